This design comes from an exercise in tuning for small area on the open sky130 flow, not from production work. Where RTL was checked, it was by simulation tests only, not by an equivalence proof against the original. The runs stand in the order in which they began. Some may have run side by side, so a run need not build on the results above it, and the first need not be the original design. The series may have gaps, and a smaller design here may also do less where the tests do not look. Function not checked in run 1: the RTL went through the layout flow alone. Power is estimated from default activity; no workload was simulated.

[run.sh]
#!/bin/bash
# synth_recipe.tcl (not shown) runs the flow's synth.tcl, then flattens the netlist and writes it again
# the make line also repeats each setting of config.mk as NAME=value (left out here)
make -C /OpenROAD-flow-scripts/flow DESIGN_CONFIG=/design/flow/config.mk WORK_HOME=/design/flow/orfs CLKGATE_MAP_FILE= SYNTH_SCRIPT=/design/flow/synth_recipe.tcl finish
[config.mk]
export PLATFORM = sky130hd
export DESIGN_NAME = biquad_chain
export DESIGN_NICKNAME = biquad_chain
export VERILOG_FILES = /design/flow/design.v
export SDC_FILE = /design/flow/constraint.sdc
export NUM_CORES = 4
export LEC_CHECK = 0
export CAP_MARGIN = 20
export CORE_MARGIN = 2
export CORE_UTILIZATION = 40
export SLEW_MARGIN = 20
[constraint.sdc]
create_clock -name core_clock -period 22.0 [get_ports {clk}]
set_input_delay 4.4000 -clock core_clock [delete_from_list [all_inputs] [get_ports {clk}]]
set_output_delay 4.4000 -clock core_clock [all_outputs]
set_load 0.01 [all_outputs]
[design.v]
module biquad_chain (
    input  wire        clk,
    input  wire        rst,
    input  wire        cfg_we,
    input  wire [3:0]  cfg_addr,
    input  wire [17:0] cfg_data,
    input  wire        in_valid,
    output wire        in_ready,
    input  wire [15:0] in_l,
    input  wire [15:0] in_r,
    output wire        out_valid,
    input  wire        out_ready,
    output wire [15:0] out_l,
    output wire [15:0] out_r
);
    wire signed [17:0] coef [0:15];
    genvar gi;
    generate
        for (gi = 0; gi < 16; gi = gi + 1) begin : g_coef
            localparam [17:0] RESET_VAL = ((gi % 5 == 0) || (gi == 15)) ? 18'd16384 : 18'd0;
            reg [17:0] r;
            always @(posedge clk) begin
                if (rst)
                    r <= RESET_VAL;
                else if (cfg_we && cfg_addr == gi)
                    r <= cfg_data;
            end
            assign coef[gi] = r;
        end
    endgenerate
    reg        busy;
    reg [4:0]  step;
    reg        ov;
    reg signed [15:0] m, s, y;
    reg signed [39:0] t;
    reg signed [39:0] z1 [0:2];
    reg signed [39:0] z2 [0:2];
    reg [15:0] ol, orr;
    assign in_ready  = !busy && (!ov || out_ready);
    assign out_valid = ov;
    assign out_l     = ol;
    assign out_r     = orr;
    wire [1:0] k = (step < 5'd5) ? 2'd0 : (step < 5'd10) ? 2'd1 : 2'd2;
    wire [2:0] j = step - {k, 2'b00} - {3'b000, k};    
    wire signed [15:0] x = (k == 2'd0) ? m : s;
    wire signed [16:0] dsum  = $signed({m[15], m}) + $signed({s[15], s});
    wire signed [16:0] ddiff = $signed({m[15], m}) - $signed({s[15], s});
    reg  [3:0]         csel;
    reg  signed [16:0] opb;
    always @(*) begin
        csel = 4'd15;
        opb  = dsum;
        if (step < 5'd15) begin
            case (j)
                3'd0:    begin csel = 4'd5 * k + 4'd0; opb = {x[15], x}; end
                3'd1:    begin csel = 4'd5 * k + 4'd1; opb = {x[15], x}; end
                3'd2:    begin csel = 4'd5 * k + 4'd3; opb = {y[15], y}; end
                3'd3:    begin csel = 4'd5 * k + 4'd2; opb = {x[15], x}; end
                default: begin csel = 4'd5 * k + 4'd4; opb = {y[15], y}; end
            endcase
        end else if (step == 5'd16) begin
            opb = ddiff;
        end
    end
    wire signed [17:0] opa  = coef[csel];
    wire signed [34:0] prod = opa * opb;
    wire signed [39:0] prod40 = {{5{prod[34]}}, prod};
    wire signed [39:0] acc   = prod40 + z1[k];
    wire signed [39:0] acc_r = acc + 40'sd8192;
    wire signed [25:0] yw    = acc_r[39:14];
    wire signed [15:0] ysat  = (yw > 26'sd32767) ? 16'sh7fff : (yw < -26'sd32768) ? 16'sh8000 : yw[15:0];
    wire signed [34:0] prod_r = prod + 35'sd8192;
    wire signed [20:0] dw     = prod_r[34:14];
    wire signed [15:0] dsat   = (dw > 21'sd32767) ? 16'sh7fff : (dw < -21'sd32768) ? 16'sh8000 : dw[15:0];
    wire signed [16:0] sum_lr  = $signed({in_l[15], in_l}) + $signed({in_r[15], in_r});
    wire signed [16:0] diff_lr = $signed({in_l[15], in_l}) - $signed({in_r[15], in_r});
    integer i;
    always @(posedge clk) begin
        if (rst) begin
            busy <= 1'b0;
            step <= 5'd0;
            ov   <= 1'b0;
            for (i = 0; i < 3; i = i + 1) begin
                z1[i] <= 40'sd0;
                z2[i] <= 40'sd0;
            end
        end else begin
            if (ov && out_ready)
                ov <= 1'b0;
            if (!busy) begin
                if (in_valid && in_ready) begin
                    m    <= sum_lr[16:1];
                    s    <= diff_lr[16:1];
                    busy <= 1'b1;
                    step <= 5'd0;
                end
            end else begin
                step <= step + 5'd1;
                if (step < 5'd15) begin
                    case (j)
                        3'd0: y     <= ysat;
                        3'd1: t     <= z2[k] + prod40;
                        3'd2: z1[k] <= t - prod40;
                        3'd3: t     <= prod40;
                        default: begin
                            z2[k] <= t - prod40;
                            if (k == 2'd0) m <= y;
                            else           s <= y;
                        end
                    endcase
                end else if (step == 5'd15) begin
                    ol <= dsat;
                end else begin
                    orr  <= dsat;
                    ov   <= 1'b1;
                    busy <= 1'b0;
                end
            end
        end
    end
endmodule
==> results by group, run 1 <==
Logic synthesis
  • Sequential share of the synthesized area: 35.7%
  • Netlist Area Pre-Place: 0.0468 sq mm
  • Yosys warns: 1
  • Cells after Synth: 5324
  • Distinct cell type count after synthesis: 107
  • Ys async rst share: 0%
  • Avg Inst Size Synth: 8.80 sq um
  • FF+latch count, synth: 655
  • Leading area contributor after synthesis: edfxtp_1
  • Synth area leaders: edfxtp_1 23%, fa_1 14%, dfxtp_1 13%
  • Post-synth EDFFs: 360
  • Top cell type's share of synthesized area: 23.1%
  • Ys flop type: edfxtp_1

Clock network
  • Clk buf depth: 3
  • CTS tree: done
  • Worst-Skew Late Latency: 700 ps
  • H-tree depth: 3
  • Clock Tree Root: clkbuf_16
  • CTS Buf Count: 76
  • Clk sinks: 655
  • Cts hold-fix bufs: 0
  • Post-cts repair resize count: 0
  • # Post-CTS Setup Buffers: 0
  • Worst-path clk slew: 60 ps

Detailed routing
  • Final WL: 149 mm
  • WL per Instance: 21.6 microns
  • Pre-antenna DRT Iters: 5
  • Detailed Route Iter0 Violations: 3915
  • DR vias: 38600
  • Routed vias/inst: 5.60
  • DRC: 0
  • Post-route ant nets: 0

Setup path
  • CP endpoint kind: flop
  • Top cell by count, worst path: fa_1
  • CP Class: flop to flop
  • Setup crit start kind: flop
  • Critical Path RT: 22410 ps
  • Crit-path max FO: 45
  • WP data arrival: 17580 ps
  • Crit-path slowest cell: a2111oi_0
  • Max incr delay on CP: 860 ps

Finish
  • Final Core Density: 44.9%
  • Most common cell after layout, fill and taps aside: nand2_1
  • Most frequent cells in the layout: 870 x nand2_1, 686 x nor2_1, 500 x inv_1, 499 x a21oi_1, 360 x edfxtp_1
  • N_diodes: 0
  • Share of cells above drive strength 1: 5.92%
  • Design area: 0.0522 sq mm
  • Area Growth Syn to Fin: 11.5%
  • Nets: 5957

Flow run
  • Max-Cap Viols: 0

Global route
  • Initial antenna violation count: 3
  • GRT Total Usage: 24.7%
  • Number of global-route vias before repair: 38200
  • Pin count of the biggest net entering global routing: 114
  • Global-route wire length before repair: 229 mm
  • Grt ovf: 0

Die
  • Die height: 346 microns
  • Die Width: 346 microns
  • Die footprint: 0.120 sq mm
  • Core region area: 0.116 sq mm
  • Standard-cell row count: 125
  • I/O Pins: 93
  • Initial Utilization: 40.3%

Timing
  • Clock skew: 50.5 ps
  • Setup TNS: 0 ps
  • Least-Margin Pin Slew: 1180 ps
  • WHS: 452 ps
  • Final setup violation count: 0
  • Hold Fails Final Rpt: 0
  • Tmin final: 17170 ps
  • Max Freq: 58.3 MHz
  • Fin. max-slew vios: 0
  • Worst slew margin: 21.5%
  • Period utilization: 78.0%
  • Unrepaired setup endpoints after global routing: no

Min path
  • Hold crit path type: flop to flop

Placed design
  • IO Port Bufs: 92
  • Routability congestion estimate: 0.935
  • Hpwl dp: 106 mm
  • DP Area: 0.0494 sq mm

Outcome
  • Status: finished clean
==> kinds of logic after synthesis <==
group,synth area share (%)
compound gates,15.8
flops,35.7
fa+ha+maj,21.0
simple gates,17.0
mux,0.350
xor+xnor,3.94
buf+inv,6.23
==> final cells by class <==
cell class              instances  area [sq um]
fillers                     11300         64000
multi-input cells            3903         27400
flip-flops and latches        655         16700
clock buffers                  96          2100
well taps                    1524          1910
inverters                     500          1880
repair buffers                174          1550
clock inverters                40           637
==> worst max-delay path, delay by kind of cell (launching register included) <==
kind                     cells  cell delay [ps]
AO/OA/AOI/OAI               27             6980
adder cells (fa/ha/maj)     12             5060
AND/OR/NAND/NOR              9             2100
buffers and inverters        8             1230
XOR/XNOR                     2              850
flip-flops                   1              420
multiplexers                 1              210
==> worst paths after layout <==
kind / start / endpoint / slack, ps / depth (start not counted)
max reg2reg: step[1] / t[38] / 4830 / 59
min reg2reg: g_coef[7].r[0] / g_coef[7].r[0] / 450 / 2
min: g_coef[7].r[0] / g_coef[7].r[0] / 450 / 2
max: step[1] / t[38] / 4830 / 59
==> state kept, by name, summed over array words and instances (netlist names) <==
register,count
busy,1
g_coef.r,288
m,16
ol,16
orr,16
ov,1
s,16
step,5
t,40
y,16
z1,120
z2,120
==> cells in the mapped netlist (all sizes together), types with 8 or more instances <==
| cell type | number |
|---|---|
| nor4 | 9 |
| nor2b | 19 |
| a22o | 37 |
| o21bai | 30 |
| nand3 | 66 |
| a221oi | 42 |
| nand4 | 21 |
| dfxtp | 295 |
| a21oi | 504 |
| and3 | 24 |
| a22oi | 45 |
| o22a | 20 |
| a21boi | 11 |
| o21ai | 183 |
| ha | 269 |
| a211oi | 21 |
| and2 | 12 |
| a21o | 65 |
| o211ai | 9 |
| mux2i | 13 |
| or2 | 21 |
| nor2 | 700 |
| a211o | 8 |
| o21a | 32 |
| xnor2 | 153 |
| nand2b | 52 |
| fa | 319 |
| o31ai | 22 |
| nor3 | 49 |
| a31oi | 10 |
| xor2 | 57 |
| o22ai | 75 |
| buf | 39 |
| nand2 | 878 |
| clkbuf | 227 |
| or3 | 19 |
| edfxtp | 360 |
| inv | 500 |
==> metal layers <==
layer / part of all wire (%) / global-route usage [%]
met5: 0 / 0
met4: 3.0 / 7.72
met3: 7.2 / 3.73
met2: 46 / 39.8
met1: 44 / 34.1
==> through the flow <==
| step | cells | setup slack, ps |
|---|---|---|
| after floorplan | 5324 | 6970 |
| after global placement | 6755 | 5330 |
| after detailed placement | 6755 | 5110 |
| after CTS | 6891 | 5040 |
| after global routing | 6892 | 3830 |
| final | 6892 | 4830 |
Power of run 1 is left out: the tool's default activity adds up to more than one toggle a clock period on the data nets, which glitch-free logic cannot reach.
==> run 2: changes to the inputs <==
==> design.v (replaced) <==
module biquad_chain (
    input  wire        clk,
    input  wire        rst,
    input  wire        cfg_we,
    input  wire [3:0]  cfg_addr,
    input  wire [17:0] cfg_data,
    input  wire        in_valid,
    output wire        in_ready,
    input  wire [15:0] in_l,
    input  wire [15:0] in_r,
    output wire        out_valid,
    input  wire        out_ready,
    output wire [15:0] out_l,
    output wire [15:0] out_r
);
    reg  [5:0] ph;
    reg        active;       
    reg        fresh;        
    reg        ov;
    assign in_ready  = (ph == 6'd63) && (!ov || out_ready);
    assign out_valid = ov;
    wire accept = in_valid && in_ready;
    function [1:0] dig;
        input [5:0] p;
        begin
            if (p >= 6'd56)      dig = (p == 6'd56) ? 2'd0 : (p == 6'd57) ? 2'd1 : 2'd2;
            else if (p >= 6'd49) dig = 2'd0;
            else                 dig = (p - 6'd1) % 3;
        end
    endfunction
    wire [1:0] di = dig(ph);
    reg [17:0] cr [0:15];
    function [3:0] slot_of;
        input [3:0] a;
        case (a)
            4'd0: slot_of = 4'd0;   4'd1: slot_of = 4'd3;   4'd2: slot_of = 4'd9;
            4'd3: slot_of = 4'd6;   4'd4: slot_of = 4'd12;  4'd5: slot_of = 4'd1;
            4'd6: slot_of = 4'd4;   4'd7: slot_of = 4'd10;  4'd8: slot_of = 4'd7;
            4'd9: slot_of = 4'd13;  4'd10: slot_of = 4'd15; 4'd11: slot_of = 4'd2;
            4'd12: slot_of = 4'd11; 4'd13: slot_of = 4'd5;  4'd14: slot_of = 4'd14;
            default: slot_of = 4'd8;
        endcase
    endfunction
    wire [3:0] wpos = slot_of(cfg_addr) - ph[3:0] - 4'd1;
    wire [17:0] wdat  = cfg_data & {18{~rst}};
    wire [17:0] wdat1 = wdat | {3'd0, rst, 14'd0};
    genvar gp;
    generate
        for (gp = 0; gp < 16; gp = gp + 1) begin : g_ring
            wire wsel = rst || (cfg_we && wpos == gp);
            always @(posedge clk) begin
                if (wsel)
                    cr[gp] <= (gp == 0 || gp == 1 || gp == 15 || gp == 8) ? wdat1 : wdat;
                else
                    cr[gp] <= cr[(gp + 1) % 16];
            end
        end
    endgenerate
    wire [5:0] cdig = (di == 2'd0) ? cr[0][5:0] : (di == 2'd1) ? cr[15][11:6] : cr[14][17:12];
    reg [15:0] ra, rb, rc;
    reg [16:0] v;
    reg [1:0] xs, ys;
    reg       sb;
    wire [5:0] pn = ph + 6'd1;
    always @(*) begin
        xs = 2'd0; ys = 2'd0; sb = 1'b0;
        if (pn >= 6'd1 && pn < 6'd16) begin             
            case ((pn - 6'd1) / 3)
                0, 1, 3: begin xs = 2'd1; ys = 2'd2; sb = 1'b1; end    
                default: begin ys = 2'd3; sb = 1'b1; end              
            endcase
        end else if (pn >= 6'd16 && pn < 6'd31) begin   
            case ((pn - 6'd16) / 3)
                0, 1, 3: begin xs = 2'd1; end                         
                default: begin ys = 2'd2; sb = 1'b1; end              
            endcase
        end else if (pn >= 6'd31 && pn < 6'd49) begin
            case ((pn - 6'd31) / 3)
                0, 1, 4: begin ys = 2'd3; end                         
                2, 5:    begin ys = 2'd1; sb = 1'b1; end              
                default: begin xs = 2'd1; ys = 2'd2; end              
            endcase
        end else begin
            xs = 2'd2; ys = 2'd1; sb = 1'b1;                          
        end
    end
    wire [16:0] xo = (xs == 2'd1) ? {ra[15], ra} : (xs == 2'd2) ? {rb[15], rb} : 17'd0;
    wire [16:0] yo = (ys == 2'd1) ? {ra[15], ra} : (ys == 2'd2) ? {rb[15], rb} :
                     (ys == 2'd3) ? {rc[15], rc} : 17'd0;
    wire [16:0] yx = yo ^ {17{sb}};
    wire [17:0] oc;
    wire [16:0] vn;
    assign oc[0] = sb;
    genvar gb;
    generate
        for (gb = 0; gb < 17; gb = gb + 1) begin : g_opadd
            assign vn[gb]   = xo[gb] ^ yx[gb] ^ oc[gb];
            assign oc[gb+1] = (xo[gb] & yx[gb]) | (xo[gb] & oc[gb]) | (yx[gb] & oc[gb]);
        end
    endgenerate
    reg  [29:0] acc;
    reg  [17:0] lo;
    reg  [34:0] z1f [0:2];
    reg  [33:0] z2f [0:2];
    wire [35:0] res = {acc[17:0], lo};        
    reg [2:0] ss;
    always @(*) begin
        ss = 3'd0;
        if (di == 2'd0) begin
            if (ph >= 6'd1 && ph < 6'd31) begin
                case ((ph - 6'd1) % 15 / 3)
                    0: ss = 3'd1;
                    1: ss = 3'd2;
                    3: ss = 3'd4;
                    default: ss = 3'd3;
                endcase
            end else if (ph >= 6'd31 && ph < 6'd49) begin
                case ((ph - 6'd31) / 3)
                    0: ss = 3'd1;
                    1: ss = 3'd2;
                    3, 4: ss = 3'd4;
                    default: ss = 3'd3;
                endcase
            end else begin
                ss = 3'd4;
            end
            if (fresh && (ss == 3'd1 || ss == 3'd2)) ss = 3'd4;
        end
    end
    wire [35:0] src = (ss == 3'd0) ? {{6{acc[29]}}, acc} :
                      (ss == 3'd1) ? {z1f[0][34], z1f[0]} :
                      (ss == 3'd2) ? {{2{z2f[0][33]}}, z2f[0]} :
                      (ss == 3'd3) ? res : 36'd8192;
    wire [35:0] sum;
    bq_mac u_mac (.src(src), .v(v), .d(cdig), .n(di == 2'd2), .s(sum));
    wire        ovf = !(&acc[17:11] || !(|acc[17:11]));
    wire [15:0] ysat = ovf ? (acc[17] ? 16'h8000 : 16'h7fff) : {acc[11:0], lo[17:14]};
    wire [16:0] ic;
    wire [15:0] isum;
    assign ic[0] = 1'b0;
    generate
        for (gb = 0; gb < 16; gb = gb + 1) begin : g_inadd
            assign isum[gb]  = in_l[gb] ^ in_r[gb] ^ ic[gb];
            assign ic[gb+1]  = (in_l[gb] & in_r[gb]) | (in_l[gb] & ic[gb]) | (in_r[gb] & ic[gb]);
        end
    endgenerate
    wire [15:0] mid = {in_l[15] ^ in_r[15] ^ ic[16], isum[15:1]};
    reg [15:0] ol, orr;
    assign out_l = ol;
    assign out_r = orr;
    always @(posedge clk) begin
        acc <= sum[35:6];
        lo  <= {sum[5:0], lo[17:6]};
        v   <= vn;
    end
    always @(posedge clk) begin
        if (rst) begin
            ph     <= 6'd0;
            active <= 1'b0;
            fresh  <= 1'b1;
            ov     <= 1'b0;
        end else begin
            ph <= ph + 6'd1;
            if (ov && out_ready)
                ov <= 1'b0;
            if (accept)
                active <= 1'b1;
            if (active && ph == 6'd59) begin
                active <= 1'b0;
                fresh  <= 1'b0;
                ov     <= 1'b1;
            end
        end
    end
    always @(posedge clk) begin
        if (accept) begin
            ra <= mid;
            rb <= in_r;
        end
        if (active) begin
            case (ph)
                6'd4:  rc  <= ysat;             
                6'd19: rb  <= ysat;             
                6'd34: ra  <= ysat;             
                6'd43: ol  <= ysat;
                6'd59: orr <= ysat;
                default: ;
            endcase
        end
    end
    wire push1 = active && (ph == 6'd10 || ph == 6'd25 || ph == 6'd40);
    wire push2 = active && (ph == 6'd16 || ph == 6'd31 || ph == 6'd49);
    always @(posedge clk) begin
        if (push1) begin
            z1f[0] <= z1f[1];
            z1f[1] <= z1f[2];
            z1f[2] <= res[34:0];
        end
        if (push2) begin
            z2f[0] <= z2f[1];
            z2f[1] <= z2f[2];
            z2f[2] <= res[33:0];
        end
    end
endmodule
module bq_mac (
    input  wire [35:0] src,
    input  wire [16:0] v,
    input  wire [5:0]  d,
    input  wire        n,
    output wire [35:0] s
);
    wire p1 = (d[0] & v[0]);
    wire p2 = (d[0] & v[1]);
    wire p3 = (d[0] & v[2]);
    wire p4 = (d[0] & v[3]);
    wire p5 = (d[0] & v[4]);
    wire p6 = (d[0] & v[5]);
    wire p7 = (d[0] & v[6]);
    wire p8 = (d[0] & v[7]);
    wire p9 = (d[0] & v[8]);
    wire p10 = (d[0] & v[9]);
    wire p11 = (d[0] & v[10]);
    wire p12 = (d[0] & v[11]);
    wire p13 = (d[0] & v[12]);
    wire p14 = (d[0] & v[13]);
    wire p15 = (d[0] & v[14]);
    wire p16 = (d[0] & v[15]);
    wire p17 = ~(d[0] & v[16]);
    wire p18 = (d[1] & v[0]);
    wire p19 = (d[1] & v[1]);
    wire p20 = (d[1] & v[2]);
    wire p21 = (d[1] & v[3]);
    wire p22 = (d[1] & v[4]);
    wire p23 = (d[1] & v[5]);
    wire p24 = (d[1] & v[6]);
    wire p25 = (d[1] & v[7]);
    wire p26 = (d[1] & v[8]);
    wire p27 = (d[1] & v[9]);
    wire p28 = (d[1] & v[10]);
    wire p29 = (d[1] & v[11]);
    wire p30 = (d[1] & v[12]);
    wire p31 = (d[1] & v[13]);
    wire p32 = (d[1] & v[14]);
    wire p33 = (d[1] & v[15]);
    wire p34 = ~(d[1] & v[16]);
    wire p35 = (d[2] & v[0]);
    wire p36 = (d[2] & v[1]);
    wire p37 = (d[2] & v[2]);
    wire p38 = (d[2] & v[3]);
    wire p39 = (d[2] & v[4]);
    wire p40 = (d[2] & v[5]);
    wire p41 = (d[2] & v[6]);
    wire p42 = (d[2] & v[7]);
    wire p43 = (d[2] & v[8]);
    wire p44 = (d[2] & v[9]);
    wire p45 = (d[2] & v[10]);
    wire p46 = (d[2] & v[11]);
    wire p47 = (d[2] & v[12]);
    wire p48 = (d[2] & v[13]);
    wire p49 = (d[2] & v[14]);
    wire p50 = (d[2] & v[15]);
    wire p51 = ~(d[2] & v[16]);
    wire p52 = (d[3] & v[0]);
    wire p53 = (d[3] & v[1]);
    wire p54 = (d[3] & v[2]);
    wire p55 = (d[3] & v[3]);
    wire p56 = (d[3] & v[4]);
    wire p57 = (d[3] & v[5]);
    wire p58 = (d[3] & v[6]);
    wire p59 = (d[3] & v[7]);
    wire p60 = (d[3] & v[8]);
    wire p61 = (d[3] & v[9]);
    wire p62 = (d[3] & v[10]);
    wire p63 = (d[3] & v[11]);
    wire p64 = (d[3] & v[12]);
    wire p65 = (d[3] & v[13]);
    wire p66 = (d[3] & v[14]);
    wire p67 = (d[3] & v[15]);
    wire p68 = ~(d[3] & v[16]);
    wire p69 = (d[4] & v[0]);
    wire p70 = (d[4] & v[1]);
    wire p71 = (d[4] & v[2]);
    wire p72 = (d[4] & v[3]);
    wire p73 = (d[4] & v[4]);
    wire p74 = (d[4] & v[5]);
    wire p75 = (d[4] & v[6]);
    wire p76 = (d[4] & v[7]);
    wire p77 = (d[4] & v[8]);
    wire p78 = (d[4] & v[9]);
    wire p79 = (d[4] & v[10]);
    wire p80 = (d[4] & v[11]);
    wire p81 = (d[4] & v[12]);
    wire p82 = (d[4] & v[13]);
    wire p83 = (d[4] & v[14]);
    wire p84 = (d[4] & v[15]);
    wire p85 = ~(d[4] & v[16]);
    wire p86 = ((d[5] & v[0]) ^ n);
    wire p87 = ((d[5] & v[1]) ^ n);
    wire p88 = ((d[5] & v[2]) ^ n);
    wire p89 = ((d[5] & v[3]) ^ n);
    wire p90 = ((d[5] & v[4]) ^ n);
    wire p91 = ((d[5] & v[5]) ^ n);
    wire p92 = ((d[5] & v[6]) ^ n);
    wire p93 = ((d[5] & v[7]) ^ n);
    wire p94 = ((d[5] & v[8]) ^ n);
    wire p95 = ((d[5] & v[9]) ^ n);
    wire p96 = ((d[5] & v[10]) ^ n);
    wire p97 = ((d[5] & v[11]) ^ n);
    wire p98 = ((d[5] & v[12]) ^ n);
    wire p99 = ((d[5] & v[13]) ^ n);
    wire p100 = ((d[5] & v[14]) ^ n);
    wire p101 = ((d[5] & v[15]) ^ n);
    wire p102 = (~(d[5] & v[16]) ^ n);
    wire s103 = src[5] ^ p6 ^ p22;
    wire c104 = (src[5] & p6) | (src[5] & p22) | (p6 & p22);
    wire s105 = src[6] ^ p7 ^ p23;
    wire c106 = (src[6] & p7) | (src[6] & p23) | (p7 & p23);
    wire s107 = src[7] ^ p8 ^ p24;
    wire c108 = (src[7] & p8) | (src[7] & p24) | (p8 & p24);
    wire s109 = src[8] ^ p9 ^ p25;
    wire c110 = (src[8] & p9) | (src[8] & p25) | (p9 & p25);
    wire s111 = src[9] ^ p10 ^ p26;
    wire c112 = (src[9] & p10) | (src[9] & p26) | (p10 & p26);
    wire s113 = src[10] ^ p11 ^ p27;
    wire c114 = (src[10] & p11) | (src[10] & p27) | (p11 & p27);
    wire s115 = src[11] ^ p12 ^ p28;
    wire c116 = (src[11] & p12) | (src[11] & p28) | (p12 & p28);
    wire s117 = src[12] ^ p13 ^ p29;
    wire c118 = (src[12] & p13) | (src[12] & p29) | (p13 & p29);
    wire s119 = src[13] ^ p14 ^ p30;
    wire c120 = (src[13] & p14) | (src[13] & p30) | (p14 & p30);
    wire s121 = src[14] ^ p15 ^ p31;
    wire c122 = (src[14] & p15) | (src[14] & p31) | (p15 & p31);
    wire s123 = src[15] ^ p16 ^ p32;
    wire c124 = (src[15] & p16) | (src[15] & p32) | (p16 & p32);
    wire s125 = src[16] ^ p17 ^ p33;
    wire c126 = (src[16] & p17) | (src[16] & p33) | (p17 & p33);
    wire s127 = p49 ^ p65;
    wire c128 = p49 & p65;
    wire s129 = src[17] ^ p34 ^ p50;
    wire c130 = (src[17] & p34) | (src[17] & p50) | (p34 & p50);
    wire s131 = src[3] ^ p4;
    wire c132 = src[3] & p4;
    wire s133 = src[4] ^ p5 ^ p21;
    wire c134 = (src[4] & p5) | (src[4] & p21) | (p5 & p21);
    wire s135 = p37 ^ p53;
    wire c136 = p37 & p53;
    wire s137 = p38 ^ p54 ^ p70;
    wire c138 = (p38 & p54) | (p38 & p70) | (p54 & p70);
    wire s139 = p86 ^ n ^ s103;
    wire c140 = (p86 & n) | (p86 & s103) | (n & s103);
    wire s141 = p39 ^ p55 ^ p71;
    wire c142 = (p39 & p55) | (p39 & p71) | (p55 & p71);
    wire s143 = p87 ^ s105 ^ c104;
    wire c144 = (p87 & s105) | (p87 & c104) | (s105 & c104);
    wire s145 = p40 ^ p56 ^ p72;
    wire c146 = (p40 & p56) | (p40 & p72) | (p56 & p72);
    wire s147 = p88 ^ s107 ^ c106;
    wire c148 = (p88 & s107) | (p88 & c106) | (s107 & c106);
    wire s149 = p41 ^ p57 ^ p73;
    wire c150 = (p41 & p57) | (p41 & p73) | (p57 & p73);
    wire s151 = p89 ^ s109 ^ c108;
    wire c152 = (p89 & s109) | (p89 & c108) | (s109 & c108);
    wire s153 = p42 ^ p58 ^ p74;
    wire c154 = (p42 & p58) | (p42 & p74) | (p58 & p74);
    wire s155 = p90 ^ s111 ^ c110;
    wire c156 = (p90 & s111) | (p90 & c110) | (s111 & c110);
    wire s157 = p43 ^ p59 ^ p75;
    wire c158 = (p43 & p59) | (p43 & p75) | (p59 & p75);
    wire s159 = p91 ^ s113 ^ c112;
    wire c160 = (p91 & s113) | (p91 & c112) | (s113 & c112);
    wire s161 = p44 ^ p60 ^ p76;
    wire c162 = (p44 & p60) | (p44 & p76) | (p60 & p76);
    wire s163 = p92 ^ s115 ^ c114;
    wire c164 = (p92 & s115) | (p92 & c114) | (s115 & c114);
    wire s165 = p45 ^ p61 ^ p77;
    wire c166 = (p45 & p61) | (p45 & p77) | (p61 & p77);
    wire s167 = p93 ^ s117 ^ c116;
    wire c168 = (p93 & s117) | (p93 & c116) | (s117 & c116);
    wire s169 = p46 ^ p62 ^ p78;
    wire c170 = (p46 & p62) | (p46 & p78) | (p62 & p78);
    wire s171 = p94 ^ s119 ^ c118;
    wire c172 = (p94 & s119) | (p94 & c118) | (s119 & c118);
    wire s173 = p47 ^ p63 ^ p79;
    wire c174 = (p47 & p63) | (p47 & p79) | (p63 & p79);
    wire s175 = p95 ^ s121 ^ c120;
    wire c176 = (p95 & s121) | (p95 & c120) | (s121 & c120);
    wire s177 = p48 ^ p64 ^ p80;
    wire c178 = (p48 & p64) | (p48 & p80) | (p64 & p80);
    wire s179 = p96 ^ s123 ^ c122;
    wire c180 = (p96 & s123) | (p96 & c122) | (s123 & c122);
    wire s181 = p81 ^ p97 ^ s125;
    wire c182 = (p81 & p97) | (p81 & s125) | (p97 & s125);
    wire s183 = ~(s127 ^ c124);
    wire c184 = s127 | c124;
    wire s185 = p66 ^ p82 ^ p98;
    wire c186 = (p66 & p82) | (p66 & p98) | (p82 & p98);
    wire s187 = s129 ^ c126 ^ c128;
    wire c188 = (s129 & c126) | (s129 & c128) | (c126 & c128);
    wire s189 = src[18] ^ p51 ^ p67;
    wire c190 = (src[18] & p51) | (src[18] & p67) | (p51 & p67);
    wire s191 = p83 ^ p99 ^ c130;
    wire c192 = (p83 & p99) | (p83 & c130) | (p99 & c130);
    wire s193 = src[19] ^ p68 ^ p84;
    wire c194 = (src[19] & p68) | (src[19] & p84) | (p68 & p84);
    wire s195 = src[2] ^ p3;
    wire c196 = src[2] & p3;
    wire s197 = p20 ^ p36 ^ p52;
    wire c198 = (p20 & p36) | (p20 & p52) | (p36 & p52);
    wire s199 = p69 ^ s133 ^ s135;
    wire c200 = (p69 & s133) | (p69 & s135) | (s133 & s135);
    wire s201 = s137 ^ s139 ^ c134;
    wire c202 = (s137 & s139) | (s137 & c134) | (s139 & c134);
    wire s203 = s141 ^ s143 ^ c138;
    wire c204 = (s141 & s143) | (s141 & c138) | (s143 & c138);
    wire s205 = s145 ^ s147 ^ c142;
    wire c206 = (s145 & s147) | (s145 & c142) | (s147 & c142);
    wire s207 = s149 ^ s151 ^ c146;
    wire c208 = (s149 & s151) | (s149 & c146) | (s151 & c146);
    wire s209 = s153 ^ s155 ^ c150;
    wire c210 = (s153 & s155) | (s153 & c150) | (s155 & c150);
    wire s211 = s157 ^ s159 ^ c154;
    wire c212 = (s157 & s159) | (s157 & c154) | (s159 & c154);
    wire s213 = s161 ^ s163 ^ c158;
    wire c214 = (s161 & s163) | (s161 & c158) | (s163 & c158);
    wire s215 = s165 ^ s167 ^ c162;
    wire c216 = (s165 & s167) | (s165 & c162) | (s167 & c162);
    wire s217 = s169 ^ s171 ^ c166;
    wire c218 = (s169 & s171) | (s169 & c166) | (s171 & c166);
    wire s219 = s173 ^ s175 ^ c170;
    wire c220 = (s173 & s175) | (s173 & c170) | (s175 & c170);
    wire s221 = s177 ^ s179 ^ c174;
    wire c222 = (s177 & s179) | (s177 & c174) | (s179 & c174);
    wire s223 = s181 ^ s183 ^ c178;
    wire c224 = (s181 & s183) | (s181 & c178) | (s183 & c178);
    wire s225 = s185 ^ s187 ^ c182;
    wire c226 = (s185 & s187) | (s185 & c182) | (s187 & c182);
    wire s227 = s189 ^ s191 ^ c186;
    wire c228 = (s189 & s191) | (s189 & c186) | (s191 & c186);
    wire s229 = p100 ^ s193 ^ c190;
    wire c230 = (p100 & s193) | (p100 & c190) | (s193 & c190);
    wire s231 = src[20] ^ p85 ^ p101;
    wire c232 = (src[20] & p85) | (src[20] & p101) | (p85 & p101);
    wire s233 = src[1] ^ p2;
    wire c234 = src[1] & p2;
    wire s235 = p19 ^ p35 ^ s195;
    wire c236 = (p19 & p35) | (p19 & s195) | (p35 & s195);
    wire s237 = s131 ^ s197 ^ c196;
    wire c238 = (s131 & s197) | (s131 & c196) | (s197 & c196);
    wire s239 = c132 ^ s199 ^ c198;
    wire c240 = (c132 & s199) | (c132 & c198) | (s199 & c198);
    wire s241 = c136 ^ s201 ^ c200;
    wire c242 = (c136 & s201) | (c136 & c200) | (s201 & c200);
    wire s243 = c140 ^ s203 ^ c202;
    wire c244 = (c140 & s203) | (c140 & c202) | (s203 & c202);
    wire s245 = c144 ^ s205 ^ c204;
    wire c246 = (c144 & s205) | (c144 & c204) | (s205 & c204);
    wire s247 = c148 ^ s207 ^ c206;
    wire c248 = (c148 & s207) | (c148 & c206) | (s207 & c206);
    wire s249 = c152 ^ s209 ^ c208;
    wire c250 = (c152 & s209) | (c152 & c208) | (s209 & c208);
    wire s251 = c156 ^ s211 ^ c210;
    wire c252 = (c156 & s211) | (c156 & c210) | (s211 & c210);
    wire s253 = c160 ^ s213 ^ c212;
    wire c254 = (c160 & s213) | (c160 & c212) | (s213 & c212);
    wire s255 = c164 ^ s215 ^ c214;
    wire c256 = (c164 & s215) | (c164 & c214) | (s215 & c214);
    wire s257 = c168 ^ s217 ^ c216;
    wire c258 = (c168 & s217) | (c168 & c216) | (s217 & c216);
    wire s259 = c172 ^ s219 ^ c218;
    wire c260 = (c172 & s219) | (c172 & c218) | (s219 & c218);
    wire s261 = c176 ^ s221 ^ c220;
    wire c262 = (c176 & s221) | (c176 & c220) | (s221 & c220);
    wire s263 = c180 ^ s223 ^ c222;
    wire c264 = (c180 & s223) | (c180 & c222) | (s223 & c222);
    wire s265 = c184 ^ s225 ^ c224;
    wire c266 = (c184 & s225) | (c184 & c224) | (s225 & c224);
    wire s267 = c188 ^ s227 ^ c226;
    wire c268 = (c188 & s227) | (c188 & c226) | (s227 & c226);
    wire s269 = c192 ^ s229 ^ c228;
    wire c270 = (c192 & s229) | (c192 & c228) | (s229 & c228);
    wire s271 = c194 ^ s231 ^ c230;
    wire c272 = (c194 & s231) | (c194 & c230) | (s231 & c230);
    wire s273 = src[21] ^ p102 ^ c232;
    wire c274 = (src[21] & p102) | (src[21] & c232) | (p102 & c232);
    wire s275 = ~src[22];
    wire s276 = ~src[23];
    wire s277 = ~src[24];
    wire s278 = ~src[25];
    wire s279 = ~src[26];
    wire s280 = ~src[27];
    wire s281 = ~src[28];
    wire s282 = ~src[29];
    wire s283 = ~src[30];
    wire s284 = ~src[31];
    wire s285 = ~src[32];
    wire s286 = ~src[33];
    wire s287 = ~src[34];
    wire s288 = ~src[35];
    wire s289 = src[0] ^ p1;
    wire c290 = src[0] & p1;
    wire s291 = p18 ^ s233 ^ c290;
    wire c292 = (p18 & s233) | (p18 & c290) | (s233 & c290);
    wire s293 = s235 ^ c234 ^ c292;
    wire c294 = (s235 & c234) | (s235 & c292) | (c234 & c292);
    wire s295 = s237 ^ c236 ^ c294;
    wire c296 = (s237 & c236) | (s237 & c294) | (c236 & c294);
    wire s297 = s239 ^ c238 ^ c296;
    wire c298 = (s239 & c238) | (s239 & c296) | (c238 & c296);
    wire s299 = s241 ^ c240 ^ c298;
    wire c300 = (s241 & c240) | (s241 & c298) | (c240 & c298);
    wire s301 = s243 ^ c242 ^ c300;
    wire c302 = (s243 & c242) | (s243 & c300) | (c242 & c300);
    wire s303 = s245 ^ c244 ^ c302;
    wire c304 = (s245 & c244) | (s245 & c302) | (c244 & c302);
    wire s305 = s247 ^ c246 ^ c304;
    wire c306 = (s247 & c246) | (s247 & c304) | (c246 & c304);
    wire s307 = s249 ^ c248 ^ c306;
    wire c308 = (s249 & c248) | (s249 & c306) | (c248 & c306);
    wire s309 = s251 ^ c250 ^ c308;
    wire c310 = (s251 & c250) | (s251 & c308) | (c250 & c308);
    wire s311 = s253 ^ c252 ^ c310;
    wire c312 = (s253 & c252) | (s253 & c310) | (c252 & c310);
    wire s313 = s255 ^ c254 ^ c312;
    wire c314 = (s255 & c254) | (s255 & c312) | (c254 & c312);
    wire s315 = s257 ^ c256 ^ c314;
    wire c316 = (s257 & c256) | (s257 & c314) | (c256 & c314);
    wire s317 = s259 ^ c258 ^ c316;
    wire c318 = (s259 & c258) | (s259 & c316) | (c258 & c316);
    wire s319 = s261 ^ c260 ^ c318;
    wire c320 = (s261 & c260) | (s261 & c318) | (c260 & c318);
    wire s321 = s263 ^ c262 ^ c320;
    wire c322 = (s263 & c262) | (s263 & c320) | (c262 & c320);
    wire s323 = s265 ^ c264 ^ c322;
    wire c324 = (s265 & c264) | (s265 & c322) | (c264 & c322);
    wire s325 = s267 ^ c266 ^ c324;
    wire c326 = (s267 & c266) | (s267 & c324) | (c266 & c324);
    wire s327 = s269 ^ c268 ^ c326;
    wire c328 = (s269 & c268) | (s269 & c326) | (c268 & c326);
    wire s329 = s271 ^ c270 ^ c328;
    wire c330 = (s271 & c270) | (s271 & c328) | (c270 & c328);
    wire s331 = s273 ^ c272 ^ c330;
    wire c332 = (s273 & c272) | (s273 & c330) | (c272 & c330);
    wire s333 = s275 ^ c274 ^ c332;
    wire c334 = (s275 & c274) | (s275 & c332) | (c274 & c332);
    wire s335 = s276 ^ src[22] ^ c334;
    wire c336 = (s276 & src[22]) | (s276 & c334) | (src[22] & c334);
    wire s337 = s277 ^ src[23] ^ c336;
    wire c338 = (s277 & src[23]) | (s277 & c336) | (src[23] & c336);
    wire s339 = s278 ^ src[24] ^ c338;
    wire c340 = (s278 & src[24]) | (s278 & c338) | (src[24] & c338);
    wire s341 = s279 ^ src[25] ^ c340;
    wire c342 = (s279 & src[25]) | (s279 & c340) | (src[25] & c340);
    wire s343 = s280 ^ src[26] ^ c342;
    wire c344 = (s280 & src[26]) | (s280 & c342) | (src[26] & c342);
    wire s345 = s281 ^ src[27] ^ c344;
    wire c346 = (s281 & src[27]) | (s281 & c344) | (src[27] & c344);
    wire s347 = s282 ^ src[28] ^ c346;
    wire c348 = (s282 & src[28]) | (s282 & c346) | (src[28] & c346);
    wire s349 = s283 ^ src[29] ^ c348;
    wire c350 = (s283 & src[29]) | (s283 & c348) | (src[29] & c348);
    wire s351 = s284 ^ src[30] ^ c350;
    wire c352 = (s284 & src[30]) | (s284 & c350) | (src[30] & c350);
    wire s353 = s285 ^ src[31] ^ c352;
    wire c354 = (s285 & src[31]) | (s285 & c352) | (src[31] & c352);
    wire s355 = s286 ^ src[32] ^ c354;
    wire c356 = (s286 & src[32]) | (s286 & c354) | (src[32] & c354);
    wire s357 = s287 ^ src[33] ^ c356;
    wire c358 = (s287 & src[33]) | (s287 & c356) | (src[33] & c356);
    wire s359 = s288 ^ src[34] ^ c358;
    wire c360 = (s288 & src[34]) | (s288 & c358) | (src[34] & c358);
    assign s[0] = s289;
    assign s[1] = s291;
    assign s[2] = s293;
    assign s[3] = s295;
    assign s[4] = s297;
    assign s[5] = s299;
    assign s[6] = s301;
    assign s[7] = s303;
    assign s[8] = s305;
    assign s[9] = s307;
    assign s[10] = s309;
    assign s[11] = s311;
    assign s[12] = s313;
    assign s[13] = s315;
    assign s[14] = s317;
    assign s[15] = s319;
    assign s[16] = s321;
    assign s[17] = s323;
    assign s[18] = s325;
    assign s[19] = s327;
    assign s[20] = s329;
    assign s[21] = s331;
    assign s[22] = s333;
    assign s[23] = s335;
    assign s[24] = s337;
    assign s[25] = s339;
    assign s[26] = s341;
    assign s[27] = s343;
    assign s[28] = s345;
    assign s[29] = s347;
    assign s[30] = s349;
    assign s[31] = s351;
    assign s[32] = s353;
    assign s[33] = s355;
    assign s[34] = s357;
    assign s[35] = s359;
endmodule
--- a/config.mk
+++ b/config.mk
@@ -5,6 +5,7 @@
 export SDC_FILE = /design/flow/constraint.sdc
 export NUM_CORES = 4
 export LEC_CHECK = 0
+export ABC_AREA = 1
 export CAP_MARGIN = 20
 export CORE_MARGIN = 2
 export CORE_UTILIZATION = 40
==> results by group, run 2 <==
Timing
  • Worst slew margin: 25.4% (was 21.5%)
  • Least-Margin Pin Slew: 1110 ps (was 1180 ps)
  • Clock skew: 31.1 ps (was 50.5 ps)
  • Final setup violation count: 0 (unchanged)
  • Setup TNS: 0 ps (unchanged)
  • Hold Fails Final Rpt: 0 (unchanged)
  • Period utilization: 94.5% (was 78.0%)
  • Unrepaired setup endpoints after global routing: no (unchanged)
  • Max Freq: 48.1 MHz (was 58.3 MHz)
  • Fin. max-slew vios: 0 (unchanged)
  • Tmin final: 20790 ps (was 17170 ps)

Setup path
  • Crit-path slowest cell: fa_1 (was a2111oi_0)
  • Max incr delay on CP: 570 ps (was 860 ps)
  • Setup crit start kind: flop (unchanged)
  • Crit-path max FO: 30 (was 45)
  • CP Class: flop to flop (unchanged)
  • CP endpoint kind: flop (unchanged)
  • Top cell by count, worst path: fa_1 (unchanged)
  • WP data arrival: 21280 ps (was 17580 ps)
  • Critical Path RT: 22490 ps (was 22410 ps)

Detailed routing
  • DRC: 0 (unchanged)
  • WL per Instance: 17.3 microns (was 21.6 microns)
  • Detailed Route Iter0 Violations: 1702 (was 3915)
  • Pre-antenna DRT Iters: 6 (was 5)
  • DR vias: 21000 (was 38600)
  • Routed vias/inst: 5.05 (was 5.60)
  • Final WL: 71.8 mm (was 149 mm)
  • Post-route ant nets: 0 (unchanged)

Clock network
  • Worst-path clk slew: 60 ps (about the same)
  • # Post-CTS Setup Buffers: 0 (unchanged)
  • Clk sinks: 649 (was 655)
  • Cts hold-fix bufs: 0 (unchanged)
  • Clock Tree Root: clkbuf_16 (unchanged)
  • H-tree depth: 3 (unchanged)
  • CTS Buf Count: 69 (was 76)
  • Worst-Skew Late Latency: 620 ps (was 700 ps)
  • CTS tree: done (unchanged)
  • Clk buf depth: 3 (unchanged)

Logic synthesis
  • Yosys warns: 4 (was 1)
  • Ys async rst share: 0% (unchanged)
  • Ys flop type: dfxtp_1 (was edfxtp_1)
  • Top-count cell post-synth: nand2_1 (unchanged)
  • Post-synth top cells: 590 x nand2_1, 394 x dfxtp_1, 327 x o21ai_0, 324 x inv_1, 264 x nand3_1 (was 878 x nand2_1, 698 x nor2_1, 500 x inv_1, 499 x a21oi_1, 360 x edfxtp_1)
  • Avg Inst Size Synth: 9.63 sq um (was 8.80 sq um)
  • FF+latch count, synth: 649 (was 655)
  • Cells after Synth: 3079 (was 5324)
  • Distinct cell type count after synthesis: 60 (was 107)
  • Sequential share of the synthesized area: 52.4% (was 35.7%)
  • Netlist Area Pre-Place: 0.0296 sq mm (was 0.0468 sq mm)
  • Synth area leaders: dfxtp_1 27%, edfxtp_1 26%, fa_1 9.9% (was edfxtp_1 23%, fa_1 14%, dfxtp_1 13%)
  • Top cell type's share of synthesized area: 26.6% (was 23.1%)
  • Leading area contributor after synthesis: dfxtp_1 (was edfxtp_1)
  • Post-synth EDFFs: 255 (was 360)

Finish
  • Most common cell after layout, fill and taps aside: nand2_1 (unchanged)
  • Largest regs: cr x288, z1f x105, z2f x102 (was g_coef.r x288, z1 x120, z2 x120)
  • Biggest register: cr (was g_coef.r)
  • Nets: 3387 (was 5957)
  • Area Growth Syn to Fin: 13.9% (was 11.5%)
  • # fillers: 6912 (was 11300)
  • Most frequent cells in the layout: 584 x nand2_1, 393 x dfxtp_1, 327 x o21ai_0, 322 x inv_1, 264 x nand3_1 (was 870 x nand2_1, 686 x nor2_1, 500 x inv_1, 499 x a21oi_1, 360 x edfxtp_1)
  • Largest register FFs: 288 (unchanged)
  • Share of cells above drive strength 1: 9.02% (was 5.92%)

Global route
  • Initial antenna violation count: 1 (was 3)
  • Grt ovf: 0 (unchanged)
  • GRT Total Usage: 18.8% (was 24.7%)
  • Number of global-route vias before repair: 20000 (was 38200)
  • Global-route wire length before repair: 114 mm (was 229 mm)
  • Pin count of the biggest net entering global routing: 88 (was 114)

Placed design
  • Hpwl dp: 49.6 mm (was 106 mm)
  • IO Port Bufs: 92 (unchanged)
  • Routability congestion estimate: 0.895 (was 0.935)

Die
  • I/O Pins: 93 (unchanged)
  • Standard-cell row count: 99 (was 125)
  • Die footprint: 0.0763 sq mm (was 0.120 sq mm)
  • Initial Utilization: 40.5% (was 40.3%)
  • Die height: 276 microns (was 346 microns)
  • Core region area: 0.0732 sq mm (was 0.116 sq mm)
  • Die Width: 276 microns (was 346 microns)

Outcome
  • Status: finished clean (unchanged)

Flow run
  • Max-Cap Viols: 0 (unchanged)

Min path
  • Hold crit path type: flop to flop (unchanged)
-- run 2: cell types whose count changed after synthesis, sizes merged, moves of 105 or more --
cell    change
fa        -173
nand2     -259
ha        -226
clkbuf    -128
xnor2     -150
edfxtp    -105
nand3     +213
o21ai     +177
nor2      -495
inv       -150
a21oi     -466
-- run 2: area by class of cell --
class,count,area [sq um],area share (%)
antenna,1,2.50,0.00741
clock buffer,97,1960,5.82
clock inverter,27,290,0.860
inverter,351,1330,3.95
multi-input combinational,1942,12200,36.2
sequential,649,15500,46.0
tap,959,1200,3.55
timing repair buffer,126,1220,3.61
-- run 2: final timing paths --
check	from	end	slack (ps)	cells after the start
max	ph[0]	acc[29]	1210	91
min	z1f[1][18]	z1f[0][18]	390	0
max reg2reg	ph[0]	acc[29]	1210	91
min reg2reg	z1f[1][18]	z1f[0][18]	390	0
-- run 2: stage by stage --
step / hold WS, ps / cell area [sq um] / cells / util [%] / worst slack (ps)
floorplan: 358 / 29700 / 3086 / - / 3160
global placement: 392 / 31400 / 4020 / 42.9 / 1010
detailed placement: 402 / 31400 / 4020 / 42.9 / 681
CTS: 396 / 33600 / 4144 / 46.0 / 620
global route: 401 / 33800 / 4151 / 46.1 / 106
finish: 393 / 33800 / 4152 / 46.1 / 1210
-- run 2: cell families (layout without fill, tap and decap cells) --
family	after synthesis	count (layout)	synth area share [%]
AOI/OAI and AO/OA	477	477	8.95
xor gates and xnor gates	37	37	1.12
adders and majority gates	189	189	11.7
buffers and inverters	495	601	6.63
DFF	649	649	52.4
muxes	18	18	0.684
other	1	9	0.0127
and+or+nand+nor	1213	1213	18.5
-- run 2: layer usage --
metal / track usage [%] / part of all wire (%) / vias to the layer above
met5: 0 / 0 / -
met4: 5.02 / 1.9 / 0
met2: 29.1 / 45 / 517
met1: 27.0 / 48 / 10100
met3: 3.64 / 5.8 / 90
li1: - / - / 10300
-- run 2: timing repair --
action	4_1_cts	5_1_grt
setup endpoints to repair	0	3
resized for setup	0	6
hold endpoints to repair	0	0
-- run 2: critical path: cells and delay by family (launching register included) --
family / cells / cell delay (ps)
AO/OA/AOI/OAI: 5 / 840
adder cells (fa/ha/maj): 39 / 14280
buffers and inverters: 15 / 1580
flip-flops: 1 / 530
AND/OR/NAND/NOR: 32 / 3390
Power of run 2 is left out for the same reason.
==> run 3: changes to the inputs <==
==> design.v (replaced) <==
module biquad_chain (
    input  wire        clk,
    input  wire        rst,
    input  wire        cfg_we,
    input  wire [3:0]  cfg_addr,
    input  wire [17:0] cfg_data,
    input  wire        in_valid,
    output wire        in_ready,
    input  wire [15:0] in_l,
    input  wire [15:0] in_r,
    output wire        out_valid,
    input  wire        out_ready,
    output wire [15:0] out_l,
    output wire [15:0] out_r
);
    reg  [5:0] ph;
    reg        active;       
    reg        fresh;        
    reg        ov;
    assign in_ready  = (ph == 6'd63) && (!ov || out_ready);
    assign out_valid = ov;
    wire accept = in_valid && in_ready;
    function [1:0] dig;
        input [5:0] p;
        begin
            if (p >= 6'd56)      dig = (p == 6'd56) ? 2'd0 : (p == 6'd57) ? 2'd1 : 2'd2;
            else if (p >= 6'd49) dig = 2'd0;
            else                 dig = (p - 6'd1) % 3;
        end
    endfunction
    reg  [1:0] di;           
    reg [17:0] cr [0:15];
    function [3:0] slot_of;
        input [3:0] a;
        case (a)
            4'd0: slot_of = 4'd0;   4'd1: slot_of = 4'd3;   4'd2: slot_of = 4'd9;
            4'd3: slot_of = 4'd6;   4'd4: slot_of = 4'd12;  4'd5: slot_of = 4'd1;
            4'd6: slot_of = 4'd4;   4'd7: slot_of = 4'd10;  4'd8: slot_of = 4'd7;
            4'd9: slot_of = 4'd13;  4'd10: slot_of = 4'd15; 4'd11: slot_of = 4'd2;
            4'd12: slot_of = 4'd11; 4'd13: slot_of = 4'd5;  4'd14: slot_of = 4'd14;
            default: slot_of = 4'd8;
        endcase
    endfunction
    wire [3:0] wpos = slot_of(cfg_addr) - ph[3:0] - 4'd1;
    wire [17:0] wdat  = cfg_data & {18{~rst}};
    wire [17:0] wdat1 = wdat | {3'd0, rst, 14'd0};
    genvar gp;
    generate
        for (gp = 0; gp < 16; gp = gp + 1) begin : g_ring
            wire wsel = rst || (cfg_we && wpos == gp);
            always @(posedge clk) begin
                if (wsel)
                    cr[gp] <= (gp == 0 || gp == 1 || gp == 15 || gp == 8) ? wdat1 : wdat;
                else
                    cr[gp] <= cr[(gp + 1) % 16];
            end
        end
    endgenerate
    wire [5:0] cdig = (di == 2'd0) ? cr[0][5:0] : (di == 2'd1) ? cr[15][11:6] : cr[14][17:12];
    wire       cdl  = (di == 2'd1) ? cr[15][5] : (di == 2'd2) ? cr[14][11] : 1'b0;
    reg [15:0] ya, yb, ol, orr;
    reg [16:0] v;
    reg [1:0] xs, ys;
    reg       sb;
    wire [5:0] pn = ph + 6'd1;
    always @(*) begin
        xs = 2'd0; ys = 2'd0; sb = 1'b0;
        if (pn >= 6'd1 && pn < 6'd16) begin             
            case ((pn - 6'd1) / 3)
                0, 1, 3: begin xs = 2'd1; ys = 2'd1; sb = 1'b1; end    
                default: begin ys = 2'd3; sb = 1'b1; end              
            endcase
        end else if (pn >= 6'd16 && pn < 6'd31) begin   
            case ((pn - 6'd16) / 3)
                0, 1, 3: begin xs = 2'd1; end                         
                default: begin ys = 2'd2; sb = 1'b1; end              
            endcase
        end else if (pn >= 6'd31 && pn < 6'd49) begin
            case ((pn - 6'd31) / 3)
                0, 1, 4: begin ys = 2'd3; end                         
                2, 5:    begin ys = 2'd1; sb = 1'b1; end              
                default: begin xs = 2'd2; ys = 2'd1; end              
            endcase
        end else begin
            xs = 2'd2; ys = 2'd1; sb = 1'b1;                          
        end
    end
    wire [16:0] xo = (xs == 2'd1) ? {ol[15], ol} : (xs == 2'd2) ? {yb[15], yb} : 17'd0;
    wire [16:0] yo = (ys == 2'd1) ? {orr[15], orr} : (ys == 2'd2) ? {yb[15], yb} :
                     (ys == 2'd3) ? {ya[15], ya} : 17'd0;
    wire [16:0] yx = yo ^ {17{sb}};
    wire [17:0] oc;
    wire [16:0] vn;
    assign oc[0] = sb;
    genvar gb;
    generate
        for (gb = 0; gb < 17; gb = gb + 1) begin : g_opadd
            assign vn[gb]   = xo[gb] ^ yx[gb] ^ oc[gb];
            assign oc[gb+1] = (xo[gb] & yx[gb]) | (xo[gb] & oc[gb]) | (yx[gb] & oc[gb]);
        end
    endgenerate
    reg  [29:0] acc;
    reg  [17:0] lo;
    reg  [34:0] z1f [0:2];
    reg  [33:0] z2f [0:2];
    wire [35:0] res = {acc[17:0], lo};        
    reg [2:0] ss, ssn;
    always @(*) begin
        ssn = 3'd0;
        if (dig(pn) == 2'd0) begin
            if (pn >= 6'd1 && pn < 6'd31) begin
                case ((pn - 6'd1) % 15 / 3)
                    0: ssn = 3'd1;
                    1: ssn = 3'd2;
                    3: ssn = 3'd4;
                    default: ssn = 3'd3;
                endcase
            end else if (pn >= 6'd31 && pn < 6'd49) begin
                case ((pn - 6'd31) / 3)
                    0: ssn = 3'd1;
                    1: ssn = 3'd2;
                    3, 4: ssn = 3'd4;
                    default: ssn = 3'd3;
                endcase
            end else begin
                ssn = 3'd4;
            end
            if (fresh && (ssn == 3'd1 || ssn == 3'd2)) ssn = 3'd4;
        end
    end
    wire [35:0] src = (ss == 3'd0) ? {{6{acc[29]}}, acc} :
                      (ss == 3'd1) ? {z1f[0][34], z1f[0]} :
                      (ss == 3'd2) ? {{2{z2f[0][33]}}, z2f[0]} :
                      (ss == 3'd3) ? res : 36'd8192;
    wire [35:0] sum;
    bq_mac u_mac (.src(src), .v(v), .d(cdig), .dl(cdl), .s(sum));
    wire        ovf = !(&acc[17:11] || !(|acc[17:11]));
    wire [15:0] ysat = ovf ? (acc[17] ? 16'h8000 : 16'h7fff) : {acc[11:0], lo[17:14]};
    wire [16:0] ic;
    wire [15:0] isum;
    assign ic[0] = 1'b0;
    generate
        for (gb = 0; gb < 16; gb = gb + 1) begin : g_inadd
            assign isum[gb]  = in_l[gb] ^ in_r[gb] ^ ic[gb];
            assign ic[gb+1]  = (in_l[gb] & in_r[gb]) | (in_l[gb] & ic[gb]) | (in_r[gb] & ic[gb]);
        end
    endgenerate
    wire [15:0] mid = {in_l[15] ^ in_r[15] ^ ic[16], isum[15:1]};
    assign out_l = ol;
    assign out_r = orr;
    always @(posedge clk) begin
        acc <= sum[35:6];
        lo  <= {sum[5:0], lo[17:6]};
        v   <= vn;
    end
    always @(posedge clk) begin
        if (rst) begin
            di     <= 2'd0;
            ss     <= 3'd4;
            ph     <= 6'd0;
            active <= 1'b0;
            fresh  <= 1'b1;
            ov     <= 1'b0;
        end else begin
            ph <= ph + 6'd1;
            di <= dig(pn);
            ss <= ssn;
            if (ov && out_ready)
                ov <= 1'b0;
            if (accept)
                active <= 1'b1;
            if (active && ph == 6'd59) begin
                active <= 1'b0;
                fresh  <= 1'b0;
                ov     <= 1'b1;
            end
        end
    end
    always @(posedge clk) begin
        if (accept) begin
            ol  <= mid;
            orr <= in_r;
        end
        if (active) begin
            case (ph)
                6'd4:  ya  <= ysat;             
                6'd19: yb  <= ysat;             
                6'd34: orr <= ysat;             
                6'd43: ol  <= ysat;             
                6'd59: orr <= ysat;             
                default: ;
            endcase
        end
    end
    wire push1 = active && (ph == 6'd10 || ph == 6'd25 || ph == 6'd40);
    wire push2 = active && (ph == 6'd16 || ph == 6'd31 || ph == 6'd49);
    always @(posedge clk) begin
        if (push1) begin
            z1f[0] <= z1f[1];
            z1f[1] <= z1f[2];
            z1f[2] <= res[34:0];
        end
        if (push2) begin
            z2f[0] <= z2f[1];
            z2f[1] <= z2f[2];
            z2f[2] <= res[33:0];
        end
    end
endmodule
module bq_mac (
    input  wire [35:0] src,
    input  wire [16:0] v,
    input  wire [5:0]  d,
    input  wire        dl,
    output wire [35:0] s
);
    wire bo1 = d[0] ^ dl;
    wire bt2 = (d[1] & ~d[0] & ~dl) | (~d[1] & d[0] & dl);
    wire p3 = ((bo1 & v[0]) ^ d[1]);
    wire p4 = (((bo1 & v[1]) | (bt2 & v[0])) ^ d[1]);
    wire p5 = (((bo1 & v[2]) | (bt2 & v[1])) ^ d[1]);
    wire p6 = (((bo1 & v[3]) | (bt2 & v[2])) ^ d[1]);
    wire p7 = (((bo1 & v[4]) | (bt2 & v[3])) ^ d[1]);
    wire p8 = (((bo1 & v[5]) | (bt2 & v[4])) ^ d[1]);
    wire p9 = (((bo1 & v[6]) | (bt2 & v[5])) ^ d[1]);
    wire p10 = (((bo1 & v[7]) | (bt2 & v[6])) ^ d[1]);
    wire p11 = (((bo1 & v[8]) | (bt2 & v[7])) ^ d[1]);
    wire p12 = (((bo1 & v[9]) | (bt2 & v[8])) ^ d[1]);
    wire p13 = (((bo1 & v[10]) | (bt2 & v[9])) ^ d[1]);
    wire p14 = (((bo1 & v[11]) | (bt2 & v[10])) ^ d[1]);
    wire p15 = (((bo1 & v[12]) | (bt2 & v[11])) ^ d[1]);
    wire p16 = (((bo1 & v[13]) | (bt2 & v[12])) ^ d[1]);
    wire p17 = (((bo1 & v[14]) | (bt2 & v[13])) ^ d[1]);
    wire p18 = (((bo1 & v[15]) | (bt2 & v[14])) ^ d[1]);
    wire p19 = (((bo1 & v[16]) | (bt2 & v[15])) ^ d[1]);
    wire p20 = ~(((bo1 & v[16]) | (bt2 & v[16])) ^ d[1]);
    wire bo21 = d[2] ^ d[1];
    wire bt22 = (d[3] & ~d[2] & ~d[1]) | (~d[3] & d[2] & d[1]);
    wire p23 = ((bo21 & v[0]) ^ d[3]);
    wire p24 = (((bo21 & v[1]) | (bt22 & v[0])) ^ d[3]);
    wire p25 = (((bo21 & v[2]) | (bt22 & v[1])) ^ d[3]);
    wire p26 = (((bo21 & v[3]) | (bt22 & v[2])) ^ d[3]);
    wire p27 = (((bo21 & v[4]) | (bt22 & v[3])) ^ d[3]);
    wire p28 = (((bo21 & v[5]) | (bt22 & v[4])) ^ d[3]);
    wire p29 = (((bo21 & v[6]) | (bt22 & v[5])) ^ d[3]);
    wire p30 = (((bo21 & v[7]) | (bt22 & v[6])) ^ d[3]);
    wire p31 = (((bo21 & v[8]) | (bt22 & v[7])) ^ d[3]);
    wire p32 = (((bo21 & v[9]) | (bt22 & v[8])) ^ d[3]);
    wire p33 = (((bo21 & v[10]) | (bt22 & v[9])) ^ d[3]);
    wire p34 = (((bo21 & v[11]) | (bt22 & v[10])) ^ d[3]);
    wire p35 = (((bo21 & v[12]) | (bt22 & v[11])) ^ d[3]);
    wire p36 = (((bo21 & v[13]) | (bt22 & v[12])) ^ d[3]);
    wire p37 = (((bo21 & v[14]) | (bt22 & v[13])) ^ d[3]);
    wire p38 = (((bo21 & v[15]) | (bt22 & v[14])) ^ d[3]);
    wire p39 = (((bo21 & v[16]) | (bt22 & v[15])) ^ d[3]);
    wire p40 = ~(((bo21 & v[16]) | (bt22 & v[16])) ^ d[3]);
    wire bo41 = d[4] ^ d[3];
    wire bt42 = (d[5] & ~d[4] & ~d[3]) | (~d[5] & d[4] & d[3]);
    wire p43 = ((bo41 & v[0]) ^ d[5]);
    wire p44 = (((bo41 & v[1]) | (bt42 & v[0])) ^ d[5]);
    wire p45 = (((bo41 & v[2]) | (bt42 & v[1])) ^ d[5]);
    wire p46 = (((bo41 & v[3]) | (bt42 & v[2])) ^ d[5]);
    wire p47 = (((bo41 & v[4]) | (bt42 & v[3])) ^ d[5]);
    wire p48 = (((bo41 & v[5]) | (bt42 & v[4])) ^ d[5]);
    wire p49 = (((bo41 & v[6]) | (bt42 & v[5])) ^ d[5]);
    wire p50 = (((bo41 & v[7]) | (bt42 & v[6])) ^ d[5]);
    wire p51 = (((bo41 & v[8]) | (bt42 & v[7])) ^ d[5]);
    wire p52 = (((bo41 & v[9]) | (bt42 & v[8])) ^ d[5]);
    wire p53 = (((bo41 & v[10]) | (bt42 & v[9])) ^ d[5]);
    wire p54 = (((bo41 & v[11]) | (bt42 & v[10])) ^ d[5]);
    wire p55 = (((bo41 & v[12]) | (bt42 & v[11])) ^ d[5]);
    wire p56 = (((bo41 & v[13]) | (bt42 & v[12])) ^ d[5]);
    wire p57 = (((bo41 & v[14]) | (bt42 & v[13])) ^ d[5]);
    wire p58 = (((bo41 & v[15]) | (bt42 & v[14])) ^ d[5]);
    wire p59 = (((bo41 & v[16]) | (bt42 & v[15])) ^ d[5]);
    wire p60 = ~(((bo41 & v[16]) | (bt42 & v[16])) ^ d[5]);
    wire s61 = src[4] ^ p7;
    wire c62 = src[4] & p7;
    wire s63 = src[5] ^ p8;
    wire c64 = src[5] & p8;
    wire s65 = src[6] ^ p9;
    wire c66 = src[6] & p9;
    wire s67 = src[7] ^ p10;
    wire c68 = src[7] & p10;
    wire s69 = src[8] ^ p11;
    wire c70 = src[8] & p11;
    wire s71 = src[9] ^ p12;
    wire c72 = src[9] & p12;
    wire s73 = src[10] ^ p13;
    wire c74 = src[10] & p13;
    wire s75 = src[11] ^ p14;
    wire c76 = src[11] & p14;
    wire s77 = src[12] ^ p15;
    wire c78 = src[12] & p15;
    wire s79 = src[13] ^ p16;
    wire c80 = src[13] & p16;
    wire s81 = src[14] ^ p17;
    wire c82 = src[14] & p17;
    wire s83 = src[15] ^ p18;
    wire c84 = src[15] & p18;
    wire s85 = src[16] ^ p19;
    wire c86 = src[16] & p19;
    wire s87 = src[17] ^ p20 ^ p38;
    wire c88 = (src[17] & p20) | (src[17] & p38) | (p20 & p38);
    wire s89 = src[18] ^ p39;
    wire c90 = src[18] & p39;
    wire s91 = src[2] ^ p5;
    wire c92 = src[2] & p5;
    wire s93 = src[3] ^ p6;
    wire c94 = src[3] & p6;
    wire s95 = p25 ^ p43 ^ d[5];
    wire c96 = (p25 & p43) | (p25 & d[5]) | (p43 & d[5]);
    wire s97 = p26 ^ p44 ^ s63;
    wire c98 = (p26 & p44) | (p26 & s63) | (p44 & s63);
    wire s99 = p27 ^ p45 ^ s65;
    wire c100 = (p27 & p45) | (p27 & s65) | (p45 & s65);
    wire s101 = p28 ^ p46 ^ s67;
    wire c102 = (p28 & p46) | (p28 & s67) | (p46 & s67);
    wire s103 = p29 ^ p47 ^ s69;
    wire c104 = (p29 & p47) | (p29 & s69) | (p47 & s69);
    wire s105 = p30 ^ p48 ^ s71;
    wire c106 = (p30 & p48) | (p30 & s71) | (p48 & s71);
    wire s107 = p31 ^ p49 ^ s73;
    wire c108 = (p31 & p49) | (p31 & s73) | (p49 & s73);
    wire s109 = p32 ^ p50 ^ s75;
    wire c110 = (p32 & p50) | (p32 & s75) | (p50 & s75);
    wire s111 = p33 ^ p51 ^ s77;
    wire c112 = (p33 & p51) | (p33 & s77) | (p51 & s77);
    wire s113 = p34 ^ p52 ^ s79;
    wire c114 = (p34 & p52) | (p34 & s79) | (p52 & s79);
    wire s115 = p35 ^ p53 ^ s81;
    wire c116 = (p35 & p53) | (p35 & s81) | (p53 & s81);
    wire s117 = p36 ^ p54 ^ s83;
    wire c118 = (p36 & p54) | (p36 & s83) | (p54 & s83);
    wire s119 = p37 ^ p55 ^ s85;
    wire c120 = (p37 & p55) | (p37 & s85) | (p55 & s85);
    wire s121 = p56 ^ s87 ^ c86;
    wire c122 = (p56 & s87) | (p56 & c86) | (s87 & c86);
    wire s123 = p57 ^ s89 ^ c88;
    wire c124 = (p57 & s89) | (p57 & c88) | (s89 & c88);
    wire s125 = src[19] ^ p40 ^ p58;
    wire c126 = (src[19] & p40) | (src[19] & p58) | (p40 & p58);
    wire s127 = src[20] ^ p59;
    wire c128 = src[20] & p59;
    wire s129 = src[0] ^ p3;
    wire c130 = src[0] & p3;
    wire s131 = src[1] ^ p4;
    wire c132 = src[1] & p4;
    wire s133 = p23 ^ d[3] ^ s91;
    wire c134 = (p23 & d[3]) | (p23 & s91) | (d[3] & s91);
    wire s135 = p24 ^ s93 ^ c92;
    wire c136 = (p24 & s93) | (p24 & c92) | (s93 & c92);
    wire s137 = s61 ^ s95 ^ c94;
    wire c138 = (s61 & s95) | (s61 & c94) | (s95 & c94);
    wire s139 = c62 ^ s97 ^ c96;
    wire c140 = (c62 & s97) | (c62 & c96) | (s97 & c96);
    wire s141 = c64 ^ s99 ^ c98;
    wire c142 = (c64 & s99) | (c64 & c98) | (s99 & c98);
    wire s143 = c66 ^ s101 ^ c100;
    wire c144 = (c66 & s101) | (c66 & c100) | (s101 & c100);
    wire s145 = c68 ^ s103 ^ c102;
    wire c146 = (c68 & s103) | (c68 & c102) | (s103 & c102);
    wire s147 = c70 ^ s105 ^ c104;
    wire c148 = (c70 & s105) | (c70 & c104) | (s105 & c104);
    wire s149 = c72 ^ s107 ^ c106;
    wire c150 = (c72 & s107) | (c72 & c106) | (s107 & c106);
    wire s151 = c74 ^ s109 ^ c108;
    wire c152 = (c74 & s109) | (c74 & c108) | (s109 & c108);
    wire s153 = c76 ^ s111 ^ c110;
    wire c154 = (c76 & s111) | (c76 & c110) | (s111 & c110);
    wire s155 = c78 ^ s113 ^ c112;
    wire c156 = (c78 & s113) | (c78 & c112) | (s113 & c112);
    wire s157 = c80 ^ s115 ^ c114;
    wire c158 = (c80 & s115) | (c80 & c114) | (s115 & c114);
    wire s159 = c82 ^ s117 ^ c116;
    wire c160 = (c82 & s117) | (c82 & c116) | (s117 & c116);
    wire s161 = c84 ^ s119 ^ c118;
    wire c162 = (c84 & s119) | (c84 & c118) | (s119 & c118);
    wire s163 = ~(s121 ^ c120);
    wire c164 = s121 | c120;
    wire s165 = ~(s123 ^ c122);
    wire c166 = s123 | c122;
    wire s167 = c90 ^ s125 ^ c124;
    wire c168 = (c90 & s125) | (c90 & c124) | (s125 & c124);
    wire s169 = ~(s127 ^ c126);
    wire c170 = s127 | c126;
    wire s171 = src[21] ^ p60 ^ c128;
    wire c172 = (src[21] & p60) | (src[21] & c128) | (p60 & c128);
    wire s173 = ~src[22];
    wire s174 = ~src[23];
    wire s175 = ~src[24];
    wire s176 = ~src[25];
    wire s177 = ~src[26];
    wire s178 = ~src[27];
    wire s179 = ~src[28];
    wire s180 = ~src[29];
    wire s181 = ~src[30];
    wire s182 = ~src[31];
    wire s183 = ~src[32];
    wire s184 = ~src[33];
    wire s185 = ~src[34];
    wire s186 = ~src[35];
    wire s187 = d[1] ^ s129;
    wire c188 = d[1] & s129;
    wire s189 = s131 ^ c130 ^ c188;
    wire c190 = (s131 & c130) | (s131 & c188) | (c130 & c188);
    wire s191 = s133 ^ c132 ^ c190;
    wire c192 = (s133 & c132) | (s133 & c190) | (c132 & c190);
    wire s193 = s135 ^ c134 ^ c192;
    wire c194 = (s135 & c134) | (s135 & c192) | (c134 & c192);
    wire s195 = s137 ^ c136 ^ c194;
    wire c196 = (s137 & c136) | (s137 & c194) | (c136 & c194);
    wire s197 = s139 ^ c138 ^ c196;
    wire c198 = (s139 & c138) | (s139 & c196) | (c138 & c196);
    wire s199 = s141 ^ c140 ^ c198;
    wire c200 = (s141 & c140) | (s141 & c198) | (c140 & c198);
    wire s201 = s143 ^ c142 ^ c200;
    wire c202 = (s143 & c142) | (s143 & c200) | (c142 & c200);
    wire s203 = s145 ^ c144 ^ c202;
    wire c204 = (s145 & c144) | (s145 & c202) | (c144 & c202);
    wire s205 = s147 ^ c146 ^ c204;
    wire c206 = (s147 & c146) | (s147 & c204) | (c146 & c204);
    wire s207 = s149 ^ c148 ^ c206;
    wire c208 = (s149 & c148) | (s149 & c206) | (c148 & c206);
    wire s209 = s151 ^ c150 ^ c208;
    wire c210 = (s151 & c150) | (s151 & c208) | (c150 & c208);
    wire s211 = s153 ^ c152 ^ c210;
    wire c212 = (s153 & c152) | (s153 & c210) | (c152 & c210);
    wire s213 = s155 ^ c154 ^ c212;
    wire c214 = (s155 & c154) | (s155 & c212) | (c154 & c212);
    wire s215 = s157 ^ c156 ^ c214;
    wire c216 = (s157 & c156) | (s157 & c214) | (c156 & c214);
    wire s217 = s159 ^ c158 ^ c216;
    wire c218 = (s159 & c158) | (s159 & c216) | (c158 & c216);
    wire s219 = s161 ^ c160 ^ c218;
    wire c220 = (s161 & c160) | (s161 & c218) | (c160 & c218);
    wire s221 = s163 ^ c162 ^ c220;
    wire c222 = (s163 & c162) | (s163 & c220) | (c162 & c220);
    wire s223 = s165 ^ c164 ^ c222;
    wire c224 = (s165 & c164) | (s165 & c222) | (c164 & c222);
    wire s225 = s167 ^ c166 ^ c224;
    wire c226 = (s167 & c166) | (s167 & c224) | (c166 & c224);
    wire s227 = s169 ^ c168 ^ c226;
    wire c228 = (s169 & c168) | (s169 & c226) | (c168 & c226);
    wire s229 = s171 ^ c170 ^ c228;
    wire c230 = (s171 & c170) | (s171 & c228) | (c170 & c228);
    wire s231 = s173 ^ c172 ^ c230;
    wire c232 = (s173 & c172) | (s173 & c230) | (c172 & c230);
    wire s233 = s174 ^ src[22] ^ c232;
    wire c234 = (s174 & src[22]) | (s174 & c232) | (src[22] & c232);
    wire s235 = s175 ^ src[23] ^ c234;
    wire c236 = (s175 & src[23]) | (s175 & c234) | (src[23] & c234);
    wire s237 = s176 ^ src[24] ^ c236;
    wire c238 = (s176 & src[24]) | (s176 & c236) | (src[24] & c236);
    wire s239 = s177 ^ src[25] ^ c238;
    wire c240 = (s177 & src[25]) | (s177 & c238) | (src[25] & c238);
    wire s241 = s178 ^ src[26] ^ c240;
    wire c242 = (s178 & src[26]) | (s178 & c240) | (src[26] & c240);
    wire s243 = s179 ^ src[27] ^ c242;
    wire c244 = (s179 & src[27]) | (s179 & c242) | (src[27] & c242);
    wire s245 = s180 ^ src[28] ^ c244;
    wire c246 = (s180 & src[28]) | (s180 & c244) | (src[28] & c244);
    wire s247 = s181 ^ src[29] ^ c246;
    wire c248 = (s181 & src[29]) | (s181 & c246) | (src[29] & c246);
    wire s249 = s182 ^ src[30] ^ c248;
    wire c250 = (s182 & src[30]) | (s182 & c248) | (src[30] & c248);
    wire s251 = s183 ^ src[31] ^ c250;
    wire c252 = (s183 & src[31]) | (s183 & c250) | (src[31] & c250);
    wire s253 = s184 ^ src[32] ^ c252;
    wire c254 = (s184 & src[32]) | (s184 & c252) | (src[32] & c252);
    wire s255 = s185 ^ src[33] ^ c254;
    wire c256 = (s185 & src[33]) | (s185 & c254) | (src[33] & c254);
    wire s257 = s186 ^ src[34] ^ c256;
    wire c258 = (s186 & src[34]) | (s186 & c256) | (src[34] & c256);
    assign s[0] = s187;
    assign s[1] = s189;
    assign s[2] = s191;
    assign s[3] = s193;
    assign s[4] = s195;
    assign s[5] = s197;
    assign s[6] = s199;
    assign s[7] = s201;
    assign s[8] = s203;
    assign s[9] = s205;
    assign s[10] = s207;
    assign s[11] = s209;
    assign s[12] = s211;
    assign s[13] = s213;
    assign s[14] = s215;
    assign s[15] = s217;
    assign s[16] = s219;
    assign s[17] = s221;
    assign s[18] = s223;
    assign s[19] = s225;
    assign s[20] = s227;
    assign s[21] = s229;
    assign s[22] = s231;
    assign s[23] = s233;
    assign s[24] = s235;
    assign s[25] = s237;
    assign s[26] = s239;
    assign s[27] = s241;
    assign s[28] = s243;
    assign s[29] = s245;
    assign s[30] = s247;
    assign s[31] = s249;
    assign s[32] = s251;
    assign s[33] = s253;
    assign s[34] = s255;
    assign s[35] = s257;
endmodule
==> flow/run.sh (new file) <==
#!/bin/bash
# Standard layout, with the port buffers made of the smallest buffer cell
# (sky130_fd_sc_hd__buf_1) instead of the default clkdlybuf4s50_1.
set -euo pipefail
export BUFFER_PORTS_ARGS="-buffer_cell sky130_fd_sc_hd__buf_1"
bash standard.sh > standard.log 2>&1
==> standard.sh (new file) <==
#!/bin/bash
# synth_recipe.tcl (not shown) runs the flow's synth.tcl, then flattens the netlist and writes it again
# the make line also repeats each setting of config.mk as NAME=value (left out here)
make -C /OpenROAD-flow-scripts/flow DESIGN_CONFIG=/design/flow/config.mk WORK_HOME=/design/flow/orfs CLKGATE_MAP_FILE= SYNTH_SCRIPT=/design/flow/synth_recipe.tcl "${@:-finish}"
--- a/config.mk
+++ b/config.mk
@@ -8,5 +8,8 @@
 export ABC_AREA = 1
 export CAP_MARGIN = 20
 export CORE_MARGIN = 2
-export CORE_UTILIZATION = 40
+export CORE_UTILIZATION = 50
+export CTS_BUF_LIST = sky130_fd_sc_hd__clkbuf_16
+export CTS_CLUSTER_DIAMETER = 100
+export CTS_CLUSTER_SIZE = 25
 export SLEW_MARGIN = 20
removed: run.sh
==> results by group, run 3 <==
Timing
  • Final setup violation count: 0 (unchanged)
  • Setup TNS: 0 ps (unchanged)
  • Max Freq: 72.3 MHz (was 48.1 MHz)
  • Worst slew margin: 27.7% (was 25.4%)
  • Unrepaired setup endpoints after global routing: no (unchanged)
  • Clock skew: 19.6 ps (was 31.1 ps)
  • Tmin final: 13820 ps (was 20790 ps)
  • Hold Fails Final Rpt: 0 (unchanged)
  • Period utilization: 62.8% (was 94.5%)
  • Least-Margin Pin Slew: 1080 ps (was 1110 ps)
  • Fin. max-slew vios: 0 (unchanged)
  • Final WS setup: 8180 ps (was 1210 ps)

Logic synthesis
  • FF+latch count, synth: 638 (was 649)
  • Fraction of the mapped netlist area in compound gates: 10.9% (was 8.95%)
  • Netlist Area Pre-Place: 0.0279 sq mm (was 0.0296 sq mm)
  • Ys async rst share: 0% (unchanged)
  • Sequential share of the synthesized area: 54.4% (was 52.4%)
  • Ys flop type: dfxtp_1 (unchanged)
  • Avg Inst Size Synth: 9.59 sq um (was 9.63 sq um)
  • Top cell type's share of synthesized area: 28.7% (was 26.6%)
  • Main combinational cell family by area after synthesis: simple AND/OR/NAND/NOR gates (unchanged)
  • Leading area contributor after synthesis: dfxtp_1 (unchanged)
  • Synth area leaders: dfxtp_1 29%, edfxtp_1 26%, nand2_1 7.8% (was dfxtp_1 27%, edfxtp_1 26%, fa_1 9.9%)
  • Post-synth EDFFs: 239 (was 255)
  • Top-count cell post-synth: nand2_1 (unchanged)
  • Adder-Cell Fraction of Synth Area: 9.32% (was 11.7%)
  • Post-synth top cells: 582 x nand2_1, 399 x dfxtp_1, 334 x o21ai_0, 291 x inv_1, 239 x edfxtp_1 (was 590 x nand2_1, 394 x dfxtp_1, 327 x o21ai_0, 324 x inv_1, 264 x nand3_1)
  • Cells after Synth: 2905 (was 3079)
  • Yosys warns: 4 (unchanged)
  • Distinct cell type count after synthesis: 58 (was 60)
  • Post-synthesis simple-gate area fraction: 16.3% (was 18.5%)
  • XOR/XNOR Fraction of Synth Area: 2.14% (was 1.12%)
  • Mux cell area share after synthesis: 0.597% (was 0.684%)

Clock network
  • CTS tree: done (unchanged)
  • # Post-CTS Setup Buffers: 0 (unchanged)
  • Worst-Skew Late Latency: 610 ps (was 620 ps)
  • Clk sinks: 638 (was 649)
  • H-tree depth: 1 (was 3)
  • CTS Buf Count: 29 (was 69)
  • Cts hold-fix bufs: 0 (unchanged)
  • Clk buf depth: 3 (unchanged)
  • Worst-path clk slew: 100 ps (was 60 ps)
  • Clock Tree Root: clkbuf_16 (unchanged)
  • Post-cts repair resize count: 0 (unchanged)

Placed design
  • Routability congestion estimate: 0.915 (was 0.895)
  • Setup slack at placement: 8190 ps (was 681 ps)
  • DP Area: 0.0288 sq mm (was 0.0314 sq mm)
  • IO Port Bufs: 92 (unchanged)
  • Hpwl dp: 48.4 mm (was 49.6 mm)

Die
  • Die Width: 240 microns (was 276 microns)
  • Die height: 240 microns (was 276 microns)
  • Die footprint: 0.0576 sq mm (was 0.0763 sq mm)
  • Initial Utilization: 50.6% (was 40.5%)
  • Standard-cell row count: 86 (was 99)
  • Core region area: 0.0551 sq mm (was 0.0732 sq mm)
  • I/O Pins: 93 (unchanged)

Power and ir drop
  • Leakage power total: 0.0121 uW
  • Cell internal pwr: 2420 uW
  • Clock network power share: 15.0%
  • Switching power share of the total: 40.5%
  • Combinational power share: 48.2%
  • Sequential power share: 36.9%
  • Net Sw Power: 1640 uW
  • Worst VDD drop: 0.141 mV
  • Power Dens Cells: 137 mW/mm^2
  • Total power: 4060 uW

Setup path
  • Max incr delay on CP: 530 ps (was 570 ps)
  • Worst path top cell family by delay: adder cells (unchanged)
  • Crit-path max FO: 20 (was 30)
  • Setup crit start kind: flop (unchanged)
  • Crit-path slowest cell: dfxtp_1 (was fa_1)
  • CP endpoint kind: flop (unchanged)
  • Critical Path RT: 22560 ps (was 22490 ps)
  • CP Class: flop to flop (unchanged)
  • CP bufs+invs: 10 (was 15)
  • WP data arrival: 14380 ps (was 21280 ps)
  • Top cell by count, worst path: fa_1 (unchanged)

Flow run
  • Max-Cap Viols: 0 (unchanged)

Detailed routing
  • Pre-antenna DRT Iters: 5 (was 6)
  • WL per Instance: 18.3 microns (was 17.3 microns)
  • Post-route ant nets: 0 (unchanged)
  • DR vias: 19800 (was 21000)
  • DRC: 0 (unchanged)
  • Detailed Route Iter0 Violations: 1325 (was 1702)
  • Routed vias/inst: 5.39 (was 5.05)
  • Final WL: 67.3 mm (was 71.8 mm)

Finish
  • Most common cell after layout, fill and taps aside: nand2_1 (unchanged)
  • Area Growth Syn to Fin: 6.28% (was 13.9%)
  • Largest regs: cr x288, z1f x105, z2f x102 (unchanged)
  • Flip-flop and latch area: 0.0152 sq mm (was 0.0155 sq mm)
  • Share of cells above drive strength 1: 5.61% (was 9.02%)
  • Footprint of the multi-input gates: 0.0110 sq mm (was 0.0122 sq mm)
  • # fillers: 5050 (was 6912)
  • Biggest register: cr (unchanged)
  • Largest register FFs: 288 (unchanged)
  • Nets: 3118 (was 3387)
  • Most frequent cells in the layout: 579 x nand2_1, 399 x dfxtp_1, 334 x o21ai_0, 300 x inv_1, 239 x edfxtp_1 (was 584 x nand2_1, 393 x dfxtp_1, 327 x o21ai_0, 322 x inv_1, 264 x nand3_1)
  • N_diodes: 0 (was 1)
  • Design area: 0.0296 sq mm (was 0.0338 sq mm)

Global route
  • Grt ovf: 0 (unchanged)
  • Pin count of the biggest net entering global routing: 79 (was 88)
  • Initial antenna violation count: 0 (was 1)
  • GRT Total Usage: 23.7% (was 18.8%)
  • Global-route wire length before repair: 108 mm (was 114 mm)
  • Number of global-route vias before repair: 19300 (was 20000)

Min path
  • Hold crit path type: flop to flop (unchanged)

Outcome
  • Status: finished clean (unchanged)
[run 3: stage by stage]
stage / hold WS, ps / instances / utilization, %
floorplan: 358 / 2905 / -
global placement: 400 / 3628 / 52.2
detailed placement: 391 / 3628 / 52.2
CTS: 414 / 3672 / 53.7
global route: 423 / 3672 / 53.7
finish: 415 / 3672 / 53.7
[run 3: power by group through the flow]
stage | Sequential, uW | Clock [uW] | Combinational, uW
finish | 1500 | 608 | 1950
global route | 1510 | 667 | 2260
CTS | 1500 | 626 | 1980
detailed placement | 1520 | 0 | 1950
global placement | 1520 | 0 | 1940
floorplan | 1480 | 0 | 1320
[run 3: routing by layer]
metal / part of all wire, % / global-route usage (%) / up-vias / wire length, microns
li1: - / - / 9656 / -
met2: 48 / 40.1 / 371 / 32300
met1: 46 / 33.0 / 9675 / 31200
met3: 3.5 / 2.23 / 83 / 2360
met4: 2.0 / 5.25 / 0 / 1380
met5: 0 / 0 / - / 0
[run 3: cells by family (layout without fill, tap and decap cells)]
logic type | count (synthesis) | after routing
buffers and inverters | 456 | 475
other | 1 | 1
AND/OR/NAND/NOR | 1043 | 1043
AO/OA/AOI/OAI | 538 | 538
multiplexers | 15 | 15
flip-flops | 638 | 638
adder cells (fa/ha/maj) | 148 | 148
XOR/XNOR | 66 | 66
[run 3: final cells by class]
class | instances | area share (%)
flip-flops and latches | 638 | 51.2
multi-input cells | 1811 | 37.1
clock buffers | 29 | 2.45
repair buffers | 113 | 1.70
inverters | 318 | 4.05
well taps | 748 | 3.16
clock inverters | 15 | 0.313
[run 3: path summary, 6_finish.rpt]
kind	cells after the start	start	slack, ps	to
worst max-delay path	50	di[1]	8180	acc[28]
worst min-delay path	0	lo[13]	420	lo[7]
worst max register to register	50	di[1]	8180	acc[28]
worst min register to register	0	lo[13]	420	lo[7]
==> run 4: changes to the inputs <==
==> run.sh (new file) <==
#!/bin/bash
# synth_recipe.tcl (not shown) runs the flow's synth.tcl, then flattens the netlist and writes it again
# the make line also repeats each setting of config.mk as NAME=value (left out here)
make -C /OpenROAD-flow-scripts/flow DESIGN_CONFIG=/design/flow/config.mk WORK_HOME=/design/flow/orfs CLKGATE_MAP_FILE= SYNTH_SCRIPT=/design/flow/synth_recipe.tcl finish
removed: flow/run.sh
removed: standard.sh
==> results by group, run 4 <==
Logic synthesis
  • Netlist Area Pre-Place: 0.0279 sq mm (unchanged)
  • Leading area contributor after synthesis: dfxtp_1 (unchanged)
  • Synth area leaders: dfxtp_1 29%, edfxtp_1 26%, nand2_1 7.8% (unchanged)
  • Sequential share of the synthesized area: 54.4% (unchanged)
  • Ys async rst share: 0% (unchanged)
  • Yosys warns: 4 (unchanged)
  • Top cell type's share of synthesized area: 28.7% (unchanged)
  • FF+latch count, synth: 638 (unchanged)
  • Cells after Synth: 2905 (unchanged)
  • Post-synth top cells: 582 x nand2_1, 399 x dfxtp_1, 334 x o21ai_0, 291 x inv_1, 239 x edfxtp_1 (unchanged)
  • Top-count cell post-synth: nand2_1 (unchanged)
  • Ys flop type: dfxtp_1 (unchanged)
  • Post-synth EDFFs: 239 (unchanged)
  • Distinct cell type count after synthesis: 58 (unchanged)
  • Avg Inst Size Synth: 9.59 sq um (unchanged)

Clock network
  • Worst-Skew Late Latency: 620 ps (was 610 ps)
  • Clk buf depth: 3 (unchanged)
  • Worst-path clk slew: 100 ps (about the same)
  • Clock Tree Root: clkbuf_16 (unchanged)
  • H-tree depth: 1 (unchanged)
  • CTS Buf Count: 30 (was 29)
  • # Post-CTS Setup Buffers: 0 (unchanged)
  • CTS tree: done (unchanged)
  • Cts hold-fix bufs: 0 (unchanged)
  • Post-cts repair resize count: 0 (unchanged)
  • Clk sinks: 638 (unchanged)

Global route
  • Grt ovf: 0 (unchanged)
  • Number of global-route vias before repair: 19300 (about the same)
  • GRT Total Usage: 24.3% (was 23.7%)
  • Global-route wire length before repair: 110 mm (was 108 mm)
  • Pin count of the biggest net entering global routing: 83 (was 79)
  • Initial antenna violation count: 0 (unchanged)

Finish
  • Area Growth Syn to Fin: 8.73% (was 6.28%)
  • Non-Filler Instances: 3681 (was 3672)
  • Most common cell after layout, fill and taps aside: nand2_1 (unchanged)
  • Share of cells above drive strength 1: 5.69% (was 5.61%)
  • Nets: 3125 (was 3118)
  • Biggest register: cr (unchanged)
  • Largest register FFs: 288 (unchanged)
  • Most frequent cells in the layout: 580 x nand2_1, 399 x dfxtp_1, 334 x o21ai_0, 302 x inv_1, 239 x edfxtp_1 (was 579 x nand2_1, 399 x dfxtp_1, 334 x o21ai_0, 300 x inv_1, 239 x edfxtp_1)
  • N_diodes: 0 (unchanged)
  • Largest regs: cr x288, z1f x105, z2f x102 (unchanged)

Setup path
  • CP endpoint kind: flop (unchanged)
  • Max incr delay on CP: 810 ps (was 530 ps)
  • CP bufs+invs: 8 (was 10)
  • Crit-path max FO: 20 (unchanged)
  • Worst path top cell family by delay: adder cells (unchanged)
  • Top cell by count, worst path: fa_1 (unchanged)
  • Setup crit start kind: flop (unchanged)
  • Critical Path RT: 22570 ps (was 22560 ps)
  • WP data arrival: 14420 ps (was 14380 ps)
  • CP Class: flop to flop (unchanged)
  • Crit-path slowest cell: o21ai_1 (was dfxtp_1)

Outcome
  • Status: finished clean (unchanged)

Timing
  • Final setup violation count: 0 (unchanged)
  • Max Freq: 72.2 MHz (was 72.3 MHz)
  • Unrepaired setup endpoints after global routing: no (unchanged)
  • Period utilization: 63.0% (was 62.8%)
  • Hold Fails Final Rpt: 0 (unchanged)
  • Tmin final: 13850 ps (was 13820 ps)
  • Clock skew: 21.6 ps (was 19.6 ps)
  • Worst slew margin: 28.4% (was 27.7%)
  • WHS: 411 ps (was 415 ps)
  • Least-Margin Pin Slew: 1070 ps (was 1080 ps)
  • Fin. max-slew vios: 0 (unchanged)
  • Setup TNS: 0 ps (unchanged)

Detailed routing
  • Routed vias/inst: 5.40 (was 5.39)
  • DRC: 0 (unchanged)
  • Detailed Route Iter0 Violations: 1648 (was 1325)
  • Pre-antenna DRT Iters: 6 (was 5)
  • DR vias: 19900 (was 19800)
  • Final WL: 69.1 mm (was 67.3 mm)
  • WL per Instance: 18.8 microns (was 18.3 microns)
  • Post-route ant nets: 0 (unchanged)

Placed design
  • Dpl cells: 3632 (was 3628)
  • IO Port Bufs: 92 (unchanged)
  • Hpwl dp: 49.7 mm (was 48.4 mm)
  • Routability congestion estimate: 0.907 (was 0.915)

Flow run
  • Max-Cap Viols: 0 (unchanged)

Power and ir drop
  • Worst VDD drop: 0.149 mV (was 0.141 mV)
  • Leakage power total: 0.0124 uW (was 0.0121 uW)
  • Power Dens Cells: 136 mW/mm^2 (was 137 mW/mm^2)

Die
  • Standard-cell row count: 86 (unchanged)
  • Core region area: 0.0551 sq mm (unchanged)
  • Die footprint: 0.0576 sq mm (unchanged)
  • Die Width: 240 microns (unchanged)
  • Die height: 240 microns (unchanged)
  • Initial Utilization: 50.6% (unchanged)
  • I/O Pins: 93 (unchanged)

Min path
  • Hold crit path type: flop to flop (unchanged)
run 4: changes by cell type in the layout (fill, tap and decap cells not counted), sizes merged:
cell	delta
buf	-86
clkinv	+3
clkbuf	+1
clkdlybuf4s50	+92
bufinv	-1
run 4: worst paths after layout:
kind | startpoint | to | cells past startpoint | slack, ps
setup / recovery | di[1] | acc[28] | 48 | 8150
hold / removal | lo[11] | lo[5] | 0 | 410
setup reg to reg | di[1] | acc[28] | 48 | 8150
hold reg to reg | lo[11] | lo[5] | 0 | 410
run 4: worst reg2reg max path, delay by kind of cell (launching register included):
family          cells  cell delay, ps
fa+ha+maj          33           10360
compound gates      4            1280
buf+inv             8            1200
flops               1             400
simple gates        2             360
xor+xnor            1             210
run 4: stage by stage:
step	power (uW)	worst slack [ps]	utilization (%)	cell area, sq um
finish	4110	8150	55.0	30300
global route	4490	7400	55.0	30300
CTS	4150	8220	54.9	30200
detailed placement	3540	8300	53.3	29400
global placement	3490	8500	53.3	29400
floorplan	2800	9480	-	27900
run 4: per-layer routing:
layer | share of wire (%) | global-route usage [%] | vias to the layer above
met5 | 0 | 0 | -
met4 | 2.1 | 4.78 | 0
met3 | 3.8 | 2.25 | 83
met2 | 48 | 41.1 | 412
met1 | 46 | 34.1 | 9728
li1 | - | - | 9658
run 4: area by class of cell:
class | count | area (sq um)
Fill cell | 5018 | 24800
Sequential cell | 638 | 15200
Multi-Input combinational cell | 1811 | 11000
Inverter | 318 | 1200
Timing Repair Buffer | 119 | 1150
Tap cell | 748 | 936
Clock buffer | 30 | 751
Clock inverter | 17 | 115
run 4: cells by family (layout without fill, tap and decap cells):
| logic type | after synthesis | after routing | synth area share, % |
|---|---|---|---|
| mux | 15 | 15 | 0.597 |
| flops | 638 | 638 | 54.4 |
| simple gates | 1043 | 1043 | 16.3 |
| xor+xnor | 66 | 66 | 2.14 |
| fa+ha+maj | 148 | 148 | 9.32 |
| other cells | 1 | 1 | 0.0135 |
| buf+inv | 456 | 484 | 6.32 |
| compound gates | 538 | 538 | 10.9 |
run 4: power by group:
part | internal [uW] | switching, uW
sequential | 1420 | 76.5
combinational | 768 | 1230
clock | 252 | 366
==> run 5: changes to the inputs <==
--- a/design.v
+++ b/design.v
@@ -20,14 +20,6 @@
     assign in_ready  = (ph == 6'd63) && (!ov || out_ready);
     assign out_valid = ov;
     wire accept = in_valid && in_ready;
-    function [1:0] dig;
-        input [5:0] p;
-        begin
-            if (p >= 6'd56)      dig = (p == 6'd56) ? 2'd0 : (p == 6'd57) ? 2'd1 : 2'd2;
-            else if (p >= 6'd49) dig = 2'd0;
-            else                 dig = (p - 6'd1) % 3;
-        end
-    endfunction
     reg  [1:0] di;           
     reg [17:0] cr [0:15];
     function [3:0] slot_of;
@@ -60,42 +52,93 @@
     wire       cdl  = (di == 2'd1) ? cr[15][5] : (di == 2'd2) ? cr[14][11] : 1'b0;
     reg [15:0] ya, yb, ol, orr;
     reg [16:0] v;
-    reg [1:0] xs, ys;
-    reg       sb;
-    wire [5:0] pn = ph + 6'd1;
+    reg [10:0] ctl_n;
     always @(*) begin
-        xs = 2'd0; ys = 2'd0; sb = 1'b0;
-        if (pn >= 6'd1 && pn < 6'd16) begin             
-            case ((pn - 6'd1) / 3)
-                0, 1, 3: begin xs = 2'd1; ys = 2'd1; sb = 1'b1; end    
-                default: begin ys = 2'd3; sb = 1'b1; end              
-            endcase
-        end else if (pn >= 6'd16 && pn < 6'd31) begin   
-            case ((pn - 6'd16) / 3)
-                0, 1, 3: begin xs = 2'd1; end                         
-                default: begin ys = 2'd2; sb = 1'b1; end              
-            endcase
-        end else if (pn >= 6'd31 && pn < 6'd49) begin
-            case ((pn - 6'd31) / 3)
-                0, 1, 4: begin ys = 2'd3; end                         
-                2, 5:    begin ys = 2'd1; sb = 1'b1; end              
-                default: begin xs = 2'd2; ys = 2'd1; end              
-            endcase
-        end else begin
-            xs = 2'd2; ys = 2'd1; sb = 1'b1;                          
-        end
+        case (ph)
+            6'd0: ctl_n = 11'b01011100100;
+            6'd1: ctl_n = 11'b01011100001;
+            6'd2: ctl_n = 11'b01011100010;
+            6'd3: ctl_n = 11'b01011101000;
+            6'd4: ctl_n = 11'b01011100001;
+            6'd5: ctl_n = 11'b01011100010;
+            6'd6: ctl_n = 11'b00111001100;
+            6'd7: ctl_n = 11'b00111000001;
+            6'd8: ctl_n = 11'b00111000010;
+            6'd9: ctl_n = 11'b01011110000;
+            6'd10: ctl_n = 11'b01011100001;
+            6'd11: ctl_n = 11'b01011100010;
+            6'd12: ctl_n = 11'b00111001100;
+            6'd13: ctl_n = 11'b00111000001;
+            6'd14: ctl_n = 11'b00111000010;
+            6'd15: ctl_n = 11'b01010100100;
+            6'd16: ctl_n = 11'b01010100001;
+            6'd17: ctl_n = 11'b01010100010;
+            6'd18: ctl_n = 11'b01010101000;
+            6'd19: ctl_n = 11'b01010100001;
+            6'd20: ctl_n = 11'b01010100010;
+            6'd21: ctl_n = 11'b00101001100;
+            6'd22: ctl_n = 11'b00101000001;
+            6'd23: ctl_n = 11'b00101000010;
+            6'd24: ctl_n = 11'b01010110000;
+            6'd25: ctl_n = 11'b01010100001;
+            6'd26: ctl_n = 11'b01010100010;
+            6'd27: ctl_n = 11'b00101001100;
+            6'd28: ctl_n = 11'b00101000001;
+            6'd29: ctl_n = 11'b00101000010;
+            6'd30: ctl_n = 11'b00110000100;
+            6'd31: ctl_n = 11'b00110000001;
+            6'd32: ctl_n = 11'b00110000010;
+            6'd33: ctl_n = 11'b00110001000;
+            6'd34: ctl_n = 11'b00110000001;
+            6'd35: ctl_n = 11'b00110000010;
+            6'd36: ctl_n = 11'b00011001100;
+            6'd37: ctl_n = 11'b00011000001;
+            6'd38: ctl_n = 11'b00011000010;
+            6'd39: ctl_n = 11'b10010010000;
+            6'd40: ctl_n = 11'b10010000001;
+            6'd41: ctl_n = 11'b10010000010;
+            6'd42: ctl_n = 11'b00110010000;
+            6'd43: ctl_n = 11'b00110000001;
+            6'd44: ctl_n = 11'b00110000010;
+            6'd45: ctl_n = 11'b00011001100;
+            6'd46: ctl_n = 11'b00011000001;
+            6'd47: ctl_n = 11'b00011000010;
+            6'd48: ctl_n = 11'b10011010000;
+            6'd49: ctl_n = 11'b10011010000;
+            6'd50: ctl_n = 11'b10011010000;
+            6'd51: ctl_n = 11'b10011010000;
+            6'd52: ctl_n = 11'b10011010000;
+            6'd53: ctl_n = 11'b10011010000;
+            6'd54: ctl_n = 11'b10011010000;
+            6'd55: ctl_n = 11'b10011010000;
+            6'd56: ctl_n = 11'b10011000001;
+            6'd57: ctl_n = 11'b10011000010;
+            6'd58: ctl_n = 11'b10011000010;
+            6'd59: ctl_n = 11'b10011000010;
+            6'd60: ctl_n = 11'b10011000010;
+            6'd61: ctl_n = 11'b10011000010;
+            6'd62: ctl_n = 11'b10011000010;
+            6'd63: ctl_n = 11'b10011010000;
+            default: ctl_n = 11'd0;
+        endcase
     end
+    wire [1:0] xs = ctl_n[10:9];
+    wire [1:0] ys = ctl_n[8:7];
+    wire       sb = ctl_n[6];
+    wire       sh = ctl_n[5];
+    wire [2:0] ssn = (fresh && (ctl_n[4:2] == 3'd1 || ctl_n[4:2] == 3'd2)) ? 3'd4 : ctl_n[4:2];
     wire [16:0] xo = (xs == 2'd1) ? {ol[15], ol} : (xs == 2'd2) ? {yb[15], yb} : 17'd0;
     wire [16:0] yo = (ys == 2'd1) ? {orr[15], orr} : (ys == 2'd2) ? {yb[15], yb} :
                      (ys == 2'd3) ? {ya[15], ya} : 17'd0;
     wire [16:0] yx = yo ^ {17{sb}};
     wire [17:0] oc;
-    wire [16:0] vn;
+    wire [16:0] vs;
+    wire [16:0] vn = sh ? {vs[16], vs[16:1]} : vs;
     assign oc[0] = sb;
     genvar gb;
     generate
         for (gb = 0; gb < 17; gb = gb + 1) begin : g_opadd
-            assign vn[gb]   = xo[gb] ^ yx[gb] ^ oc[gb];
+            assign vs[gb]   = xo[gb] ^ yx[gb] ^ oc[gb];
             assign oc[gb+1] = (xo[gb] & yx[gb]) | (xo[gb] & oc[gb]) | (yx[gb] & oc[gb]);
         end
     endgenerate
@@ -104,30 +147,7 @@
     reg  [34:0] z1f [0:2];
     reg  [33:0] z2f [0:2];
     wire [35:0] res = {acc[17:0], lo};        
-    reg [2:0] ss, ssn;
-    always @(*) begin
-        ssn = 3'd0;
-        if (dig(pn) == 2'd0) begin
-            if (pn >= 6'd1 && pn < 6'd31) begin
-                case ((pn - 6'd1) % 15 / 3)
-                    0: ssn = 3'd1;
-                    1: ssn = 3'd2;
-                    3: ssn = 3'd4;
-                    default: ssn = 3'd3;
-                endcase
-            end else if (pn >= 6'd31 && pn < 6'd49) begin
-                case ((pn - 6'd31) / 3)
-                    0: ssn = 3'd1;
-                    1: ssn = 3'd2;
-                    3, 4: ssn = 3'd4;
-                    default: ssn = 3'd3;
-                endcase
-            end else begin
-                ssn = 3'd4;
-            end
-            if (fresh && (ssn == 3'd1 || ssn == 3'd2)) ssn = 3'd4;
-        end
-    end
+    reg [2:0] ss;
     wire [35:0] src = (ss == 3'd0) ? {{6{acc[29]}}, acc} :
                       (ss == 3'd1) ? {z1f[0][34], z1f[0]} :
                       (ss == 3'd2) ? {{2{z2f[0][33]}}, z2f[0]} :
@@ -136,16 +156,6 @@
     bq_mac u_mac (.src(src), .v(v), .d(cdig), .dl(cdl), .s(sum));
     wire        ovf = !(&acc[17:11] || !(|acc[17:11]));
     wire [15:0] ysat = ovf ? (acc[17] ? 16'h8000 : 16'h7fff) : {acc[11:0], lo[17:14]};
-    wire [16:0] ic;
-    wire [15:0] isum;
-    assign ic[0] = 1'b0;
-    generate
-        for (gb = 0; gb < 16; gb = gb + 1) begin : g_inadd
-            assign isum[gb]  = in_l[gb] ^ in_r[gb] ^ ic[gb];
-            assign ic[gb+1]  = (in_l[gb] & in_r[gb]) | (in_l[gb] & ic[gb]) | (in_r[gb] & ic[gb]);
-        end
-    endgenerate
-    wire [15:0] mid = {in_l[15] ^ in_r[15] ^ ic[16], isum[15:1]};
     assign out_l = ol;
     assign out_r = orr;
     always @(posedge clk) begin
@@ -163,7 +173,7 @@
             ov     <= 1'b0;
         end else begin
             ph <= ph + 6'd1;
-            di <= dig(pn);
+            di <= ctl_n[1:0];
             ss <= ssn;
             if (ov && out_ready)
                 ov <= 1'b0;
@@ -178,7 +188,7 @@
     end
     always @(posedge clk) begin
         if (accept) begin
-            ol  <= mid;
+            ol  <= in_l;
             orr <= in_r;
         end
         if (active) begin
==> flow/run.sh (new file) <==
#!/bin/bash
# Standard layout, with the port buffers made of the smallest buffer cell
# (sky130_fd_sc_hd__buf_1) instead of the default clkdlybuf4s50_1.
set -euo pipefail
export BUFFER_PORTS_ARGS="-buffer_cell sky130_fd_sc_hd__buf_1"
bash standard.sh > standard.log 2>&1
==> standard.sh (new file) <==
#!/bin/bash
# synth_recipe.tcl (not shown) runs the flow's synth.tcl, then flattens the netlist and writes it again
# the make line also repeats each setting of config.mk as NAME=value (left out here)
make -C /OpenROAD-flow-scripts/flow DESIGN_CONFIG=/design/flow/config.mk WORK_HOME=/design/flow/orfs CLKGATE_MAP_FILE= SYNTH_SCRIPT=/design/flow/synth_recipe.tcl "${@:-finish}"
removed: run.sh
==> results by group, run 5 <==
Finish
  • Most common cell after layout, fill and taps aside: nand2_1 (unchanged)
  • Area Growth Syn to Fin: 6.26% (was 8.73%)
  • Largest register FFs: 288 (unchanged)
  • Design area: 0.0292 sq mm (was 0.0303 sq mm)
  • Biggest register: cr (unchanged)
  • Nets: 3199 (was 3125)
  • Share of cells above drive strength 1: 4.05% (was 5.69%)
  • Most frequent cells in the layout: 991 x nand2_1, 409 x dfxtp_1, 396 x nand3_1, 262 x inv_1, 239 x edfxtp_1 (was 580 x nand2_1, 399 x dfxtp_1, 334 x o21ai_0, 302 x inv_1, 239 x edfxtp_1)
  • Largest regs: cr x288, z1f x105, z2f x102 (unchanged)

Die
  • Standard-cell row count: 85 (was 86)
  • Initial Utilization: 50.8% (was 50.6%)
  • Die footprint: 0.0569 sq mm (was 0.0576 sq mm)
  • Die height: 239 microns (was 240 microns)
  • Core region area: 0.0541 sq mm (was 0.0551 sq mm)
  • Die Width: 239 microns (was 240 microns)
  • I/O Pins: 93 (unchanged)

Logic synthesis
  • Netlist Area Pre-Place: 0.0275 sq mm (was 0.0279 sq mm)
  • Cells after Synth: 3008 (was 2905)
  • Post-synth top cells: 991 x nand2_1, 409 x dfxtp_1, 396 x nand3_1, 250 x inv_1, 239 x edfxtp_1 (was 582 x nand2_1, 399 x dfxtp_1, 334 x o21ai_0, 291 x inv_1, 239 x edfxtp_1)
  • Ys async rst share: 0% (unchanged)
  • Main combinational cell family by area after synthesis: simple AND/OR/NAND/NOR gates (unchanged)
  • Ys flop type: dfxtp_1 (unchanged)
  • Post-synthesis simple-gate area fraction: 23.5% (was 16.3%)
  • Adder-Cell Fraction of Synth Area: 7.74% (was 9.32%)
  • Synth area leaders: dfxtp_1 30%, edfxtp_1 26%, nand2_1 14% (was dfxtp_1 29%, edfxtp_1 26%, nand2_1 7.8%)
  • Distinct cell type count after synthesis: 45 (was 58)
  • XOR/XNOR Fraction of Synth Area: 1.38% (was 2.14%)
  • FF+latch count, synth: 648 (was 638)
  • Mux cell area share after synthesis: 0.0728% (was 0.597%)
  • Sequential share of the synthesized area: 55.9% (was 54.4%)
  • Top cell type's share of synthesized area: 29.8% (was 28.7%)
  • Fraction of the mapped netlist area in compound gates: 5.34% (was 10.9%)
  • Leading area contributor after synthesis: dfxtp_1 (unchanged)
  • Avg Inst Size Synth: 9.14 sq um (was 9.59 sq um)
  • Post-synth EDFFs: 239 (unchanged)
  • Yosys warns: 4 (unchanged)
  • Top-count cell post-synth: nand2_1 (unchanged)

Setup path
  • CP startpoint: ss[0] (was di[1])
  • Crit-path slowest cell: nor2_1 (was o21ai_1)
  • Worst reg2reg path startpoint: ss[0] (was di[1])
  • Max incr delay on CP: 740 ps (was 810 ps)
  • CP Class: flop to flop (unchanged)
  • Reg2reg path depth: 51 (was 48)
  • R2r setup slk: 7680 ps (was 8150 ps)
  • WP data arrival: 14870 ps (was 14420 ps)
  • Top cell by count, worst path: fa_1 (unchanged)
  • FF-to-FF End: acc[28] (unchanged)
  • Critical Path RT: 22550 ps (was 22570 ps)
  • Setup crit end: acc[28] (unchanged)
  • CP endpoint kind: flop (unchanged)
  • Setup crit start kind: flop (unchanged)
  • Crit-path max FO: 26 (was 20)

Timing
  • Unrepaired setup endpoints after global routing: no (unchanged)
  • Setup TNS: 0 ps (unchanged)
  • Final setup violation count: 0 (unchanged)
  • Final WS setup: 7680 ps (was 8150 ps)
  • Clock skew: 30.8 ps (was 21.6 ps)
  • Fin. max-slew vios: 0 (unchanged)
  • Worst slew margin: 27.7% (was 28.4%)
  • Tmin final: 14320 ps (was 13850 ps)
  • Least-Margin Pin Slew: 1080 ps (was 1070 ps)
  • WHS: 421 ps (was 411 ps)
  • Hold Fails Final Rpt: 0 (unchanged)
  • Max Freq: 69.9 MHz (was 72.2 MHz)
  • Period utilization: 65.1% (was 63.0%)

Power and ir drop
  • Worst VDD drop: 0.0801 mV (was 0.149 mV)
  • Power Dens Cells: 96.9 mW/mm^2 (was 136 mW/mm^2)
  • Leakage power total: 0.0129 uW (was 0.0124 uW)

Detailed routing
  • WL per Instance: 19.5 microns (was 18.8 microns)
  • DRC: 0 (unchanged)
  • Routed vias/inst: 5.37 (was 5.40)
  • Pre-antenna DRT Iters: 6 (unchanged)
  • Post-route ant nets: 0 (unchanged)
  • Final WL: 72.8 mm (was 69.1 mm)
  • DR vias: 20000 (was 19900)
  • Detailed Route Iter0 Violations: 1731 (was 1648)

Clock network
  • # Post-CTS Setup Buffers: 0 (unchanged)
  • CTS tree: done (unchanged)
  • Worst-Skew Late Latency: 630 ps (was 620 ps)
  • H-tree depth: 1 (unchanged)
  • Cts hold-fix bufs: 0 (unchanged)
  • CTS Buf Count: 30 (unchanged)
  • Clk sinks: 648 (was 638)
  • Post-cts repair resize count: 0 (unchanged)
  • Clock Tree Root: clkbuf_16 (unchanged)
  • Worst-path clk slew: 110 ps (was 100 ps)
  • Clk buf depth: 3 (unchanged)

Global route
  • Pin count of the biggest net entering global routing: 128 (was 83)
  • Initial antenna violation count: 5 (was 0)
  • Grt ovf: 0 (unchanged)
  • Number of global-route vias before repair: 19200 (was 19300)
  • Global-route wire length before repair: 111 mm (was 110 mm)
  • GRT Total Usage: 25.4% (was 24.3%)

Min path
  • Worst hold start: lo[9] (was lo[11])
  • Hold crit path type: flop to flop (unchanged)

Placed design
  • Routability congestion estimate: 0.923 (was 0.907)
  • IO Port Bufs: 92 (unchanged)
  • Hpwl dp: 51.6 mm (was 49.7 mm)
  • DP Area: 0.0284 sq mm (was 0.0294 sq mm)
  • Setup slack at placement: 7800 ps (was 8300 ps)

Flow run
  • Max-Cap Viols: 0 (unchanged)

Outcome
  • Status: finished clean (unchanged)
-- run 5: cell types whose count changed after synthesis, sizes merged, moves of 36 or more --
cell | before | now
nand3 | 225 | 411
nand2 | 609 | 996
buf | 23 | 59
o21ai | 352 | 108
inv | 311 | 265
nor2 | 147 | 97
-- run 5: metal layers --
layer | global-route usage (%) | vias to the layer above | wire (microns)
li1 | - | 9778 | -
met3 | 3.01 | 115 | 3710
met1 | 34.4 | 9630 | 31500
met4 | 7.61 | 4 | 2320
met5 | 0 | - | 27
met2 | 42.9 | 517 | 35200
-- run 5: cell type report --
| type | count | area, sq um |
|---|---|---|
| Sequential cell | 648 | 15400 |
| Clock buffer | 31 | 776 |
| Inverter | 272 | 1030 |
| Antenna cell | 1 | 2.50 |
| Tap cell | 696 | 871 |
| Multi-Input combinational cell | 1941 | 10500 |
| Clock inverter | 16 | 82.6 |
| Fill cell | 4964 | 24900 |
| Timing Repair Buffer | 126 | 601 |
-- run 5: worst min-delay path by stage --
| stage | to | slack, ps | cells after the start |
|---|---|---|---|
| CTS | lo[3] | 420 | 0 |
| floorplan | lo[1] | 360 | 0 |
| global placement | z1f[1][7] | 400 | 0 |
| global route | z1f[1][10] | 420 | 0 |
| detailed placement | z1f[0][0] | 400 | 0 |
| finish | lo[3] | 420 | 0 |
-- run 5: where the power goes --
group          internal (uW)  switching [uW]  leakage (uW)
combinational            259             481       0.00695
clock                    257             372      0.000467
sequential              1370            91.2       0.00550
-- run 5: logic make-up after synthesis --
kind of cell,Yosys count
AO/OA/AOI/OAI,246
flip-flops,648
XOR/XNOR,39
adder cells (fa/ha/maj),121
AND/OR/NAND/NOR,1533
multiplexers,2
buffers and inverters,419
-- run 5: worst max-delay path, delay by kind of cell (launching register included) --
kind / cells / cell delay, ps
AND/OR/NAND/NOR: 3 / 1200
flip-flops: 1 / 340
adder cells (fa/ha/maj): 36 / 11130
AO/OA/AOI/OAI: 1 / 120
buffers and inverters: 11 / 1470
-- run 5: per-stage QoR --
step,total power (uW),instances,utilization [%]
2_1_floorplan,1930,3008,-
3_3_place_gp,2230,3683,52.4
3_5_place_dp,2230,3683,52.4
4_1_cts,2850,3730,54.0
5_1_grt,2990,3730,54.0
6_report,2830,3731,54.0
==> run 6: changes to the inputs <==
==> run.sh (new file) <==
#!/bin/bash
# synth_recipe.tcl (not shown) runs the flow's synth.tcl, then flattens the netlist and writes it again
# the make line also repeats each setting of config.mk as NAME=value (left out here)
make -C /OpenROAD-flow-scripts/flow DESIGN_CONFIG=/design/flow/config.mk WORK_HOME=/design/flow/orfs CLKGATE_MAP_FILE= SYNTH_SCRIPT=/design/flow/synth_recipe.tcl finish
removed: flow/run.sh
removed: standard.sh
==> results by group, run 6 <==
Setup path
  • Setup crit start kind: flop (unchanged)
  • Crit-path max FO: 30 (was 26)
  • CP endpoint kind: flop (unchanged)
  • WP data arrival: 15290 ps (was 14870 ps)
  • Max incr delay on CP: 710 ps (was 740 ps)
  • Crit-path slowest cell: nor2_1 (unchanged)
  • Critical Path RT: 22580 ps (was 22550 ps)
  • CP Class: flop to flop (unchanged)
  • Top cell by count, worst path: fa_1 (unchanged)

Timing
  • Tmin final: 14710 ps (was 14320 ps)
  • Clock skew: 23.1 ps (was 30.8 ps)
  • Fin. max-slew vios: 0 (unchanged)
  • Setup TNS: 0 ps (unchanged)
  • Final setup violation count: 0 (unchanged)
  • Unrepaired setup endpoints after global routing: no (unchanged)
  • Max Freq: 68.0 MHz (was 69.9 MHz)
  • Final WS setup: 7290 ps (was 7680 ps)
  • Least-Margin Pin Slew: 1130 ps (was 1080 ps)
  • Period utilization: 66.9% (was 65.1%)
  • Hold Fails Final Rpt: 0 (unchanged)
  • Worst slew margin: 24.7% (was 27.7%)

Logic synthesis
  • Main combinational cell family by area after synthesis: simple AND/OR/NAND/NOR gates (unchanged)
  • Yosys warns: 4 (unchanged)
  • Netlist Area Pre-Place: 0.0275 sq mm (unchanged)
  • Synth area leaders: dfxtp_1 30%, edfxtp_1 26%, nand2_1 14% (unchanged)
  • Sequential share of the synthesized area: 55.9% (unchanged)
  • Mux cell area share after synthesis: 0.0728% (unchanged)
  • Ys async rst share: 0% (unchanged)
  • Ys flop type: dfxtp_1 (unchanged)
  • XOR/XNOR Fraction of Synth Area: 1.38% (unchanged)
  • Adder-Cell Fraction of Synth Area: 7.74% (unchanged)
  • Leading area contributor after synthesis: dfxtp_1 (unchanged)
  • Avg Inst Size Synth: 9.14 sq um (unchanged)
  • Cells after Synth: 3008 (unchanged)
  • Top-count cell post-synth: nand2_1 (unchanged)
  • Fraction of the mapped netlist area in compound gates: 5.34% (unchanged)
  • FF+latch count, synth: 648 (unchanged)
  • Post-synth EDFFs: 239 (unchanged)
  • Top cell type's share of synthesized area: 29.8% (unchanged)
  • Post-synthesis simple-gate area fraction: 23.5% (unchanged)
  • Distinct cell type count after synthesis: 45 (unchanged)
  • Post-synth top cells: 991 x nand2_1, 409 x dfxtp_1, 396 x nand3_1, 250 x inv_1, 239 x edfxtp_1 (unchanged)

Placed design
  • Setup slack at placement: 7410 ps (was 7800 ps)
  • Dpl cells: 3685 (was 3683)
  • DP Area: 0.0289 sq mm (was 0.0284 sq mm)
  • Hpwl dp: 51.9 mm (was 51.6 mm)
  • IO Port Bufs: 92 (unchanged)
  • Routability congestion estimate: 0.917 (was 0.923)

Die
  • Initial Utilization: 50.8% (unchanged)
  • Core region area: 0.0541 sq mm (unchanged)
  • Standard-cell row count: 85 (unchanged)
  • I/O Pins: 93 (unchanged)
  • Die Width: 239 microns (unchanged)
  • Die height: 239 microns (unchanged)
  • Die footprint: 0.0569 sq mm (unchanged)

Global route
  • Grt ovf: 0 (unchanged)
  • GRT Total Usage: 25.6% (was 25.4%)
  • Number of global-route vias before repair: 19200 (unchanged)
  • Initial antenna violation count: 4 (was 5)
  • Global-route wire length before repair: 112 mm (was 111 mm)
  • Pin count of the biggest net entering global routing: 143 (was 128)

Clock network
  • Worst-path clk slew: 110 ps (about the same)
  • # Post-CTS Setup Buffers: 0 (unchanged)
  • Post-cts repair resize count: 0 (unchanged)
  • Worst-Skew Late Latency: 620 ps (was 630 ps)
  • Clk sinks: 648 (unchanged)
  • CTS tree: done (unchanged)
  • Clock Tree Root: clkbuf_16 (unchanged)
  • Clk buf depth: 3 (unchanged)
  • H-tree depth: 1 (unchanged)
  • CTS Buf Count: 29 (was 30)
  • Cts hold-fix bufs: 0 (unchanged)

Outcome
  • Status: finished clean (unchanged)

Finish
  • Largest regs: cr x288, z1f x105, z2f x102 (unchanged)
  • Design area: 0.0297 sq mm (was 0.0292 sq mm)
  • Most frequent cells in the layout: 991 x nand2_1, 409 x dfxtp_1, 396 x nand3_1, 262 x inv_1, 239 x edfxtp_1 (unchanged)
  • Nets: 3200 (was 3199)
  • Share of cells above drive strength 1: 3.99% (was 4.05%)
  • Final Core Density: 54.9% (was 54.0%)
  • Area Growth Syn to Fin: 8.11% (was 6.26%)
  • Largest register FFs: 288 (unchanged)
  • Non-Filler Instances: 3728 (was 3731)
  • Most common cell after layout, fill and taps aside: nand2_1 (unchanged)
  • N_diodes: 0 (was 1)
  • Biggest register: cr (unchanged)

Power and ir drop
  • Power Dens Cells: 95.5 mW/mm^2 (was 96.9 mW/mm^2)
  • Leakage power total: 0.0131 uW (was 0.0129 uW)
  • Worst VDD drop: 0.0500 mV (was 0.0801 mV)

Detailed routing
  • Routed vias/inst: 5.38 (was 5.37)
  • Detailed Route Iter0 Violations: 1692 (was 1731)
  • DR vias: 20100 (was 20000)
  • Post-route ant nets: 0 (unchanged)
  • WL per Instance: 19.7 microns (was 19.5 microns)
  • Final WL: 73.3 mm (was 72.8 mm)
  • DRC: 0 (unchanged)
  • Pre-antenna DRT Iters: 6 (unchanged)

Min path
  • Hold crit path type: flop to flop (unchanged)

Flow run
  • Max-Cap Viols: 0 (unchanged)
-- run 6: cell counts after synthesis --
Identical to the previous run, type by type.
-- run 6: routing by layer --
metal	global-route usage (%)	vias up	share of wire, %
li1	-	9755	-
met1	34.6	9667	44
met2	42.8	505	48
met3	2.62	138	4.1
met4	9.28	2	4.0
met5	0	-	0.018
-- run 6: path summary, 6_finish.rpt --
kind               start  endpoint  slack (ps)  cells past startpoint
setup / recovery   ss[0]   acc[28]        7290                     52
hold / removal    lo[10]     lo[4]         400                      0
setup reg to reg   ss[0]   acc[28]        7290                     52
hold reg to reg   lo[10]     lo[4]         400                      0
-- run 6: report_power, final --
part / switching [uW] / internal, uW
sequential: 85.3 / 1370
clock: 362 / 239
combinational: 501 / 279
total: 949 / 1890
-- run 6: critical path: cells and delay by family, from the launching register on --
kind | cells | cell delay, ps
compound gates | 1 | 120
fa+ha+maj | 36 | 11150
buf+inv | 12 | 1890
flops | 1 | 340
simple gates | 3 | 1140
-- run 6: kinds of logic after synthesis --
logic type | after synthesis
xor+xnor | 39
simple gates | 1533
flops | 648
fa+ha+maj | 121
mux | 2
compound gates | 246
buf+inv | 419
-- run 6: layout make-up --
type / count / area [sq um]
inverter: 272 / 1030
clock inverter: 14 / 52.6
sequential: 648 / 15400
timing repair buffer: 128 / 1190
tap: 696 / 871
fill: 4916 / 24400
multi-input combinational: 1941 / 10500
clock buffer: 29 / 726
-- run 6: through the flow --
stage	power [uW]	hold WS [ps]
after global placement	2250	394
final	2840	403
after floorplan	1930	358
after detailed placement	2270	391
after CTS	2860	406
after global routing	3000	408
==> run 7: changes to the inputs <==
==> flow/run.sh (new file) <==
#!/bin/bash
# Standard layout, with the port buffers made of the smallest buffer cell
# (sky130_fd_sc_hd__buf_1) instead of the default clkdlybuf4s50_1.
set -euo pipefail
export BUFFER_PORTS_ARGS="-buffer_cell sky130_fd_sc_hd__buf_1"
bash standard.sh > standard.log 2>&1
==> standard.sh (new file) <==
#!/bin/bash
# synth_recipe.tcl (not shown) runs the flow's synth.tcl, then flattens the netlist and writes it again
# the make line also repeats each setting of config.mk as NAME=value (left out here)
make -C /OpenROAD-flow-scripts/flow DESIGN_CONFIG=/design/flow/config.mk WORK_HOME=/design/flow/orfs CLKGATE_MAP_FILE= SYNTH_SCRIPT=/design/flow/synth_recipe.tcl "${@:-finish}"
--- a/config.mk
+++ b/config.mk
@@ -8,7 +8,7 @@
 export ABC_AREA = 1
 export CAP_MARGIN = 20
 export CORE_MARGIN = 2
-export CORE_UTILIZATION = 50
+export CORE_UTILIZATION = 60
 export CTS_BUF_LIST = sky130_fd_sc_hd__clkbuf_16
 export CTS_CLUSTER_DIAMETER = 100
 export CTS_CLUSTER_SIZE = 25
removed: run.sh
==> results by group, run 7 <==
Logic synthesis
  • Top-count cell post-synth: nand2_1 (unchanged)
  • Sequential share of the synthesized area: 55.9% (unchanged)
  • Ys flop type: dfxtp_1 (unchanged)
  • Post-synth top cells: 991 x nand2_1, 409 x dfxtp_1, 396 x nand3_1, 250 x inv_1, 239 x edfxtp_1 (unchanged)
  • Yosys warns: 4 (unchanged)
  • Ys async rst share: 0% (unchanged)
  • Avg Inst Size Synth: 9.14 sq um (unchanged)
  • Distinct cell type count after synthesis: 45 (unchanged)
  • Leading area contributor after synthesis: dfxtp_1 (unchanged)
  • Netlist Area Pre-Place: 0.0275 sq mm (unchanged)
  • Top cell type's share of synthesized area: 29.8% (unchanged)
  • FF+latch count, synth: 648 (unchanged)
  • Cells after Synth: 3008 (unchanged)
  • Synth area leaders: dfxtp_1 30%, edfxtp_1 26%, nand2_1 14% (unchanged)
  • Post-synth EDFFs: 239 (unchanged)

Clock network
  • Clock Tree Root: clkbuf_16 (unchanged)
  • CTS Buf Count: 29 (unchanged)
  • H-tree depth: 1 (unchanged)
  • # Post-CTS Setup Buffers: 0 (unchanged)
  • Worst-Skew Late Latency: 630 ps (was 620 ps)
  • Clk sinks: 648 (unchanged)
  • Clk buf depth: 3 (unchanged)
  • Post-cts repair resize count: 0 (unchanged)
  • CTS tree: done (unchanged)
  • Worst-path clk slew: 100 ps (was 110 ps)
  • Cts hold-fix bufs: 0 (unchanged)

Die
  • Core region area: 0.0453 sq mm (was 0.0541 sq mm)
  • Die footprint: 0.0476 sq mm (was 0.0569 sq mm)
  • I/O Pins: 93 (unchanged)
  • Die Width: 218 microns (was 239 microns)
  • Initial Utilization: 60.7% (was 50.8%)
  • Die height: 218 microns (was 239 microns)
  • Standard-cell row count: 78 (was 85)

Setup path
  • Crit-path slowest cell: nand2_1 (was nor2_1)
  • WP data arrival: 14340 ps (was 15290 ps)
  • R2r setup slk: 8220 ps (was 7290 ps)
  • CP endpoint kind: flop (unchanged)
  • Critical Path RT: 22560 ps (was 22580 ps)
  • Worst reg2reg path startpoint: di[1] (was ss[0])
  • Max incr delay on CP: 630 ps (was 710 ps)
  • Reg2reg path depth: 49 (was 52)
  • FF-to-FF End: acc[28] (unchanged)
  • CP Class: flop to flop (unchanged)
  • Crit-path max FO: 19 (was 30)
  • Top cell by count, worst path: fa_1 (unchanged)
  • Setup crit start kind: flop (unchanged)

Detailed routing
  • WL per Instance: 19.3 microns (was 19.7 microns)
  • Routed vias/inst: 5.55 (was 5.38)
  • Post-route ant nets: 0 (unchanged)
  • Pre-antenna DRT Iters: 6 (unchanged)
  • Final WL: 70.2 mm (was 73.3 mm)
  • Detailed Route Iter0 Violations: 1861 (was 1692)
  • DRC: 0 (unchanged)
  • DR vias: 20200 (was 20100)

Power and ir drop
  • Worst VDD drop: 0.0882 mV (was 0.0500 mV)
  • Net Sw Power: 936 uW (was 949 uW)
  • Cell internal pwr: 1880 uW (was 1890 uW)
  • Sequential power share: 51.7% (was 51.3%)
  • Switching power share of the total: 33.3% (was 33.4%)
  • Leakage power total: 0.0129 uW (was 0.0131 uW)
  • Combinational power share: 26.8% (was 27.5%)
  • Clock network power share: 21.5% (was 21.2%)
  • Total power: 2810 uW (was 2840 uW)
  • Power Dens Cells: 96.7 mW/mm^2 (was 95.5 mW/mm^2)

Finish
  • Biggest register: cr (unchanged)
  • Most common cell after layout, fill and taps aside: nand2_1 (unchanged)
  • Area Growth Syn to Fin: 5.75% (was 8.11%)
  • Largest register FFs: 288 (unchanged)
  • Nets: 3202 (was 3200)
  • N_diodes: 0 (unchanged)
  • Final Core Density: 64.2% (was 54.9%)
  • Largest regs: cr x288, z1f x105, z2f x102 (unchanged)
  • # fillers: 3823 (was 4916)
  • Share of cells above drive strength 1: 4.05% (was 3.99%)
  • Design area: 0.0291 sq mm (was 0.0297 sq mm)
  • Most frequent cells in the layout: 991 x nand2_1, 409 x dfxtp_1, 396 x nand3_1, 265 x inv_1, 239 x edfxtp_1 (was 991 x nand2_1, 409 x dfxtp_1, 396 x nand3_1, 262 x inv_1, 239 x edfxtp_1)

Global route
  • Global-route wire length before repair: 109 mm (was 112 mm)
  • Pin count of the biggest net entering global routing: 118 (was 143)
  • Grt ovf: 0 (unchanged)
  • Initial antenna violation count: 0 (was 4)
  • Number of global-route vias before repair: 19300 (was 19200)
  • GRT Total Usage: 29.6% (was 25.6%)

Timing
  • Clock skew: 22.1 ps (was 23.1 ps)
  • Final setup violation count: 0 (unchanged)
  • Max Freq: 72.6 MHz (was 68.0 MHz)
  • Setup TNS: 0 ps (unchanged)
  • Least-Margin Pin Slew: 1060 ps (was 1130 ps)
  • Hold Fails Final Rpt: 0 (unchanged)
  • Worst slew margin: 29.1% (was 24.7%)
  • Fin. max-slew vios: 0 (unchanged)
  • Unrepaired setup endpoints after global routing: no (unchanged)
  • WHS: 415 ps (was 403 ps)
  • Tmin final: 13780 ps (was 14710 ps)
  • Period utilization: 62.6% (was 66.9%)

Min path
  • WHS Endpoint: z2f[0][9] (was lo[4])
  • WHS Path Cells: 0 (unchanged)
  • Worst hold start: z2f[1][9] (was lo[10])
  • Hold crit path type: flop to flop (unchanged)

Placed design
  • Routability congestion estimate: 0.923 (was 0.917)
  • Hpwl dp: 50.1 mm (was 51.9 mm)
  • IO Port Bufs: 92 (unchanged)
  • DP Area: 0.0283 sq mm (was 0.0289 sq mm)

Flow run
  • Max-Cap Viols: 0 (unchanged)

Outcome
  • Status: finished clean (unchanged)
==> run 7: cell counts after synthesis <==
Identical to the previous run, type by type.
==> run 7: routing by layer <==
| metal | up-vias | wire [microns] | GRT usage, % |
|---|---|---|---|
| met2 | 689 | 33800 | 49.2 |
| met3 | 143 | 4030 | 3.12 |
| met4 | 0 | 2530 | 9.80 |
| met1 | 9604 | 29800 | 40.6 |
| met5 | - | 0 | 0 |
| li1 | 9771 | - | - |
==> run 7: area by class of cell <==
type	count	area [sq um]	area share [%]
flip-flops and latches	648	15400	52.8
multi-input cells	1941	10500	36.1
inverters	272	1030	3.55
well taps	600	751	2.58
clock buffers	29	726	2.50
repair buffers	130	634	2.18
clock inverters	18	83.8	0.288
==> run 7: worst max-delay path by stage <==
stage,slack [ps],start,endpoint,cells after the start
detailed placement,8370,di[1],acc[28],49
CTS,8280,di[1],acc[28],49
floorplan,9300,di[1],acc[28],52
global route,7540,di[1],acc[28],49
global placement,8610,di[1],acc[28],49
finish,8220,di[1],acc[28],49
==> run 7: critical path: cells and delay by family, from the launching register on <==
kind / cells / cell delay [ps]
DFF: 1 / 510
AOI/OAI and AO/OA: 3 / 320
buffers and inverters: 10 / 1350
and+or+nand+nor: 4 / 1020
adders and majority gates: 32 / 10490
==> run 7: cells by family (layout without fill, tap and decap cells) <==
kind of cell | count (synthesis) | in the layout | share of synthesized area (%)
muxes | 2 | 2 | 0.0728
DFF | 648 | 648 | 55.9
buffers and inverters | 419 | 449 | 6.12
adders and majority gates | 121 | 121 | 7.74
and+or+nand+nor | 1533 | 1533 | 23.5
xor gates and xnor gates | 39 | 39 | 1.38
AOI/OAI and AO/OA | 246 | 246 | 5.34
==> run 7: through the flow <==
stage	setup WS, ps	instances
3_5_place_dp	8370	3591
3_3_place_gp	8610	3591
4_1_cts	8280	3638
2_1_floorplan	9300	3008
5_1_grt	7540	3638
6_report	8220	3638
==> run 7: power groups by stage <==
stage / clock, uW / sequential [uW] / combinational (uW)
3_5_place_dp: 0 / 1480 / 754
3_3_place_gp: 0 / 1480 / 728
5_1_grt: 657 / 1460 / 846
4_1_cts: 614 / 1450 / 760
6_report: 605 / 1450 / 752
2_1_floorplan: 0 / 1440 / 499

port drivers added, routing unchanged:
Ports are ideal in the flow. The routed layouts listed here were re-timed in OpenROAD. Step 1 sets driving cells, clkbuf_16 on the clock port and buf_2 on the other inputs (assumed; they add their load-dependent delay and slew). Step 2 times the ports against the registers' clock, not the clock port: input delays grow and output delays shrink by t, the midpoint of the rising clock arrivals with the driver on. Three values: no drivers, after step 1, after step 2; two values: the first two.
run | t, ns | slack for setup (ns) | hold WS [ns] | worst setup path after step 2
run 1 | 0.734 | 4.833 / 4.833 / 4.833 | 0.452 / 0.452 / 0.452 | register to register
run 2 | 0.663 | 1.210 / 1.210 / 1.210 | 0.393 / 0.393 / 0.393 | register to register
run 3 | 0.657 | 8.178 / 8.178 / 8.178 | 0.415 / 0.415 / 0.415 | register to register
run 4 | 0.669 | 8.149 / 8.149 / 8.149 | 0.411 / 0.411 / 0.411 | register to register
run 5 | 0.674 | 7.684 / 7.684 / 7.684 | 0.421 / 0.421 / 0.421 | register to register
run 6 | 0.670 | 7.285 / 7.285 / 7.285 | 0.403 / 0.403 / 0.403 | register to register
run 7 | 0.677 | 8.223 / 8.223 / 8.223 | 0.415 / 0.415 / 0.415 | register to register
After both steps setup and hold are still met in every run listed.
